Background: an optimization exercise with open tools, aiming at small area, a short achievable clock period and few clock cycles per item. Do not read the settings as production practice. Only simulation tests tie the RTL to the original design; equivalence was not proved. The runs stand in the order in which they began. Some may have run side by side, so a run need not build on the results above it, and the first need not be the original design. Not every run is shown, and edits may drop behaviour that the tests do not exercise. Power and IR drop assume default switching activity.

--- flow/run.sh ---
#!/bin/bash
# synth_recipe.tcl (not shown) runs the flow's synth.tcl, then flattens the netlist and writes it again
# the make line also repeats each setting of config.mk as NAME=value (left out here)
make -C /OpenROAD-flow-scripts/flow DESIGN_CONFIG=/design/flow/config.mk WORK_HOME=/design/flow/orfs CLKGATE_MAP_FILE= SYNTH_SCRIPT=/design/flow/synth_recipe.tcl finish
--- flow/config.mk ---
export PLATFORM = sky130hd
export DESIGN_NAME = pite_engine
export DESIGN_NICKNAME = pite_engine
export VERILOG_FILES = /design/flow/design.v
export SDC_FILE = /design/flow/constraint.sdc
export NUM_CORES = 4
export LEC_CHECK = 0
export CAP_MARGIN = 20
export CORE_MARGIN = 2
export CORE_UTILIZATION = 40
export SLEW_MARGIN = 20
--- flow/constraint.sdc ---
create_clock -name core_clock -period 14.0 [get_ports {clk}]
set_input_delay 2.8000 -clock core_clock [delete_from_list [all_inputs] [get_ports {clk}]]
set_output_delay 2.8000 -clock core_clock [all_outputs]
set_load 0.01 [all_outputs]
--- flow/design.v ---
module pite_xform (
    input  wire        clk,
    input  wire        rst_n,         
    input  wire [2:0]  cfg_op,        
    input  wire        cfg_perch,     
    input  wire        cfg_chen,      
    input  wire [1:0]  cfg_chsel,
    input  wire [31:0] cfg_opnd0,
    input  wire [31:0] cfg_opnd1,
    input  wire [31:0] cfg_opnd2,
    input  wire [7:0]  cfg_outmin,    
    input  wire [7:0]  cfg_outmax,
    input  wire [7:0]  cfg_rmin,      
    input  wire [7:0]  cfg_rmax,
    input  wire        in_valid,
    output wire        in_ready,
    input  wire [7:0]  in_data,
    input  wire [2:0]  in_tag,        
    output wire        out_valid,
    input  wire        out_ready,
    output wire [7:0]  out_data
);
    localparam OP_SADD   = 3'd1;
    localparam OP_SSUB   = 3'd2;
    localparam OP_SMUL   = 3'd3;
    localparam OP_SDIV   = 3'd4;
    localparam OP_CSTR   = 3'd6;
    localparam OP_BPLANE = 3'd7;
    localparam S_IDLE = 2'd0;
    localparam S_CALC = 2'd1;
    localparam S_DIV  = 2'd2;
    localparam S_OUT  = 2'd3;
    localparam DW = 34;               
    localparam VW = 33;               
    reg  [1:0]  state;
    reg  [7:0]  v;                    
    reg  [2:0]  tag;                  
    reg  [7:0]  result;
    reg  [DW-1:0] div_q;              
    reg  [VW:0]   div_r;              
    reg  [VW-1:0] div_d;              
    reg  [5:0]    div_cnt;
    wire [1:0]  k       = tag[1:0];
    wire        sel     = !cfg_chen || (k == cfg_chsel);
    wire [31:0] opnd    = !cfg_perch ? cfg_opnd0 :
                          (k == 2'd1) ? cfg_opnd1 :
                          (k == 2'd2) ? cfg_opnd2 : cfg_opnd0;
    wire [32:0] add_sum = {25'd0, v} + {1'b0, opnd};
    wire [7:0]  add_res = (add_sum > 33'd255) ? 8'd255 : add_sum[7:0];
    wire [7:0]  sub_res = ({24'd0, v} > opnd) ? (v - opnd[7:0]) : 8'd0;
    wire [39:0] mul_p   = v * opnd;
    wire [40:0] mul_r   = {mul_p, 1'b0} + 41'd65536;
    wire [23:0] mul_q   = mul_r[40:17];
    wire [7:0]  mul_res = (mul_q > 24'd255) ? 8'd255 : mul_q[7:0];
    wire [7:0]  bp_res  = v[tag] ? 8'd255 : 8'd0;
    wire signed [9:0]  cs_dout = $signed({2'b00, cfg_outmax}) - $signed({2'b00, cfg_outmin});
    wire signed [9:0]  cs_dr   = $signed({2'b00, v}) - $signed({2'b00, cfg_rmin});
    wire signed [9:0]  cs_den0 = $signed({2'b00, cfg_rmax}) - $signed({2'b00, cfg_rmin});
    wire signed [19:0] cs_num0 = cs_dout * cs_dr;
    wire               cs_neg  = cs_den0[9];
    wire signed [9:0]  cs_den  = cs_neg ? -cs_den0 : cs_den0;
    wire signed [19:0] cs_num  = cs_neg ? -cs_num0 : cs_num0;
    wire signed [20:0] cs_t    = cs_num + $signed({13'd0, cfg_outmin}) * cs_den;
    wire               cs_tneg = cs_t[20];
    wire [21:0]        cs_dvd  = {cs_t, 1'b0} + {12'd0, cs_den};
    wire               cs_degen = (cfg_rmin == cfg_rmax);
    wire [DW-1:0] sd_dvd = {v, 17'd0} + {2'b00, opnd};
    wire [VW-1:0] sd_dvs = {opnd, 1'b0};
    wire [VW:0]   div_sh  = {div_r[VW-1:0], div_q[DW-1]};
    wire [VW+1:0] div_sub = {1'b0, div_sh} - {2'b00, div_d};
    wire          div_ge  = !div_sub[VW+1];
    wire [DW-1:0] div_quo = {div_q[DW-2:0], div_ge};
    always @(posedge clk) begin
        if (!rst_n) begin
            state  <= S_IDLE;
            result <= 8'd0;
        end else begin
            case (state)
            S_IDLE: begin
                if (in_valid) begin
                    v     <= in_data;
                    tag   <= in_tag;
                    state <= S_CALC;
                end
            end
            S_CALC: begin
                state <= S_OUT;
                case (cfg_op)
                OP_SADD:   result <= sel ? add_res : v;
                OP_SSUB:   result <= sel ? sub_res : v;
                OP_SMUL:   result <= sel ? mul_res : v;
                OP_SDIV: begin
                    if (sel) begin
                        div_q   <= sd_dvd;
                        div_d   <= sd_dvs;
                        div_r   <= {(VW+1){1'b0}};
                        div_cnt <= DW[5:0];
                        state   <= S_DIV;
                    end else begin
                        result  <= v;
                    end
                end
                OP_CSTR: begin
                    if (cs_degen) begin
                        result <= cfg_outmin;
                    end else if (cs_tneg) begin
                        result <= 8'd0;
                    end else begin
                        div_q   <= {{(DW-22){1'b0}}, cs_dvd};
                        div_d   <= {{(VW-10){1'b0}}, cs_den[8:0], 1'b0};
                        div_r   <= {(VW+1){1'b0}};
                        div_cnt <= DW[5:0];
                        state   <= S_DIV;
                    end
                end
                OP_BPLANE: result <= bp_res;
                default:   result <= v;
                endcase
            end
            S_DIV: begin
                div_q   <= div_quo;
                div_r   <= div_ge ? div_sub[VW:0] : div_sh;
                div_cnt <= div_cnt - 6'd1;
                if (div_cnt == 6'd1) begin
                    result <= (div_quo > {{(DW-8){1'b0}}, 8'd255}) ? 8'd255 : div_quo[7:0];
                    state  <= S_OUT;
                end
            end
            S_OUT: begin
                if (out_ready)
                    state <= S_IDLE;
            end
            endcase
        end
    end
    assign in_ready  = (state == S_IDLE);
    assign out_valid = (state == S_OUT);
    assign out_data  = result;
endmodule
module pite_engine (
    input  wire        clk,
    input  wire        rst_n,         
    input  wire        bus_req,
    input  wire        bus_we,
    input  wire [24:0] bus_addr,      
    input  wire [1:0]  bus_size,      
    input  wire [31:0] bus_wdata,
    output wire        bus_ack,
    output wire [31:0] bus_rdata,
    output wire        bus_err,
    output wire        irq
);
    localparam SRAM_BYTES = 128;
    localparam AW = 7;
    localparam [3:0] ERR_NONE    = 4'd0;
    localparam [3:0] ERR_DOMAIN  = 4'd1;
    localparam [3:0] ERR_SHAPE   = 4'd2;
    localparam [3:0] ERR_INVALID = 4'd3;
    localparam [3:0] ERR_ILLEGAL = 4'd4;
    localparam [3:0] OP_SADD = 4'd1, OP_SSUB = 4'd2, OP_SMUL = 4'd3, OP_SDIV = 4'd4,
                     OP_GAMMA = 4'd5, OP_CSTR = 4'd6, OP_BPLANE = 4'd7;
    localparam [2:0] E_IDLE = 3'd0, E_VALID = 3'd1, E_SCAN = 3'd2, E_RUN = 3'd3, E_DONE = 3'd4;
    reg        ctrl_ie;
    reg        st_busy, st_done, st_degen, st_werr;
    reg [3:0]  st_err;
    reg [31:0] r_cmd, r_src, r_dst, r_dims;
    reg [3:0]  r_fmt;
    reg [31:0] r_opnd0, r_opnd1, r_opnd2, r_gamma, r_gainc;
    reg [15:0] r_cstout, r_cstsrc;
    reg [16:0] r_cstobs;
    reg [7:0]  mem [0:SRAM_BYTES-1];
    wire        in_regs  = (bus_addr[24:8] == 17'd0);
    wire        in_ram   = bus_addr[24] && (bus_addr[23:AW] == 0);
    wire        misalign = (bus_size == 2'd1 && bus_addr[0]) ||
                           (bus_size == 2'd2 && bus_addr[1:0] != 2'b00);
    wire        berr     = misalign || (in_regs && bus_size != 2'd2);
    wire        wr       = bus_req && bus_we && !berr;
    wire        wr_reg   = wr && in_regs;
    wire [5:0]  reg_idx  = bus_addr[7:2];
    wire        srst     = wr_reg && reg_idx == 6'h02 && bus_wdata[1];
    wire        rst      = !rst_n || srst;
    reg [31:0] reg_rd;
    always @(*) begin
        case (reg_idx)
        6'h00: reg_rd = 32'h5049_0100;
        6'h01: reg_rd = SRAM_BYTES;
        6'h02: reg_rd = {31'd0, ctrl_ie};
        6'h03: reg_rd = {20'd0, st_err, 4'd0, st_werr, st_degen, st_done, st_busy};
        6'h04: reg_rd = r_cmd;
        6'h05: reg_rd = r_src;
        6'h06: reg_rd = r_dst;
        6'h07: reg_rd = r_dims;
        6'h08: reg_rd = {28'd0, r_fmt};
        6'h09: reg_rd = r_opnd0;
        6'h0A: reg_rd = r_opnd1;
        6'h0B: reg_rd = r_opnd2;
        6'h0C: reg_rd = r_gamma;
        6'h0D: reg_rd = r_gainc;
        6'h0E: reg_rd = {16'd0, r_cstout};
        6'h0F: reg_rd = {16'd0, r_cstsrc};
        6'h10: reg_rd = {15'd0, r_cstobs};
        default: reg_rd = 32'd0;
        endcase
    end
    wire [AW-1:0] ram_wa = {bus_addr[AW-1:2], 2'b00};
    wire [31:0]   ram_word = {mem[ram_wa + 3], mem[ram_wa + 2], mem[ram_wa + 1], mem[ram_wa]};
    reg  [31:0]   ram_rd;
    always @(*) begin
        case (bus_size)
        2'd0:    ram_rd = {24'd0, ram_word[8*bus_addr[1:0] +: 8]};
        2'd1:    ram_rd = {16'd0, ram_word[16*bus_addr[1] +: 16]};
        default: ram_rd = ram_word;
        endcase
    end
    assign bus_ack   = bus_req;
    assign bus_err   = bus_req && berr;
    assign bus_rdata = (!bus_req || berr || bus_we) ? 32'd0 :
                       in_regs ? reg_rd : in_ram ? ram_rd : 32'd0;
    assign irq       = st_done && ctrl_ie;
    wire [3:0]  c_op      = r_cmd[3:0];
    wire        c_perch   = r_cmd[4];
    wire        c_chen    = r_cmd[5];
    wire [1:0]  c_chsel   = r_cmd[7:6];
    wire        c_inplace = r_cmd[8];
    wire        c_expl    = r_cmd[9];
    wire        c_sat     = (c_op >= OP_SADD) && (c_op <= OP_SDIV);
    wire legal = (r_cmd[31:10] == 22'd0) &&
                 (c_op >= OP_SADD) && (c_op <= OP_BPLANE) && (c_op != OP_GAMMA) &&
                 (!c_sat || (!c_expl && (c_chen || c_chsel == 2'd0) && (!c_inplace || c_chen))) &&
                 (c_op != OP_CSTR || r_cmd[8:4] == 5'd0) &&
                 (c_op != OP_BPLANE || r_cmd[9:4] == 6'd0);
    wire [15:0] d_w = r_dims[15:0];
    wire [15:0] d_h = r_dims[31:16];
    wire [31:0] n_pix  = d_h * d_w;
    wire [35:0] n_in   = (r_fmt == 4'd3) ? ({4'd0, n_pix} * 36'd3) : {4'd0, n_pix};
    wire [35:0] n_out  = (c_op == OP_BPLANE) ? {1'b0, n_pix, 3'd0} : n_in;
    wire [36:0] s_end  = {5'd0, r_src} + {1'b0, n_in};
    wire [36:0] d_end  = {5'd0, r_dst} + {1'b0, n_out};
    wire        no_dst = c_sat && c_inplace;
    reg [3:0] v_err;
    always @(*) begin
        v_err = ERR_NONE;
        if (!legal)
            v_err = ERR_ILLEGAL;
        else if (d_w == 16'd0 || d_h == 16'd0 || (r_fmt != 4'd1 && r_fmt != 4'd3))
            v_err = ERR_INVALID;
        else if (c_sat && c_chen && {2'd0, c_chsel} >= r_fmt)
            v_err = ERR_SHAPE;
        else if (c_op == OP_BPLANE && r_fmt != 4'd1)
            v_err = ERR_SHAPE;
        else if (s_end > SRAM_BYTES)
            v_err = ERR_INVALID;
        else if (!no_dst && d_end > SRAM_BYTES)
            v_err = ERR_INVALID;
        else if (!no_dst && ({5'd0, r_src} < d_end) && ({5'd0, r_dst} < s_end))
            v_err = ERR_INVALID;
        else if (c_op == OP_SDIV &&
                 ((!c_perch && r_opnd0 == 0) ||
                  (c_perch && c_chen &&
                   ((c_chsel == 2'd0 && r_opnd0 == 0) || (c_chsel == 2'd1 && r_opnd1 == 0) ||
                    (c_chsel == 2'd2 && r_opnd2 == 0))) ||
                  (c_perch && !c_chen &&
                   (r_opnd0 == 0 || (r_fmt == 4'd3 && (r_opnd1 == 0 || r_opnd2 == 0))))))
            v_err = ERR_DOMAIN;
    end
    reg [2:0]    e_state;
    reg [3:0]    e_err;        
    reg          e_obs;        
    reg [AW:0]   rd_i;         
    reg [AW:0]   rd_n;         
    reg [AW-1:0] rd_ptr;
    reg [AW-1:0] wr_ptr;       
    reg [AW-1:0] wa_q;         
    reg          pend;         
    reg [1:0]    ch;           
    reg [2:0]    plane;        
    reg [7:0]    sc_min, sc_max;
    wire [1:0]   nch  = (r_fmt == 4'd3) ? 2'd2 : 2'd0;    
    wire         skip = no_dst && (ch != c_chsel);
    wire         x_in_ready, x_out_valid;
    wire [7:0]   x_out_data;
    wire         x_in_valid = (e_state == E_RUN) && (rd_i != rd_n) && !skip;
    wire [7:0]   rd_byte = mem[rd_ptr];
    pite_xform u_xform (
        .clk(clk), .rst_n(!rst),
        .cfg_op(c_op[2:0]), .cfg_perch(c_perch), .cfg_chen(c_chen), .cfg_chsel(c_chsel),
        .cfg_opnd0(r_opnd0), .cfg_opnd1(r_opnd1), .cfg_opnd2(r_opnd2),
        .cfg_outmin(r_cstout[7:0]), .cfg_outmax(r_cstout[15:8]),
        .cfg_rmin(sc_min), .cfg_rmax(sc_max),
        .in_valid(x_in_valid), .in_ready(x_in_ready),
        .in_data(rd_byte), .in_tag((c_op == OP_BPLANE) ? plane : {1'b0, ch}),
        .out_valid(x_out_valid), .out_ready(1'b1), .out_data(x_out_data)
    );
    wire x_fire = x_in_valid && x_in_ready;
    wire host_ram_wr = wr && in_ram && !st_busy;
    integer j;
    always @(posedge clk) begin
        if (host_ram_wr) begin
            case (bus_size)
            2'd0: mem[bus_addr[AW-1:0]] <= bus_wdata[7:0];
            2'd1: begin
                mem[{bus_addr[AW-1:1], 1'b0}] <= bus_wdata[7:0];
                mem[{bus_addr[AW-1:1], 1'b1}] <= bus_wdata[15:8];
            end
            default: begin
                for (j = 0; j < 4; j = j + 1)
                    mem[ram_wa + j[AW-1:0]] <= bus_wdata[8*j +: 8];
            end
            endcase
        end else if (e_state == E_RUN && x_out_valid) begin
            mem[wa_q] <= x_out_data;
        end
    end
    always @(posedge clk) begin
        if (rst) begin
            ctrl_ie  <= 1'b0;
            st_busy  <= 1'b0;
            st_done  <= 1'b0;
            st_degen <= 1'b0;
            st_werr  <= 1'b0;
            st_err   <= 4'd0;
            r_cmd    <= 32'd0;
            r_src    <= 32'd0;
            r_dst    <= 32'd0;
            r_dims   <= 32'd0;
            r_fmt    <= 4'd0;
            r_opnd0  <= 32'd0;
            r_opnd1  <= 32'd0;
            r_opnd2  <= 32'd0;
            r_gamma  <= 32'd0;
            r_gainc  <= 32'h0001_0000;
            r_cstout <= 16'd0;
            r_cstsrc <= 16'd0;
            r_cstobs <= 17'd0;
            e_state  <= E_IDLE;
            sc_min   <= 8'd0;
            sc_max   <= 8'd0;
        end else begin
            if (wr && in_ram && st_busy)
                st_werr <= 1'b1;
            if (wr_reg) begin
                case (reg_idx)
                6'h02: ctrl_ie <= bus_wdata[0];
                6'h03: begin
                    if (bus_wdata[1]) st_done <= 1'b0;
                    if (bus_wdata[3]) st_werr <= 1'b0;
                end
                default: ;
                endcase
                if (reg_idx >= 6'h04 && reg_idx <= 6'h0F) begin
                    if (st_busy) begin
                        st_werr <= 1'b1;
                    end else begin
                        case (reg_idx)
                        6'h04: begin
                            r_cmd    <= bus_wdata;
                            st_done  <= 1'b0;
                            st_degen <= 1'b0;
                            st_err   <= 4'd0;
                            st_busy  <= 1'b1;
                            e_state  <= E_VALID;
                        end
                        6'h05: r_src    <= bus_wdata;
                        6'h06: r_dst    <= bus_wdata;
                        6'h07: r_dims   <= bus_wdata;
                        6'h08: r_fmt    <= bus_wdata[3:0];
                        6'h09: r_opnd0  <= bus_wdata;
                        6'h0A: r_opnd1  <= bus_wdata;
                        6'h0B: r_opnd2  <= bus_wdata;
                        6'h0C: r_gamma  <= bus_wdata;
                        6'h0D: r_gainc  <= bus_wdata;
                        6'h0E: r_cstout <= bus_wdata[15:0];
                        6'h0F: r_cstsrc <= bus_wdata[15:0];
                        default: ;
                        endcase
                    end
                end
            end
            case (e_state)
            E_VALID: begin
                e_err <= v_err;
                e_obs <= 1'b0;
                if (v_err != ERR_NONE) begin
                    e_state <= E_DONE;
                end else begin
                    rd_ptr  <= r_src[AW-1:0];
                    wr_ptr  <= no_dst ? r_src[AW-1:0] : r_dst[AW-1:0];
                    rd_i    <= {(AW+1){1'b0}};
                    rd_n    <= n_in[AW:0];
                    ch      <= 2'd0;
                    plane   <= 3'd0;
                    pend    <= 1'b0;
                    if (c_op == OP_CSTR && !c_expl) begin
                        sc_min  <= 8'hFF;
                        sc_max  <= 8'h00;
                        e_state <= E_SCAN;
                    end else begin
                        sc_min  <= r_cstsrc[7:0];
                        sc_max  <= r_cstsrc[15:8];
                        e_state <= E_RUN;
                    end
                end
            end
            E_SCAN: begin
                if (rd_byte < sc_min) sc_min <= rd_byte;
                if (rd_byte > sc_max) sc_max <= rd_byte;
                if (rd_i + 1'b1 == rd_n) begin
                    rd_i    <= {(AW+1){1'b0}};
                    rd_ptr  <= r_src[AW-1:0];
                    e_state <= E_RUN;
                end else begin
                    rd_i    <= rd_i + 1'b1;
                    rd_ptr  <= rd_ptr + 1'b1;
                end
            end
            E_RUN: begin
                if (x_fire || (skip && rd_i != rd_n)) begin
                    rd_ptr <= rd_ptr + 1'b1;
                    ch     <= (ch == nch) ? 2'd0 : ch + 2'd1;
                    if (c_op == OP_BPLANE && rd_i + 1'b1 == rd_n && plane != 3'd7) begin
                        rd_i   <= {(AW+1){1'b0}};
                        rd_ptr <= r_src[AW-1:0];
                        plane  <= plane + 3'd1;
                    end else begin
                        rd_i   <= rd_i + 1'b1;
                    end
                end
                if (x_out_valid)
                    pend <= 1'b0;
                if (x_fire) begin
                    wa_q <= no_dst ? rd_ptr : wr_ptr;
                    wr_ptr <= wr_ptr + 1'b1;
                    pend <= 1'b1;
                end
                if (rd_i == rd_n && !pend) begin
                    e_obs   <= (c_op == OP_CSTR);
                    e_state <= E_DONE;
                end
            end
            E_DONE: begin
                st_err  <= e_err;
                if (e_obs) begin
                    st_degen <= (sc_min == sc_max);
                    if (!c_expl) r_cstobs <= {1'b1, sc_max, sc_min};
                end
                st_busy <= 1'b0;
                st_done <= 1'b1;
                e_state <= E_IDLE;
            end
            default: ;
            endcase
        end
    end
endmodule
==> impl_results.md, run 1 <==
* First-pass GRT wire length at 715000 um
* Cells after Synth at 12800
* Die Span X at 558 um
* Number of flip-flops in the largest register at 1024
* Pre-CTS WS at 160 ps
* DRT Wirelength at 504000 um
* Clock transition at path regs at 60 ps
* Max Cap Viol at 0
* Top reg by flops: mem
* Slew Viols, Final at 0
* Most common cell after layout, fill and taps aside: nand2_1
* Vias in the first global route at 97500
* Post-synth EDFFs at 1187
* Setup Skew at 134 ps
* Placed cell area at 128000 um^2
* Post-Layout Cell Count at 16800
* Worst-margin pin slew at 1220 ps
* Core Area at 306000 um^2
* Syn. warnings at 2
* CP Data Arrival Time at 14020 ps
* Overflow after GRT at 0
* H-tree depth at 4
* Drt drc at 0
* Logic pwr share at 12.8%
* Outcome: no timing/DRC/antenna violations
* IO Count at 98
* Drt first pass iters at 10
* Antenna violations before repair at 32
* CP Launch Type: flip-flop
* I/O Buffers at 97
* Crit path largest cell delay at 640 ps
* Total global-route track usage at 31.8%
* Clock buffer count from CTS at 177
* Synth cell types at 115
* Relative slew slack at 16.1%
* Net Sw Frac at 27.3%
* Vias after detailed routing at 103000
* CTS tree: built
* Setup violators final at 0
* WL/cell at 30.1 um
* Root Driver: clkbuf_16
* CP Max Fanout at 15
* Synth-to-layout area growth at 9.59%
* Clock network power share at 42.0%
* Clock buffer depth at 4
* FILL cells at 28900
* Worst skew pair latency at 940 ps
* CTS sink cnt at 1572
* Ys async rst share at 0%
* Fin crit share at 94.9%
* DP Cell Count at 16400
* Most used flip-flop cell after synthesis: edfxtp_1
* Worst path most repeated cell: fa_1
* Peak supply drop at 0.118 mV
* Cell area after layout at 134000 um^2
* Initial Util at 40.1%
* Synthesized area at 123000 um^2
* Crit Path Class: reg2reg
* Largest net degree at the start of global routing at 129
* Final hold vios at 0
* Seq/Total Area, Yosys at 35.4%
* Required @ worst endpoint at 14730 ps
* Routed Antenna Nets at 0
* HPWL after DPL at 357000 um
* Worst Setup End Kind: flip-flop
* CP max-delay cell: or4_4
* Sequential share of power at 45.2%
* Fmax at 75.3 MHz
* Final min period at 13290 ps
* Final nets at 13700
* PD cells at 82.9 nW/um^2
* FP Rows at 203
* Worst Slack Setup Final at 715 ps
* Path type of the worst min-delay path: reg2reg
* DR iter-0 viols at 15100
* Vias per cell at 6.15
* Top Registers: mem: 1024 flops, u_xform.div_q: 34 flops, u_xform.div_r: 33 flops
* Static Leak at 52.5 nW
* GPL Wtd Cong at 1.04
* Ratio of cells with drive above 1 in the final layout at 12.7%
* Internal at 8.10 mW
* Number of synthesized register bits at 1572
* Die H at 558 um
* Mean Syn Cell Area at 9.57 um^2
* Net Switching at 3.04 mW
* Final Util at 44.0%
* Total power at 11.1 mW
* Die area at 311000 um^2
* Commonest cells after routing, fill and taps aside: nand2_1, a21oi_1, nor2_1, edfxtp_1, inv_1
cells by family after synthesis:
logic type                 after synthesis  share of synthesized area (%)
other                                    2                        0.00612
muxes                                  771                           12.8
and+or+nand+nor                       4031                           14.4
buffers and inverters                 2072                           6.38
adders and majority gates             1069                           14.1
xor gates and xnor gates               324                           2.33
AOI/OAI and AO/OA                     2979                           14.5
DFF                                   1572                           35.4
metrics by stage:
step                TNS (ps)  hold WS, ps
detailed placement         0          447
floorplan                  0          419
global route           -34.2          470
global placement           0          440
finish                     0          455
CTS                        0          455
critical path, delay by kind of cell (launching register included):
family                     cells  cell delay, ps
and+or+nand+nor               17            4400
DFF                            1             400
muxes                          2             600
adders and majority gates     10            4520
buffers and inverters          8             910
xor gates and xnor gates       2             360
AOI/OAI and AO/OA             13            1960
layout make-up:
cell class                      count  area [um^2]  share of cell area (%)
Sequential cell                  1572        43400                    32.3
Multi-Input combinational cell   9192        72100                    53.7
Tap cell                         4100         5130                    3.82
Clock buffer                      234         4830                    3.59
Clock inverter                     78          694                   0.517
Antenna cell                       16         40.0                  0.0298
Inverter                         1055         3960                    2.95
Timing Repair Buffer              521         4240                    3.16
worst paths after layout:
check | slack [ps] | cells past startpoint | from | endpoint
max | 710 | 52 | r_dims[21]$_SDFFE_PP0P_ | sc_max[4]$_SDFFE_PP0P_
min reg2reg | 460 | 2 | r_gainc[11]$_SDFFE_PP0P_ | r_gainc[11]$_SDFFE_PP0P_
max reg2reg | 710 | 52 | r_dims[21]$_SDFFE_PP0P_ | sc_max[4]$_SDFFE_PP0P_
min | 460 | 2 | r_gainc[11]$_SDFFE_PP0P_ | r_gainc[11]$_SDFFE_PP0P_
metal layers:
layer  vias to the layer above  wire length, um  global-route usage [%]
met3                      1590            59400                    8.41
met1                     50200           183000                    39.8
met4                        16            44600                    22.8
met2                      6690           217000                    47.6
met5                         -              106                       0
li1                      44700                -                       -
timing repair:
item                       in CTS  in global routing
resized for setup               0                 58
hold buffers                    0                  0
setup endpoints to repair       0                 64
setup buffers                   0                  1
hold endpoints to repair        0                  0
cell usage after synthesis (all sizes together) (207+ instances only):
master  number  area share [%]
a21oi     1505             6.2
dfxtp      385             6.3
and2       298             1.5
nand2     1770             5.4
clkbuf     860             2.6
inv       1054             3.2
xnor2      207             1.5
mux4       637              12
edfxtp    1187              29
o21ai      546             2.2
nor2      1229             3.8
fa         527             8.6
ha         542             5.5
power groups by stage:
stage	sequential (mW)	combinational (mW)	clock, mW
detailed placement	5.14	1.38	0
global route	5.04	1.50	4.85
floorplan	5.13	0.877	0
global placement	5.14	1.37	0
CTS	5.04	1.38	4.68
finish	5.04	1.42	4.68
Testbench counts, summed over its fixed seeds: cycles 102,990, commands 240.
==> inputs of run 2 (changes only) <==
==> flow/design.v (replaced) <==
module pite_xform (
    input  wire        clk,
    input  wire [1:0]  mode,        
    input  wire [7:0]  v,           
    input  wire        sel,         
    input  wire [31:0] n,           
    input  wire [7:0]  k_rmin,      
    input  wire [7:0]  k_gabs,      
    input  wire        k_gneg,      
    input  wire [7:0]  k_den,       
    input  wire [7:0]  k_outmin,
    input  wire        k_degen,     
    output wire [7:0]  mul_out,
    output wire [7:0]  div_out
);
    localparam M_MUL = 2'd1, M_DIV = 2'd2, M_CST = 2'd3;
    wire       cs_lt = v < k_rmin;
    wire [7:0] cs_a  = cs_lt ? (k_rmin - v) : (v - k_rmin);
    reg  [7:0]  a1, v1;
    reg  [23:0] m1;
    reg  [24:0] n1;
    reg         big1, neg1, sel1, nz1;
    always @(posedge clk) begin
        v1   <= v;
        sel1 <= sel;
        a1   <= (mode == M_CST) ? cs_a : v;
        m1   <= (mode == M_CST) ? {16'd0, k_gabs} : n[23:0];
        big1 <= |n[31:24];
        neg1 <= cs_lt ^ k_gneg;
        n1   <= (mode == M_CST) ? {17'd0, k_den} : n[24:0];
        nz1  <= (mode != M_CST) && (|n[31:25]);
    end
    reg  [31:0] p2;
    reg  [7:0]  v2;
    reg  [24:0] n2;
    reg         big2, neg2, sel2, nz2;
    always @(posedge clk) begin
        p2   <= a1 * m1;
        v2   <= v1;
        n2   <= n1;
        big2 <= big1 && (v1 != 8'd0);
        neg2 <= neg1;
        sel2 <= sel1;
        nz2  <= nz1;
    end
    wire [32:0] pr = {1'b0, p2} + 33'd32768;
    wire [7:0]  mq = (big2 || (|pr[32:24])) ? 8'd255 : pr[23:16];
    assign mul_out = sel2 ? mq : v2;
    function [24:0] dstep;       
        input [23:0] r;
        input [24:0] d;
        input integer j;
        reg   [31:0] t;
        reg          fits;
        begin
            t    = {7'd0, d} << j;
            fits = (t[31:24] == 8'd0);
            if (fits && (r >= t[23:0])) dstep = {1'b1, r - t[23:0]};
            else                        dstep = {1'b0, r};
        end
    endfunction
    wire [23:0] x2  = (mode == M_DIV) ? {v2, 16'd0} : {8'd0, p2[15:0]};
    wire        sat2 = (n2[24:16] == 9'd0) && ({n2[15:0], 8'd0} <= x2);
    wire [24:0] s7 = dstep(x2, n2, 7);
    wire [24:0] s6 = dstep(s7[23:0], n2, 6);
    reg  [23:0] r3;
    reg  [1:0]  q3;
    reg  [24:0] n3;
    reg  [7:0]  v3;
    reg         sat3, neg3, sel3, nz3;
    always @(posedge clk) begin
        r3 <= s6[23:0];
        q3 <= {s7[24], s6[24]};
        n3 <= n2; v3 <= v2; sat3 <= sat2; neg3 <= neg2; sel3 <= sel2; nz3 <= nz2;
    end
    wire [24:0] s5 = dstep(r3, n3, 5);
    wire [24:0] s4 = dstep(s5[23:0], n3, 4);
    wire [24:0] s3 = dstep(s4[23:0], n3, 3);
    reg  [23:0] r4;
    reg  [4:0]  q4;
    reg  [24:0] n4;
    reg  [7:0]  v4;
    reg         sat4, neg4, sel4, nz4;
    always @(posedge clk) begin
        r4 <= s3[23:0];
        q4 <= {q3, s5[24], s4[24], s3[24]};
        n4 <= n3; v4 <= v3; sat4 <= sat3; neg4 <= neg3; sel4 <= sel3; nz4 <= nz3;
    end
    wire [24:0] s2 = dstep(r4, n4, 2);
    wire [24:0] s1 = dstep(s2[23:0], n4, 1);
    wire [24:0] s0 = dstep(s1[23:0], n4, 0);
    reg  [23:0] r5;
    reg  [7:0]  q5;
    reg  [24:0] n5;
    reg  [7:0]  v5;
    reg         sat5, neg5, sel5, nz5;
    always @(posedge clk) begin
        r5 <= s0[23:0];
        q5 <= {q4, s2[24], s1[24], s0[24]};
        n5 <= n4; v5 <= v4; sat5 <= sat4; neg5 <= neg4; sel5 <= sel4; nz5 <= nz4;
    end
    wire        rnd = ({r5, 1'b0} >= n5);
    wire        tie = ({r5, 1'b0} == n5);
    wire [8:0]  dsum = {1'b0, q5} + {8'd0, rnd};
    wire [7:0]  sdq = nz5 ? 8'd0 : (sat5 || dsum[8]) ? 8'd255 : dsum[7:0];
    wire signed [10:0] rel = neg5 ? ($signed({10'd0, tie}) - $signed({2'b00, dsum})) : $signed({2'b00, dsum});
    wire signed [10:0] csum = $signed({3'b000, k_outmin}) + rel;
    wire [7:0]  cq = k_degen ? k_outmin :
                     sat5 ? (neg5 ? 8'd0 : 8'd255) :
                     csum[10] ? 8'd0 : (|csum[9:8]) ? 8'd255 : csum[7:0];
    wire [7:0]  dq = (mode == M_CST) ? cq : sdq;
    assign div_out = sel5 ? dq : v5;
endmodule
module pite_engine (
    input  wire        clk,
    input  wire        rst_n,         
    input  wire        bus_req,
    input  wire        bus_we,
    input  wire [24:0] bus_addr,      
    input  wire [1:0]  bus_size,      
    input  wire [31:0] bus_wdata,
    output wire        bus_ack,
    output wire [31:0] bus_rdata,
    output wire        bus_err,
    output wire        irq
);
    localparam SRAM_BYTES = 128;
    localparam HL = 2;                     
    localparam HB = 1;                     
    localparam [3:0] ERR_NONE    = 4'd0;
    localparam [3:0] ERR_DOMAIN  = 4'd1;
    localparam [3:0] ERR_SHAPE   = 4'd2;
    localparam [3:0] ERR_INVALID = 4'd3;
    localparam [3:0] ERR_ILLEGAL = 4'd4;
    localparam [3:0] OP_SADD = 4'd1, OP_SSUB = 4'd2, OP_SMUL = 4'd3, OP_SDIV = 4'd4,
                     OP_GAMMA = 4'd5, OP_CSTR = 4'd6, OP_BPLANE = 4'd7;
    localparam [2:0] E_IDLE = 3'd0, E_RUN = 3'd1, E_WAIT = 3'd2, E_SCAN = 3'd3, E_SCANW = 3'd4;
    reg        ctrl_ie;
    reg        st_busy, st_done, st_degen, st_werr;
    reg [3:0]  st_err;
    reg [31:0] r_cmd, r_src, r_dst, r_dims;
    reg [3:0]  r_fmt;
    reg [31:0] r_opnd0, r_opnd1, r_opnd2, r_gamma, r_gainc;
    reg [15:0] r_cstout, r_cstsrc;
    reg [16:0] r_cstobs;
    reg [1023:0] ram;                      
    reg        ack_q, err_q, slow_q, stat_q, ramw_q, hreg_q, hram_q;
    reg [31:0] rdata_q;
    reg [6:0]  ha_q;
    reg [1:0]  hs_q;
    reg [31:0] hw_q;
    reg [5:0]  hidx_q;
    wire        cap      = bus_req && !ack_q && !slow_q;
    wire        in_regs  = (bus_addr[24:8] == 17'd0);
    wire        in_ram   = bus_addr[24] && (bus_addr[23:7] == 17'd0);
    wire        misalign = (bus_size == 2'd1 && bus_addr[0]) ||
                           (bus_size == 2'd2 && bus_addr[1:0] != 2'b00);
    wire        berr     = misalign || (in_regs && bus_size != 2'd2);
    wire        wr_reg   = cap && bus_we && !berr && in_regs;
    wire [5:0]  reg_idx  = bus_addr[7:2];
    wire        srst     = wr_reg && reg_idx == 6'h02 && bus_wdata[1];
    wire        rst      = !rst_n || srst;
    wire [31:0] status_w = {20'd0, st_err, 4'd0, st_werr, st_degen, st_done, st_busy};
    reg [31:0] reg_rd;
    always @(*) begin
        case (hidx_q)
        6'h00: reg_rd = 32'h5049_0100;
        6'h01: reg_rd = SRAM_BYTES;
        6'h02: reg_rd = {31'd0, ctrl_ie};
        6'h03: reg_rd = status_w;
        6'h04: reg_rd = r_cmd;
        6'h05: reg_rd = r_src;
        6'h06: reg_rd = r_dst;
        6'h07: reg_rd = r_dims;
        6'h08: reg_rd = {28'd0, r_fmt};
        6'h09: reg_rd = r_opnd0;
        6'h0A: reg_rd = r_opnd1;
        6'h0B: reg_rd = r_opnd2;
        6'h0C: reg_rd = r_gamma;
        6'h0D: reg_rd = r_gainc;
        6'h0E: reg_rd = {16'd0, r_cstout};
        6'h0F: reg_rd = {16'd0, r_cstsrc};
        6'h10: reg_rd = {15'd0, r_cstobs};
        default: reg_rd = 32'd0;
        endcase
    end
    wire [3:0]  eng_blk_a;
    wire [3:0]  blk_a   = st_busy ? eng_blk_a : ha_q[6:3];
    wire [3:0]  blk_b   = eng_blk_a + 4'd1;
    wire [63:0] rblk_a  = ram[64*blk_a +: 64];
    wire [63:0] rblk_b  = ram[64*blk_b +: 64];
    wire [31:0] ram_word = ha_q[2] ? rblk_a[63:32] : rblk_a[31:0];
    reg  [31:0] ram_rd;
    always @(*) begin
        case (hs_q)
        2'd0:    ram_rd = {24'd0, ram_word[8*ha_q[1:0] +: 8]};
        2'd1:    ram_rd = {16'd0, ram_word[16*ha_q[1] +: 16]};
        default: ram_rd = ram_word;
        endcase
    end
    always @(posedge clk) begin
        if (!rst_n) begin
            ack_q   <= 1'b0;
            err_q   <= 1'b0;
            slow_q  <= 1'b0;
            stat_q  <= 1'b0;
            ramw_q  <= 1'b0;
            rdata_q <= 32'd0;
        end else if (ack_q) begin
            ack_q   <= 1'b0;
            err_q   <= 1'b0;
            stat_q  <= 1'b0;
            ramw_q  <= 1'b0;
            rdata_q <= 32'd0;
        end else if (slow_q) begin
            slow_q  <= 1'b0;
            ack_q   <= 1'b1;
            rdata_q <= hreg_q ? reg_rd : hram_q ? ram_rd : 32'd0;
        end else if (bus_req) begin
            if (berr) begin
                ack_q <= 1'b1;
                err_q <= 1'b1;
            end else if (bus_we) begin
                ack_q  <= 1'b1;
                ramw_q <= in_ram;
            end else if (in_regs && reg_idx == 6'h03) begin
                ack_q  <= 1'b1;
                stat_q <= 1'b1;
            end else begin
                slow_q <= 1'b1;
            end
        end
    end
    always @(posedge clk) begin
        if (cap) begin
            ha_q   <= bus_addr[6:0];
            hs_q   <= bus_size;
            hw_q   <= bus_wdata;
            hidx_q <= reg_idx;
            hreg_q <= in_regs;
            hram_q <= in_ram;
        end
    end
    assign bus_ack   = ack_q;
    assign bus_err   = err_q;
    assign bus_rdata = rdata_q | (stat_q ? status_w : 32'd0);
    assign irq       = st_done && ctrl_ie;
    wire        host_ram_wr = ack_q && ramw_q && !st_busy;
    reg  [7:0]  host_lmask;                  
    always @(*) begin
        case (hs_q)
        2'd0:    host_lmask = 8'b1 << ha_q[2:0];
        2'd1:    host_lmask = 8'b11 << {ha_q[2:1], 1'b0};
        default: host_lmask = 8'b1111 << {ha_q[2], 2'b00};
        endcase
    end
    wire [15:0] d_w = r_dims[15:0];
    wire [15:0] d_h = r_dims[31:16];
    wire        fmt3 = (r_fmt == 4'd3);
    reg         p_dbig;               
    reg  [13:0] p_npix;               
    reg  [15:0] p_nin;
    always @(posedge clk) begin
        p_dbig <= (d_w > 16'd128) || (d_h > 16'd128);
        p_npix <= d_w[7:0] * d_h[7:0];
        p_nin  <= fmt3 ? (d_w[7:0] * d_h[7:0]) * 3 : {2'd0, d_w[7:0] * d_h[7:0]};
    end
    wire [32:0] sx = {1'b0, r_src};
    wire [32:0] dx = {1'b0, r_dst};
    wire        n_big  = p_dbig || (p_nin > 16'd128);
    wire        bp_big = p_dbig || (p_npix > 14'd16);
    wire [32:0] s_end  = sx + {17'd0, p_nin};
    wire [32:0] d_end_s = dx + {17'd0, p_nin};
    wire [32:0] d_end_b = dx + {16'd0, p_npix, 3'd0};
    reg  p_s_bad, p_ds_bad, p_db_bad, p_ov_s, p_ov_b;
    reg  [2:0] p_oz;                  
    reg  [2:0] p_b8;                  
    always @(posedge clk) begin
        p_s_bad  <= n_big || (s_end > 33'd128);
        p_ds_bad <= n_big || (d_end_s > 33'd128);
        p_db_bad <= bp_big || (d_end_b > 33'd128);
        p_ov_s   <= (sx < d_end_s) && (dx < s_end);
        p_ov_b   <= (sx < d_end_b) && (dx < s_end);
        p_oz     <= {r_opnd2 == 32'd0, r_opnd1 == 32'd0, r_opnd0 == 32'd0};
        p_b8     <= {|r_opnd2[31:8], |r_opnd1[31:8], |r_opnd0[31:8]};
    end
    wire [3:0]  c_op      = r_cmd[3:0];
    wire        c_perch   = r_cmd[4];
    wire        c_chen    = r_cmd[5];
    wire [1:0]  c_chsel   = r_cmd[7:6];
    wire        c_inplace = r_cmd[8];
    wire        c_expl    = r_cmd[9];
    wire        c_sat     = (c_op >= OP_SADD) && (c_op <= OP_SDIV);
    wire        no_dst    = c_sat && c_inplace;
    wire legal = (r_cmd[31:10] == 22'd0) &&
                 (c_op >= OP_SADD) && (c_op <= OP_BPLANE) && (c_op != OP_GAMMA) &&
                 (!c_sat || (!c_expl && (c_chen || c_chsel == 2'd0) && (!c_inplace || c_chen))) &&
                 (c_op != OP_CSTR || r_cmd[8:4] == 5'd0) &&
                 (c_op != OP_BPLANE || r_cmd[9:4] == 6'd0);
    reg [3:0] v_err;
    always @(*) begin
        v_err = ERR_NONE;
        if (!legal)
            v_err = ERR_ILLEGAL;
        else if (d_w == 16'd0 || d_h == 16'd0 || (r_fmt != 4'd1 && r_fmt != 4'd3))
            v_err = ERR_INVALID;
        else if (c_sat && c_chen && {2'd0, c_chsel} >= r_fmt)
            v_err = ERR_SHAPE;
        else if (c_op == OP_BPLANE && r_fmt != 4'd1)
            v_err = ERR_SHAPE;
        else if (p_s_bad)
            v_err = ERR_INVALID;
        else if (!no_dst && ((c_op == OP_BPLANE) ? (p_db_bad || p_ov_b) : (p_ds_bad || p_ov_s)))
            v_err = ERR_INVALID;
        else if (c_op == OP_SDIV &&
                 ((!c_perch && p_oz[0]) ||
                  (c_perch && c_chen && p_oz[c_chsel]) ||
                  (c_perch && !c_chen && (p_oz[0] || (fmt3 && (p_oz[1] || p_oz[2]))))))
            v_err = ERR_DOMAIN;
    end
    reg [2:0]  e_st;
    reg        e_val;                  
    reg        e_heavy;                
    reg [6:0]  cur;                    
    reg [6:0]  lo;                     
    reg [7:0]  hi;
    reg [6:0]  soff;                   
    reg [2:0]  plane;
    reg [1:0]  c8;                     
    reg [7:0]  sc_min, sc_max;
    wire c_simple = (c_op == OP_SADD) || (c_op == OP_SSUB) || (c_op == OP_BPLANE);
    wire c_mul    = (c_op == OP_SMUL);
    assign eng_blk_a = cur[6:3] + soff[6:3];
    wire [127:0] rpair = {rblk_b, rblk_a};
    wire [63:0]  win   = rpair[8*soff[2:0] +: 64];
    wire [7:0] him1 = hi - 8'd1;
    wire issuing = (e_st == E_RUN) || (e_st == E_SCAN);
    wire last_blk = e_heavy ? (cur[6:HB] == him1[6:HB]) : (cur[6:3] == him1[6:3]);
    function [1:0] mod3;
        input [3:0] x;
        begin
            mod3 = x % 3;
        end
    endfunction
    reg [7:0] i_mask;
    integer l;
    always @(*) begin
        for (l = 0; l < 8; l = l + 1) begin
            i_mask[l] = ({1'b0, cur[6:3], l[2:0]} >= {1'b0, lo}) && ({1'b0, cur[6:3], l[2:0]} < hi);
            if (e_heavy && (l[2:HB] != cur[2:HB])) i_mask[l] = 1'b0;
            if (no_dst && (e_st == E_RUN) && ((fmt3 ? mod3({2'd0, c8} + l[3:0]) : 2'd0) != c_chsel))
                i_mask[l] = 1'b0;
        end
    end
    wire [3:0]  w_op    = bus_wdata[3:0];
    wire        w_sat   = (w_op >= OP_SADD) && (w_op <= OP_SDIV);
    wire        w_inpl  = w_sat && bus_wdata[8];
    wire        w_scan  = (w_op == OP_CSTR) && !bus_wdata[9];
    wire        w_heavy = (w_op == OP_SMUL) || (w_op == OP_SDIV) || (w_op == OP_CSTR && bus_wdata[9]);
    wire [6:0]  w_lo    = (w_inpl || w_scan) ? r_src[6:0] : r_dst[6:0];
    wire [6:0]  w_soff  = (w_inpl || w_scan) ? 7'd0 : (r_src[6:0] - r_dst[6:0]);
    wire        cmd_wr  = wr_reg && reg_idx == 6'h04 && !st_busy && !srst;
    function [1:0] negmod3;             
        input [2:0] x;
        begin
            case (x)
            3'd0, 3'd3, 3'd6: negmod3 = 2'd0;
            3'd1, 3'd4, 3'd7: negmod3 = 2'd2;
            default:          negmod3 = 2'd1;
            endcase
        end
    endfunction
    reg         s1_v, s1_last, s1_scan;
    reg [3:0]   s1_blk;
    reg [7:0]   s1_mask;
    reg [63:0]  s1_win;
    reg [2-HB:0] s1_sub;
    reg [1:0]   s1_c8;
    reg [2:0]   s1_plane;
    reg  [63:0] sres;
    reg  [7:0]  sv, sn;
    reg  [1:0]  sch;
    reg         sbig, ssel;
    reg  [8:0]  ssum;
    always @(*) begin
        for (l = 0; l < 8; l = l + 1) begin
            sv   = s1_win[8*l +: 8];
            sch  = fmt3 ? mod3({2'd0, s1_c8} + l[3:0]) : 2'd0;
            sn   = !c_perch ? r_opnd0[7:0] : (sch == 2'd1) ? r_opnd1[7:0] : (sch == 2'd2) ? r_opnd2[7:0] : r_opnd0[7:0];
            sbig = !c_perch ? p_b8[0] : p_b8[sch];
            ssel = !c_chen || (sch == c_chsel);
            if (c_op == OP_BPLANE) begin
                sres[8*l +: 8] = sv[s1_plane] ? 8'hFF : 8'h00;
            end else if (c_op == OP_SSUB) begin
                ssum = {1'b0, sv} - {1'b0, sn};
                sres[8*l +: 8] = !ssel ? sv : (sbig || ssum[8]) ? 8'd0 : ssum[7:0];
            end else begin
                ssum = {1'b0, sv} + {1'b0, sn};
                sres[8*l +: 8] = !ssel ? sv : (sbig || ssum[8]) ? 8'hFF : ssum[7:0];
            end
        end
    end
    reg  [7:0] mn [0:7];
    reg  [7:0] mx [0:7];
    reg  [7:0] mn4 [0:3];
    reg  [7:0] mx4 [0:3];
    always @(*) begin
        for (l = 0; l < 8; l = l + 1) begin
            mn[l] = s1_mask[l] ? s1_win[8*l +: 8] : 8'hFF;
            mx[l] = s1_mask[l] ? s1_win[8*l +: 8] : 8'h00;
        end
        for (l = 0; l < 4; l = l + 1) begin
            mn4[l] = (mn[2*l] < mn[2*l+1]) ? mn[2*l] : mn[2*l+1];
            mx4[l] = (mx[2*l] > mx[2*l+1]) ? mx[2*l] : mx[2*l+1];
        end
    end
    wire [7:0] mn2a = (mn4[0] < mn4[1]) ? mn4[0] : mn4[1];
    wire [7:0] mn2b = (mn4[2] < mn4[3]) ? mn4[2] : mn4[3];
    wire [7:0] mx2a = (mx4[0] > mx4[1]) ? mx4[0] : mx4[1];
    wire [7:0] mx2b = (mx4[2] > mx4[3]) ? mx4[2] : mx4[3];
    reg        sc_v, sc_last;
    reg [7:0]  sc_mna, sc_mnb, sc_mxa, sc_mxb;
    wire [7:0] sc_mn1 = (sc_mna < sc_mnb) ? sc_mna : sc_mnb;
    wire [7:0] sc_mx1 = (sc_mxa > sc_mxb) ? sc_mxa : sc_mxb;
    wire [7:0] rmn = c_expl ? r_cstsrc[7:0]  : sc_min;
    wire [7:0] rmx = c_expl ? r_cstsrc[15:8] : sc_max;
    reg  [7:0] k_rmin, k_gabs, k_den;
    reg        k_gneg, k_degen;
    wire signed [9:0] k_den0 = $signed({2'b00, rmx}) - $signed({2'b00, rmn});
    wire signed [9:0] k_dout = $signed({2'b00, r_cstout[15:8]}) - $signed({2'b00, r_cstout[7:0]});
    wire signed [9:0] k_g    = k_den0[9] ? -k_dout : k_dout;
    always @(posedge clk) begin
        k_rmin  <= rmn;
        k_den   <= k_den0[9] ? -k_den0[7:0] : k_den0[7:0];
        k_gneg  <= k_g[9];
        k_gabs  <= k_g[9] ? -k_g[7:0] : k_g[7:0];
        k_degen <= (rmn == rmx);
    end
    wire [1:0] h_mode = (c_op == OP_SMUL) ? 2'd1 : (c_op == OP_SDIV) ? 2'd2 : 2'd3;
    wire [7:0]  h_mul [0:HL-1];
    wire [7:0]  h_div [0:HL-1];
    genvar g;
    generate
        for (g = 0; g < HL; g = g + 1) begin : lane
            wire [2:0]  li  = {s1_sub, g[HB-1:0]};
            wire [7:0]  hv  = s1_win[8*li +: 8];
            wire [1:0]  hch = fmt3 ? mod3({2'd0, s1_c8} + {1'b0, li}) : 2'd0;
            wire [31:0] hn  = !c_perch ? r_opnd0 : (hch == 2'd1) ? r_opnd1 : (hch == 2'd2) ? r_opnd2 : r_opnd0;
            wire        hsel = !c_chen || (hch == c_chsel);
            pite_xform u_x (
                .clk(clk), .mode(h_mode), .v(hv), .sel(hsel), .n(hn),
                .k_rmin(k_rmin), .k_gabs(k_gabs), .k_gneg(k_gneg), .k_den(k_den),
                .k_outmin(r_cstout[7:0]), .k_degen(k_degen),
                .mul_out(h_mul[g]), .div_out(h_div[g])
            );
        end
    endgenerate
    reg        m_v [1:5];
    reg        m_last [1:5];
    reg [3:0]  m_blk [1:5];
    reg [7:0]  m_mask [1:5];
    wire w_simple = c_simple && s1_v && !s1_scan;
    wire w_mul    = c_mul && m_v[2];
    wire w_div    = !c_simple && !c_mul && m_v[5];
    wire eng_wr   = st_busy && !e_val && (w_simple || w_mul || w_div);
    wire [3:0] eng_wblk  = c_simple ? s1_blk : c_mul ? m_blk[2] : m_blk[5];
    wire [7:0] eng_wmask = c_simple ? s1_mask : c_mul ? m_mask[2] : m_mask[5];
    wire eng_last = c_simple ? s1_last : c_mul ? m_last[2] : m_last[5];
    reg [63:0] eng_wd;
    always @(*) begin
        for (l = 0; l < 8; l = l + 1)
            eng_wd[8*l +: 8] = c_simple ? sres[8*l +: 8] :
                               c_mul ? h_mul[l % HL] : h_div[l % HL];
    end
    reg [63:0] lane_wd;
    always @(*) begin
        for (l = 0; l < 8; l = l + 1)
            lane_wd[8*l +: 8] = st_busy ? eng_wd[8*l +: 8] :
                                (hs_q == 2'd0) ? hw_q[7:0] :
                                (hs_q == 2'd1) ? hw_q[8*(l % 2) +: 8] : hw_q[8*(l % 4) +: 8];
    end
    integer b;
    always @(posedge clk) begin
        for (b = 0; b < 16; b = b + 1)
            for (l = 0; l < 8; l = l + 1)
                if ((eng_wr && eng_wblk == b && eng_wmask[l]) ||
                    (host_ram_wr && ha_q[6:3] == b && host_lmask[l]))
                    ram[64*b + 8*l +: 8] <= lane_wd[8*l +: 8];
    end
    wire abort = e_val && (v_err != ERR_NONE);
    wire done_now = st_busy && !e_val && (w_simple || w_mul || w_div) && eng_last;
    wire scan_end = sc_v && sc_last;
    integer k;
    always @(posedge clk) begin
        s1_v    <= issuing && !abort;
        s1_last <= last_blk && (e_st != E_RUN || c_op != OP_BPLANE || plane == 3'd7);
        s1_scan <= (e_st == E_SCAN);
        s1_blk  <= cur[6:3];
        s1_mask <= i_mask;
        s1_win  <= win;
        s1_sub  <= cur[2:HB];
        s1_c8   <= c8;
        s1_plane <= plane;
        sc_v    <= s1_v && s1_scan && !abort;
        sc_last <= s1_last;
        sc_mna  <= mn2a; sc_mnb <= mn2b; sc_mxa <= mx2a; sc_mxb <= mx2b;
        m_v[1]    <= s1_v && !s1_scan && !abort;
        m_last[1] <= s1_last;
        m_blk[1]  <= s1_blk;
        m_mask[1] <= s1_mask;
        for (k = 2; k <= 5; k = k + 1) begin
            m_v[k]    <= m_v[k-1];
            m_last[k] <= m_last[k-1];
            m_blk[k]  <= m_blk[k-1];
            m_mask[k] <= m_mask[k-1];
        end
        if (rst) begin
            ctrl_ie  <= 1'b0;
            st_busy  <= 1'b0;
            st_done  <= 1'b0;
            st_degen <= 1'b0;
            st_werr  <= 1'b0;
            st_err   <= 4'd0;
            r_cmd    <= 32'd0;
            r_src    <= 32'd0;
            r_dst    <= 32'd0;
            r_dims   <= 32'd0;
            r_fmt    <= 4'd0;
            r_opnd0  <= 32'd0;
            r_opnd1  <= 32'd0;
            r_opnd2  <= 32'd0;
            r_gamma  <= 32'd0;
            r_gainc  <= 32'h0001_0000;
            r_cstout <= 16'd0;
            r_cstsrc <= 16'd0;
            r_cstobs <= 17'd0;
            e_st     <= E_IDLE;
            e_val    <= 1'b0;
            sc_min   <= 8'd0;
            sc_max   <= 8'd0;
            s1_v     <= 1'b0;
            sc_v     <= 1'b0;
            for (k = 1; k <= 5; k = k + 1) m_v[k] <= 1'b0;
        end else begin
            if (ack_q && ramw_q && st_busy)
                st_werr <= 1'b1;
            if (wr_reg) begin
                case (reg_idx)
                6'h02: ctrl_ie <= bus_wdata[0];
                6'h03: begin
                    if (bus_wdata[1]) st_done <= 1'b0;
                    if (bus_wdata[3]) st_werr <= 1'b0;
                end
                default: ;
                endcase
                if (reg_idx >= 6'h04 && reg_idx <= 6'h0F) begin
                    if (st_busy) begin
                        st_werr <= 1'b1;
                    end else begin
                        case (reg_idx)
                        6'h05: r_src    <= bus_wdata;
                        6'h06: r_dst    <= bus_wdata;
                        6'h07: r_dims   <= bus_wdata;
                        6'h08: r_fmt    <= bus_wdata[3:0];
                        6'h09: r_opnd0  <= bus_wdata;
                        6'h0A: r_opnd1  <= bus_wdata;
                        6'h0B: r_opnd2  <= bus_wdata;
                        6'h0C: r_gamma  <= bus_wdata;
                        6'h0D: r_gainc  <= bus_wdata;
                        6'h0E: r_cstout <= bus_wdata[15:0];
                        6'h0F: r_cstsrc <= bus_wdata[15:0];
                        default: ;
                        endcase
                    end
                end
            end
            if (cmd_wr) begin
                r_cmd    <= bus_wdata;
                st_done  <= 1'b0;
                st_degen <= 1'b0;
                st_err   <= 4'd0;
                st_busy  <= 1'b1;
                e_val    <= 1'b1;
                e_st     <= w_scan ? E_SCAN : E_RUN;
                e_heavy  <= w_heavy;
                lo       <= w_lo;
                hi       <= {1'b0, w_lo} + p_nin[7:0];
                soff     <= w_soff;
                cur      <= w_heavy ? (w_lo & ~(HL - 1)) : (w_lo & 7'h78);
                c8       <= negmod3(w_lo[2:0]);
                plane    <= 3'd0;
                sc_min   <= 8'hFF;
                sc_max   <= 8'h00;
            end else if (st_busy) begin
                e_val <= 1'b0;
                if (abort) begin
                    st_err  <= v_err;
                    st_busy <= 1'b0;
                    st_done <= 1'b1;
                    e_st    <= E_IDLE;
                end else begin
                    if (issuing) begin
                        if (last_blk) begin
                            if (e_st == E_SCAN) begin
                                e_st <= E_SCANW;
                            end else if (c_op == OP_BPLANE && plane != 3'd7) begin
                                plane <= plane + 3'd1;
                                lo    <= lo + p_nin[6:0];
                                hi    <= hi + p_nin[7:0];
                                soff  <= soff - p_nin[6:0];
                                cur   <= (lo + p_nin[6:0]) & 7'h78;
                            end else begin
                                e_st <= E_WAIT;
                            end
                        end else begin
                            cur <= cur + (e_heavy ? HL : 7'd8);
                            if (!e_heavy || (cur[2:0] + HL >= 8))
                                c8 <= (c8 == 2'd0) ? 2'd2 : (c8 == 2'd1) ? 2'd0 : 2'd1;
                        end
                    end
                    if (sc_v) begin
                        if (sc_mn1 < sc_min) sc_min <= sc_mn1;
                        if (sc_mx1 > sc_max) sc_max <= sc_mx1;
                    end
                    if (scan_end) begin
                        e_st    <= E_RUN;
                        e_heavy <= 1'b1;
                        lo      <= r_dst[6:0];
                        hi      <= {1'b0, r_dst[6:0]} + p_nin[7:0];
                        soff    <= r_src[6:0] - r_dst[6:0];
                        cur     <= r_dst[6:0] & ~(HL - 1);
                        c8      <= negmod3(r_dst[2:0]);
                    end
                    if (done_now) begin
                        st_busy <= 1'b0;
                        st_done <= 1'b1;
                        st_err  <= ERR_NONE;
                        e_st    <= E_IDLE;
                        if (c_op == OP_CSTR) begin
                            st_degen <= (rmn == rmx);
                            if (!c_expl) r_cstobs <= {1'b1, sc_max, sc_min};
                        end
                    end
                end
            end
        end
    end
endmodule
==> run 2 against run 1 <==
Net effect: critical endpoint is now lane[0].u_x.r4[17]$_DFF_P_; first-iteration DRC count up 0.57%; via count up 19%; cell count up 21%; flip-flop and latch count up 832; clock skew up 15 ps; still clean; total power up 50%; sequential share of layout area up 2.4 points; largest power group is now the clock network.
==> impl_results.md, run 2 <==
* Path type of the worst min-delay path: reg2reg (unchanged)
* I/O Buffers at 97 (unchanged)
* Required @ worst endpoint at 14750 ps (was 14730 ps)
* Largest net degree at the start of global routing at 100 (was 129)
* Register area at 59200 um^2 (was 43400 um^2)
* Peak supply drop at 0.142 mV (was 0.118 mV)
* Crit Path Class: reg2reg (unchanged)
* Vias in the first global route at 116000 (was 97500)
* CP bufs+invs at 2 (was 8)
* Die Span X at 623 um (was 558 um)
* Post-CTS Resized at 0 (unchanged)
* Total power at 16.7 mW (was 11.1 mW)
* Routed Antenna Nets at 0 (unchanged)
* Drt drc at 0 (unchanged)
* Hold-fix buffers, CTS at 0 (unchanged)
* CP Launch Type: flip-flop (unchanged)
* CP max-delay cell: o221a_2 (was or4_4)
* Fmax at 103 MHz (was 75.3 MHz)
* GPL Wtd Cong at 1.03 (was 1.04)
* HPWL after DPL at 416000 um (was 357000 um)
* Vias per cell at 6.04 (was 6.15)
* Syn. warnings at 18 (was 2)
* Post-synth top area share at 21.6% (was 29.1%)
* Top cells by area, synth: edfxtp_1, dfxtp_1, ha_1 (was edfxtp_1, mux4_2, fa_1)
* Fin crit share at 69.2% (was 94.9%)
* Antenna violations before repair at 49 (was 32)
* Most common cell after layout, fill and taps aside: nand2_1 (unchanged)
* H-tree depth at 5 (was 4)
* IO Count at 98 (unchanged)
* Worst-margin pin slew at 1300 ps (was 1220 ps)
* Cell taking the most area after synthesis: edfxtp_1 (unchanged)
* Static Leak at 68.1 nW (was 52.5 nW)
* Synth-to-layout area growth at 11.4% (was 9.59%)
* PD cells at 98.1 nW/um^2 (was 82.9 nW/um^2)
* Die area at 388000 um^2 (was 311000 um^2)
* Post-synth top cells: nand2_1, dfxtp_1, a21oi_1, edfxtp_1, ha_1 (was nand2_1, a21oi_1, nor2_1, edfxtp_1, inv_1)
* Drt first pass iters at 8 (was 10)
* Worst Slack Setup Final at 4310 ps (was 715 ps)
* Met3 usage in global routing at 5.69% (was 8.41%)
* GRT met2 Usage at 42.4% (was 47.6%)
* Pre-CTS WS at 4250 ps (was 160 ps)
* Synthesized area at 153000 um^2 (was 123000 um^2)
* Clock transition at path regs at 70 ps (was 60 ps)
* Most used flip-flop cell after synthesis: dfxtp_1 (was edfxtp_1)
* Die H at 623 um (was 558 um)
* Final hold vios at 0 (unchanged)
* Most common cell in the netlist: nand2_1 (unchanged)
* Cells after Synth at 15000 (was 12800)
* CP delay by family, top: compound AO/OA/AOI/OAI gates (was adder cells)
* CTS tree: built (unchanged)
* CP Data Arrival Time at 10440 ps (was 14020 ps)
* Worst Setup End Kind: flip-flop (unchanged)
* GR peak layer: met2 (unchanged)
* Area of the multi-input gates at 87800 um^2 (was 72100 um^2)
* Final min period at 9690 ps (was 13290 ps)
* Number of synthesized register bits at 2404 (was 1572)
* Outcome: no timing/DRC/antenna violations (unchanged)
* DRT Wirelength at 559000 um (was 504000 um)
* Top Registers: ram: 1024 flops, lane.u_x.p2: 64 flops, s1_win: 64 flops (was mem: 1024 flops, u_xform.div_q: 34 flops, u_xform.div_r: 33 flops)
* Ratio of cells with drive above 1 in the final layout at 13.1% (was 12.7%)
* Number of flip-flops in the largest register at 1024 (unchanged)
* Clock buffer depth at 4 (unchanged)
* Post-synth EDFFs at 1102 (was 1187)
* Relative slew slack at 13.6% (was 16.1%)
* Commonest cells after routing, fill and taps aside: nand2_1, dfxtp_1, a21oi_1, edfxtp_1, ha_1 (was nand2_1, a21oi_1, nor2_1, edfxtp_1, inv_1)
* Core Area at 382000 um^2 (was 306000 um^2)
* FP Rows at 227 (was 203)
* Mean Syn Cell Area at 10.2 um^2 (was 9.57 um^2)
* Post-CTS Setup Inserts at 0 (unchanged)
* Crit path largest cell delay at 620 ps (was 640 ps)
* Seq/Total Area, Yosys at 38.6% (was 35.4%)
* CP Max Fanout at 26 (was 15)
* CTS sink cnt at 2404 (was 1572)
* WL/cell at 27.5 um (was 30.1 um)
* Setup violators final at 0 (unchanged)
* RSZ-0062 raised after global routing: false
* Met1 Use GR at 36.4% (was 39.8%)
* Setup Skew at 149 ps (was 134 ps)
* DR iter-0 viols at 15200 (was 15100)
* Final nets at 16500 (was 13700)
* Post-route setup TNS at 0 ps (unchanged)
* Root Driver: clkbuf_16 (unchanged)
* Vias after detailed routing at 123000 (was 103000)
* Worst skew pair latency at 990 ps (was 940 ps)
* Total global-route track usage at 27.9% (was 31.8%)
* First-pass GRT wire length at 803000 um (was 715000 um)
* Max Cap Viol at 0 (unchanged)
* Initial Util at 40.1% (about the same)
* Top reg by flops: ram (was mem)
* FILL cells at 35900 (was 28900)
* Ys async rst share at 0% (unchanged)
* Synth cell types at 115 (unchanged)
* Slew Viols, Final at 0 (unchanged)
* Overflow after GRT at 0 (unchanged)
* Clock buffer count from CTS at 278 (was 177)
-- run 2: final cells by class --
cell class	instances	area share, %
Multi-Input combinational cell	10800	51.5
Sequential cell	2404	34.7
Clock buffer	370	4.57
Tap cell	5038	3.69
Timing Repair Buffer	513	2.45
Inverter	988	2.17
Clock inverter	134	0.933
Antenna cell	34	0.0499
-- run 2: path summary, 6_finish.rpt --
kind | slack (ps) | from | cells after the start | to
min reg2reg | 310 | lane[0].u_x.v4[0]$_DFF_P_ | 0 | lane[0].u_x.v5[0]$_DFF_P_
max reg2reg | 4310 | lane[0].u_x.n3[1]$_DFF_P_ | 32 | lane[0].u_x.r4[17]$_DFF_P_
min | 310 | lane[0].u_x.v4[0]$_DFF_P_ | 0 | lane[0].u_x.v5[0]$_DFF_P_
max | 4310 | lane[0].u_x.n3[1]$_DFF_P_ | 32 | lane[0].u_x.r4[17]$_DFF_P_
-- run 2: metrics by stage --
step	instance area [um^2]	utilization [%]	hold WS, ps	instances
after floorplan	153000	-	310	15000
after global placement	161000	42.2	310	19800
after detailed placement	161000	42.2	312	19800
after CTS	170000	44.6	318	20300
after global routing	171000	44.7	326	20300
final	171000	44.7	313	20300
-- run 2: logic make-up after synthesis --
logic type               synth area share (%)
AO/OA/AOI/OAI                            14.7
XOR/XNOR                                 3.49
adder cells (fa/ha/maj)                  13.5
buffers and inverters                    4.55
flip-flops                               38.6
multiplexers                             12.8
AND/OR/NAND/NOR                          12.3
-- run 2: metal layers --
metal	vias to the layer above	routed length (um)
met3	1383	53800
met5	-	190
met2	6125	243000
met1	60400	221000
li1	54700	-
met4	26	40700
-- run 2: power by group --
group	leakage [nW]	total, mW	internal, mW	switching, mW
clock network	4.56	7.57	4.42	3.15
logic	43.0	1.61	0.552	1.05
registers	20.5	7.55	7.45	0.102
Testbench counts for the RTL of run 2, summed over its fixed seeds: cycles 5,212, commands 240.
==> inputs of run 3 (changes only) <==
--- a/flow/design.v
+++ b/flow/design.v
@@ -10,8 +10,8 @@
     input  wire [7:0]  k_den,       
     input  wire [7:0]  k_outmin,
     input  wire        k_degen,     
-    output wire [7:0]  mul_out,
-    output wire [7:0]  div_out
+    output reg  [7:0]  mul_out,
+    output reg  [7:0]  div_out
 );
     localparam M_MUL = 2'd1, M_DIV = 2'd2, M_CST = 2'd3;
     wire       cs_lt = v < k_rmin;
@@ -43,23 +43,25 @@
         sel2 <= sel1;
         nz2  <= nz1;
     end
-    wire [32:0] pr = {1'b0, p2} + 33'd32768;
-    wire [7:0]  mq = (big2 || (|pr[32:24])) ? 8'd255 : pr[23:16];
-    assign mul_out = sel2 ? mq : v2;
+    wire        m_ovf = big2 || (p2[31:24] != 8'd0) || (p2[23:15] == 9'h1FF);
+    wire [8:0]  m_rnd = {1'b0, p2[23:16]} + {8'd0, p2[15]};
+    always @(posedge clk)
+        mul_out <= !sel2 ? v2 : (m_ovf || m_rnd[8]) ? 8'd255 : m_rnd[7:0];
     function [24:0] dstep;       
         input [23:0] r;
         input [24:0] d;
         input integer j;
-        reg   [31:0] t;
+        reg   [24:0] rh, df;
         reg          fits;
         begin
-            t    = {7'd0, d} << j;
-            fits = (t[31:24] == 8'd0);
-            if (fits && (r >= t[23:0])) dstep = {1'b1, r - t[23:0]};
-            else                        dstep = {1'b0, r};
+            rh   = {1'b0, r} >> j;
+            fits = (({7'd0, d} >> (24 - j)) == 32'd0);
+            df   = rh - d;
+            if (fits && !df[24]) dstep = {1'b1, (df[23:0] << j) | (r & ((24'd1 << j) - 24'd1))};
+            else                 dstep = {1'b0, r};
         end
     endfunction
-    wire [23:0] x2  = (mode == M_DIV) ? {v2, 16'd0} : {8'd0, p2[15:0]};
+    wire [23:0] x2   = (mode == M_DIV) ? {v2, 16'd0} : {8'd0, p2[15:0]};
     wire        sat2 = (n2[24:16] == 9'd0) && ({n2[15:0], 8'd0} <= x2);
     wire [24:0] s7 = dstep(x2, n2, 7);
     wire [24:0] s6 = dstep(s7[23:0], n2, 6);
@@ -75,41 +77,56 @@
     end
     wire [24:0] s5 = dstep(r3, n3, 5);
     wire [24:0] s4 = dstep(s5[23:0], n3, 4);
-    wire [24:0] s3 = dstep(s4[23:0], n3, 3);
     reg  [23:0] r4;
-    reg  [4:0]  q4;
+    reg  [3:0]  q4;
     reg  [24:0] n4;
     reg  [7:0]  v4;
     reg         sat4, neg4, sel4, nz4;
     always @(posedge clk) begin
-        r4 <= s3[23:0];
-        q4 <= {q3, s5[24], s4[24], s3[24]};
+        r4 <= s4[23:0];
+        q4 <= {q3, s5[24], s4[24]};
         n4 <= n3; v4 <= v3; sat4 <= sat3; neg4 <= neg3; sel4 <= sel3; nz4 <= nz3;
     end
-    wire [24:0] s2 = dstep(r4, n4, 2);
-    wire [24:0] s1 = dstep(s2[23:0], n4, 1);
-    wire [24:0] s0 = dstep(s1[23:0], n4, 0);
+    wire [24:0] s3 = dstep(r4, n4, 3);
+    wire [24:0] s2 = dstep(s3[23:0], n4, 2);
     reg  [23:0] r5;
-    reg  [7:0]  q5;
+    reg  [5:0]  q5;
     reg  [24:0] n5;
     reg  [7:0]  v5;
     reg         sat5, neg5, sel5, nz5;
     always @(posedge clk) begin
-        r5 <= s0[23:0];
-        q5 <= {q4, s2[24], s1[24], s0[24]};
+        r5 <= s2[23:0];
+        q5 <= {q4, s3[24], s2[24]};
         n5 <= n4; v5 <= v4; sat5 <= sat4; neg5 <= neg4; sel5 <= sel4; nz5 <= nz4;
     end
-    wire        rnd = ({r5, 1'b0} >= n5);
-    wire        tie = ({r5, 1'b0} == n5);
-    wire [8:0]  dsum = {1'b0, q5} + {8'd0, rnd};
-    wire [7:0]  sdq = nz5 ? 8'd0 : (sat5 || dsum[8]) ? 8'd255 : dsum[7:0];
-    wire signed [10:0] rel = neg5 ? ($signed({10'd0, tie}) - $signed({2'b00, dsum})) : $signed({2'b00, dsum});
-    wire signed [10:0] csum = $signed({3'b000, k_outmin}) + rel;
-    wire [7:0]  cq = k_degen ? k_outmin :
-                     sat5 ? (neg5 ? 8'd0 : 8'd255) :
-                     csum[10] ? 8'd0 : (|csum[9:8]) ? 8'd255 : csum[7:0];
-    wire [7:0]  dq = (mode == M_CST) ? cq : sdq;
-    assign div_out = sel5 ? dq : v5;
+    wire [24:0] s1 = dstep(r5, n5, 1);
+    wire [24:0] s0 = dstep(s1[23:0], n5, 0);
+    reg  [23:0] r6;
+    reg  [7:0]  q6;
+    reg  [24:0] n6;
+    reg  [7:0]  v6;
+    reg         sat6, neg6, sel6, nz6;
+    always @(posedge clk) begin
+        r6 <= s0[23:0];
+        q6 <= {q5, s1[24], s0[24]};
+        n6 <= n5; v6 <= v5; sat6 <= sat5; neg6 <= neg5; sel6 <= sel5; nz6 <= nz5;
+    end
+    wire        rnd = ({r6, 1'b0} >= n6);
+    wire        tie = ({r6, 1'b0} == n6);
+    wire [7:0]  q6p = q6 + 8'd1;
+    wire [7:0]  sdq = nz6 ? 8'd0 : sat6 ? 8'd255 :
+                      !rnd ? q6 : (q6 == 8'hFF) ? 8'hFF : q6p;
+    wire [9:0]  ca0 = {2'b00, k_outmin} + {2'b00, q6};              
+    wire [9:0]  ca1 = {2'b00, k_outmin} + {2'b00, q6} + 10'd1;      
+    wire [9:0]  cb0 = {2'b00, k_outmin} - {2'b00, q6};              
+    wire [9:0]  cb1 = {2'b00, k_outmin} - {2'b00, q6} - 10'd1;      
+    wire [9:0]  cs  = neg6 ? ((rnd && !tie) ? cb1 : cb0) : (rnd ? ca1 : ca0);
+    wire [7:0]  cq  = k_degen ? k_outmin :
+                      sat6 ? (neg6 ? 8'd0 : 8'd255) :
+                      neg6 ? (cs[9] ? 8'd0 : cs[7:0]) :
+                             (cs[8] ? 8'd255 : cs[7:0]);
+    always @(posedge clk)
+        div_out <= !sel6 ? v6 : (mode == M_CST) ? cq : sdq;
 endmodule
 module pite_engine (
     input  wire        clk,
@@ -159,7 +176,9 @@
     wire        wr_reg   = cap && bus_we && !berr && in_regs;
     wire [5:0]  reg_idx  = bus_addr[7:2];
     wire        srst     = wr_reg && reg_idx == 6'h02 && bus_wdata[1];
-    wire        rst      = !rst_n || srst;
+    reg         srst_q;                   
+    wire        rst      = !rst_n || srst_q;
+    always @(posedge clk) srst_q <= rst_n && srst;
     wire [31:0] status_w = {20'd0, st_err, 4'd0, st_werr, st_degen, st_done, st_busy};
     reg [31:0] reg_rd;
     always @(*) begin
@@ -260,10 +279,17 @@
     reg         p_dbig;               
     reg  [13:0] p_npix;               
     reg  [15:0] p_nin;
+    wire [13:0] c_npix = d_w[7:0] * d_h[7:0];
+    wire [15:0] c_nin  = fmt3 ? {1'b0, c_npix, 1'b0} + {2'd0, c_npix} : {2'd0, c_npix};
+    reg  [7:0]  p_hi_s, p_hi_d;       
+    reg  [6:0]  p_soff;               
     always @(posedge clk) begin
         p_dbig <= (d_w > 16'd128) || (d_h > 16'd128);
-        p_npix <= d_w[7:0] * d_h[7:0];
-        p_nin  <= fmt3 ? (d_w[7:0] * d_h[7:0]) * 3 : {2'd0, d_w[7:0] * d_h[7:0]};
+        p_npix <= c_npix;
+        p_nin  <= c_nin;
+        p_hi_s <= {1'b0, r_src[6:0]} + c_nin[7:0];
+        p_hi_d <= {1'b0, r_dst[6:0]} + c_nin[7:0];
+        p_soff <= r_src[6:0] - r_dst[6:0];
     end
     wire [32:0] sx = {1'b0, r_src};
     wire [32:0] dx = {1'b0, r_dst};
@@ -357,9 +383,11 @@
     wire        w_inpl  = w_sat && bus_wdata[8];
     wire        w_scan  = (w_op == OP_CSTR) && !bus_wdata[9];
     wire        w_heavy = (w_op == OP_SMUL) || (w_op == OP_SDIV) || (w_op == OP_CSTR && bus_wdata[9]);
-    wire [6:0]  w_lo    = (w_inpl || w_scan) ? r_src[6:0] : r_dst[6:0];
-    wire [6:0]  w_soff  = (w_inpl || w_scan) ? 7'd0 : (r_src[6:0] - r_dst[6:0]);
-    wire        cmd_wr  = wr_reg && reg_idx == 6'h04 && !st_busy && !srst;
+    wire        w_fs    = w_inpl || w_scan;         
+    wire [6:0]  w_lo    = w_fs ? r_src[6:0] : r_dst[6:0];
+    wire [7:0]  w_hi    = w_fs ? p_hi_s : p_hi_d;
+    wire [6:0]  w_soff  = w_fs ? 7'd0 : p_soff;
+    wire        cmd_wr  = wr_reg && reg_idx == 6'h04 && !st_busy;
     function [1:0] negmod3;             
         input [2:0] x;
         begin
@@ -455,17 +483,17 @@
             );
         end
     endgenerate
-    reg        m_v [1:5];
-    reg        m_last [1:5];
-    reg [3:0]  m_blk [1:5];
-    reg [7:0]  m_mask [1:5];
+    reg        m_v [1:7];
+    reg        m_last [1:7];
+    reg [3:0]  m_blk [1:7];
+    reg [7:0]  m_mask [1:7];
     wire w_simple = c_simple && s1_v && !s1_scan;
-    wire w_mul    = c_mul && m_v[2];
-    wire w_div    = !c_simple && !c_mul && m_v[5];
+    wire w_mul    = c_mul && m_v[3];
+    wire w_div    = !c_simple && !c_mul && m_v[7];
     wire eng_wr   = st_busy && !e_val && (w_simple || w_mul || w_div);
-    wire [3:0] eng_wblk  = c_simple ? s1_blk : c_mul ? m_blk[2] : m_blk[5];
-    wire [7:0] eng_wmask = c_simple ? s1_mask : c_mul ? m_mask[2] : m_mask[5];
-    wire eng_last = c_simple ? s1_last : c_mul ? m_last[2] : m_last[5];
+    wire [3:0] eng_wblk  = c_simple ? s1_blk : c_mul ? m_blk[3] : m_blk[7];
+    wire [7:0] eng_wmask = c_simple ? s1_mask : c_mul ? m_mask[3] : m_mask[7];
+    wire eng_last = c_simple ? s1_last : c_mul ? m_last[3] : m_last[7];
     reg [63:0] eng_wd;
     always @(*) begin
         for (l = 0; l < 8; l = l + 1)
@@ -508,7 +536,7 @@
         m_last[1] <= s1_last;
         m_blk[1]  <= s1_blk;
         m_mask[1] <= s1_mask;
-        for (k = 2; k <= 5; k = k + 1) begin
+        for (k = 2; k <= 7; k = k + 1) begin
             m_v[k]    <= m_v[k-1];
             m_last[k] <= m_last[k-1];
             m_blk[k]  <= m_blk[k-1];
@@ -540,7 +568,7 @@
             sc_max   <= 8'd0;
             s1_v     <= 1'b0;
             sc_v     <= 1'b0;
-            for (k = 1; k <= 5; k = k + 1) m_v[k] <= 1'b0;
+            for (k = 1; k <= 7; k = k + 1) m_v[k] <= 1'b0;
         end else begin
             if (ack_q && ramw_q && st_busy)
                 st_werr <= 1'b1;
@@ -584,7 +612,7 @@
                 e_st     <= w_scan ? E_SCAN : E_RUN;
                 e_heavy  <= w_heavy;
                 lo       <= w_lo;
-                hi       <= {1'b0, w_lo} + p_nin[7:0];
+                hi       <= w_hi;
                 soff     <= w_soff;
                 cur      <= w_heavy ? (w_lo & ~(HL - 1)) : (w_lo & 7'h78);
                 c8       <= negmod3(w_lo[2:0]);
@@ -626,8 +654,8 @@
                         e_st    <= E_RUN;
                         e_heavy <= 1'b1;
                         lo      <= r_dst[6:0];
-                        hi      <= {1'b0, r_dst[6:0]} + p_nin[7:0];
-                        soff    <= r_src[6:0] - r_dst[6:0];
+                        hi      <= p_hi_d;
+                        soff    <= p_soff;
                         cur     <= r_dst[6:0] & ~(HL - 1);
                         c8      <= negmod3(r_dst[2:0]);
                     end
==> run 3 against run 2 <==
Net effect: highest routed layer unchanged; synthesized cell count increased by 1.9%; combinational power about the same; register-to-register slack improved by 1700 ps; wire length decreased by 2.4%; die area increased by 3.1%; still clean.
==> impl_results.md, run 3 <==
* Routed Antenna Nets at 0 (unchanged)
* Worst skew pair latency at 1000 ps (was 990 ps)
* Register area at 63500 um^2 (was 59200 um^2)
* HPWL after DPL at 401000 um (was 416000 um)
* Total global-route track usage at 26.6% (was 27.9%)
* I/O Buffers at 97 (unchanged)
* Worst-margin pin slew at 1260 ps (was 1300 ps)
* Hold path depth at 0 (unchanged)
* R2R Path Start: r_cmd[2]$_SDFFE_PN0P_ (was lane[0].u_x.n3[1]$_DFF_P_)
* Top reg by flops: ram (unchanged)
* Area of the multi-input gates at 87900 um^2 (was 87800 um^2)
* Die Span X at 632 um (was 623 um)
* PD cells at 101 nW/um^2 (was 98.1 nW/um^2)
* Largest net degree at the start of global routing at 105 (was 100)
* Antenna violations before repair at 33 (was 49)
* Most common cell in the netlist: nand2_1 (unchanged)
* WHS Endpoint: m_blk[7][2]$_DFF_P_ (was lane[0].u_x.v5[0]$_DFF_P_)
* Hold-fix buffers, CTS at 0 (unchanged)
* Setup Skew at 133 ps (was 149 ps)
* Cell taking the most area after synthesis: edfxtp_1 (unchanged)
* Reg2Reg Setup Slack at 6020 ps (was 4310 ps)
* CP Max Fanout at 35 (was 26)
* Peak supply drop at 0.147 mV (was 0.142 mV)
* Fmax at 125 MHz (was 103 MHz)
* Required @ worst endpoint at 14760 ps (was 14750 ps)
* IO Count at 98 (unchanged)
* Slew Viols, Final at 0 (unchanged)
* Post-CTS Setup Inserts at 0 (unchanged)
* Final min period at 7980 ps (was 9690 ps)
* Top Registers: ram: 1024 flops, lane.u_x.p2: 64 flops, s1_win: 64 flops (unchanged)
* DR iter-0 viols at 14000 (was 15200)
* Die H at 632 um (was 623 um)
* First-pass GRT wire length at 792000 um (was 803000 um)
* Seq/Total Area, Yosys at 40.2% (was 38.6%)
* CP Data Arrival Time at 8740 ps (was 10440 ps)
* FP Rows at 230 (was 227)
* Number of synthesized register bits at 2620 (was 2404)
* Overflow after GRT at 0 (unchanged)
* Ratio of cells with drive above 1 in the final layout at 12.7% (was 13.1%)
* Crit path largest cell delay at 690 ps (was 620 ps)
* Final nets at 16800 (was 16500)
* Synth cell types at 111 (was 115)
* Max Cap Viol at 0 (unchanged)
* FF-to-FF End: lane[0].u_x.r3[16]$_DFF_P_ (was lane[0].u_x.r4[17]$_DFF_P_)
* Outcome: no timing/DRC/antenna violations (unchanged)
* Clock transition at path regs at 70 ps (about the same)
* Vias after detailed routing at 123000 (about the same)
* GPL Wtd Cong at 1.01 (was 1.03)
* Post-synth EDFFs at 1102 (unchanged)
* Worst Setup End Kind: flip-flop (unchanged)
* R2R depth at 26 (was 32)
* CTS tree: built (unchanged)
* Top cells by area, synth: edfxtp_1, dfxtp_1, ha_1 (unchanged)
* Drt first pass iters at 9 (was 8)
* Post-route setup TNS at 0 ps (unchanged)
* Total power at 17.6 mW (was 16.7 mW)
* Vias per cell at 5.91 (was 6.04)
* RSZ-0062 raised after global routing: false (unchanged)
* Fin crit share at 57.0% (was 69.2%)
* Static Leak at 70.0 nW (was 68.1 nW)
* Post-CTS Resized at 0 (unchanged)
* Clock buffer count from CTS at 297 (was 278)
* Initial Util at 40.2% (was 40.1%)
* Mean Syn Cell Area at 10.3 um^2 (was 10.2 um^2)
* Synth-to-layout area growth at 11.1% (was 11.4%)
* Final Util at 44.7% (about the same)
* Ys async rst share at 0% (unchanged)
* H-tree depth at 5 (unchanged)
* CTS sink cnt at 2620 (was 2404)
* Relative slew slack at 15.6% (was 13.6%)
* Root Driver: clkbuf_16 (unchanged)
* Most used flip-flop cell after synthesis: dfxtp_1 (unchanged)
* Syn. warnings at 18 (unchanged)
* Post-synth top area share at 20.9% (was 21.6%)
* WL/cell at 26.3 um (was 27.5 um)
* Post-synth top cells: nand2_1, dfxtp_1, a21oi_1, ha_1, edfxtp_1 (was nand2_1, dfxtp_1, a21oi_1, edfxtp_1, ha_1)
* Hold_sp: m_blk[6][2]$_DFF_P_ (was lane[0].u_x.v4[0]$_DFF_P_)
* Die area at 400000 um^2 (was 388000 um^2)
* Crit Path Class: reg2reg (unchanged)
* Path type of the worst min-delay path: reg2reg (unchanged)
* Number of flip-flops in the largest register at 1024 (unchanged)
* Vias in the first global route at 118000 (was 116000)
* CP Launch Type: flip-flop (unchanged)
* Setup violators final at 0 (unchanged)
* Core Area at 393000 um^2 (was 382000 um^2)
* Most common cell after layout, fill and taps aside: nand2_1 (unchanged)
* Drt drc at 0 (unchanged)
* Clock buffer depth at 4 (unchanged)
* WHS at 261 ps (was 313 ps)
* Commonest cells after routing, fill and taps aside: nand2_1, dfxtp_1, a21oi_1, ha_1, edfxtp_1 (was nand2_1, dfxtp_1, a21oi_1, edfxtp_1, ha_1)
* Cells after Synth at 15300 (was 15000)
* Final hold vios at 0 (unchanged)
* Synthesized area at 158000 um^2 (was 153000 um^2)
* FILL cells at 36600 (was 35900)
* DRT Wirelength at 545000 um (was 559000 um)
* CP max-delay cell: dfxtp_1 (was o221a_2)
## run 3: changes by cell type in the layout (fill, tap and decap cells not counted), sizes merged, moves of 35 or more
| cell | before | now |
|---|---|---|
| buf | 415 | 361 |
| o22a | 3 | 42 |
| nand2b | 191 | 153 |
| a21o | 284 | 319 |
| o211ai | 85 | 132 |
| nor2b | 216 | 159 |
| a211oi | 183 | 136 |
| nor3 | 205 | 155 |
| inv | 1005 | 1046 |
| dfxtp | 1302 | 1518 |
## run 3: cell type report
type	instances	area share [%]
Tap cell	5220	3.72
Multi-Input combinational cell	10900	50.1
Clock buffer	377	4.67
Clock inverter	156	0.977
Timing Repair Buffer	460	2.15
Antenna cell	23	0.0328
Sequential cell	2620	36.2
Inverter	1023	2.19
## run 3: worst max-delay path by stage
stage	startpoint	end	slack (ps)
2_1_floorplan	bus_req	hi[0]$_DFFE_PP_	4530
3_3_place_gp	r_cmd[2]$_SDFFE_PN0P_	lane[0].u_x.r3[11]$_DFF_P_	5790
3_5_place_dp	r_cmd[2]$_SDFFE_PN0P_	lane[0].u_x.r3[19]$_DFF_P_	5890
4_1_cts	r_cmd[2]$_SDFFE_PN0P_	lane[0].u_x.r3[22]$_DFF_P_	5800
5_1_grt	r_cmd[2]$_SDFFE_PN0P_	lane[0].u_x.r3[16]$_DFF_P_	5540
6_report	r_cmd[2]$_SDFFE_PN0P_	lane[0].u_x.r3[16]$_DFF_P_	6020
## run 3: cells by family (layout without fill, tap and decap cells)
logic type | after synthesis | after routing | share of synthesized area (%)
flip-flops | 2620 | 2620 | 40.2
adder cells (fa/ha/maj) | 1467 | 1467 | 13.3
multiplexers | 1182 | 1182 | 12.3
buffers and inverters | 1789 | 2016 | 4.52
other | 0 | 23 | 0
XOR/XNOR | 593 | 593 | 3.30
AO/OA/AOI/OAI | 3631 | 3631 | 14.6
AND/OR/NAND/NOR | 4004 | 4004 | 11.7
## run 3: stage by stage
stage | worst slack (ps) | area (um^2) | instances
floorplan | 4530 | 158000 | 15300
global placement | 5790 | 165000 | 20200
global route | 5540 | 176000 | 20700
detailed placement | 5890 | 165000 | 20200
finish | 6020 | 176000 | 20800
CTS | 5800 | 175000 | 20700
## run 3: metal layers
metal / global-route usage [%] / vias up / share of wire [%]
met5: 0.0725 / - / 0.013
met4: 16.0 / 12 / 7.1
met3: 5.78 / 1325 / 9.5
met2: 40.8 / 5841 / 44
met1: 34.2 / 60000 / 40
li1: - / 55500 / -
## run 3: worst max-delay path, delay by kind of cell (launching register included)
| kind | cells | cell delay (ps) |
|---|---|---|
| multiplexers | 2 | 850 |
| AND/OR/NAND/NOR | 3 | 1030 |
| adder cells (fa/ha/maj) | 3 | 870 |
| buffers and inverters | 2 | 340 |
| flip-flops | 1 | 690 |
| AO/OA/AOI/OAI | 16 | 3930 |
## run 3: power by group
part	switching [mW]	total (mW)	internal, mW
combinational	0.994	1.61	0.617
sequential	0.0332	8.06	8.03
clock	3.39	7.97	4.59
total	4.41	17.6	13.2
Testbench counts for the RTL of run 3, summed over its fixed seeds: cycles 5,394, commands 240.
==> inputs of run 4 (changes only) <==
==> flow/design.v (replaced) <==
module pite_xform (
    input  wire        clk,
    input  wire [1:0]  mode,        
    input  wire [7:0]  v,           
    input  wire        sel,         
    input  wire [31:0] n,           
    input  wire [7:0]  k_rmin,      
    input  wire [7:0]  k_gabs,      
    input  wire        k_gneg,      
    input  wire [7:0]  k_den,       
    input  wire [7:0]  k_outmin,
    input  wire        k_degen,     
    output reg  [7:0]  mul_out,
    output reg  [7:0]  div_out
);
    localparam M_MUL = 2'd1, M_DIV = 2'd2, M_CST = 2'd3;
    wire       cs_lt = v < k_rmin;
    wire [7:0] cs_a  = cs_lt ? (k_rmin - v) : (v - k_rmin);
    reg  [7:0]  a1, v1;
    reg  [23:0] m1;
    reg  [24:0] n1;
    reg         big1, neg1, sel1, nz1;
    always @(posedge clk) begin
        v1   <= v;
        sel1 <= sel;
        a1   <= (mode == M_CST) ? cs_a : v;
        m1   <= (mode == M_CST) ? {16'd0, k_gabs} : n[23:0];
        big1 <= |n[31:24];
        neg1 <= cs_lt ^ k_gneg;
        n1   <= (mode == M_CST) ? {17'd0, k_den} : n[24:0];
        nz1  <= (mode != M_CST) && (|n[31:25]);
    end
    function [63:0] csa;         
        input [31:0] x, y, z;
        begin
            csa = {((x & y) | (x & z) | (y & z)) << 1, x ^ y ^ z};
        end
    endfunction
    reg [31:0] pp [0:8];
    integer i;
    always @(*) begin
        for (i = 0; i < 8; i = i + 1)
            pp[i] = a1[i] ? ({8'd0, m1} << i) : 32'd0;
        pp[8] = (mode == M_MUL) ? 32'd32768 : 32'd0;
    end
    wire [63:0] l1a = csa(pp[0], pp[1], pp[2]);
    wire [63:0] l1b = csa(pp[3], pp[4], pp[5]);
    wire [63:0] l1c = csa(pp[6], pp[7], pp[8]);
    wire [63:0] l2a = csa(l1a[31:0], l1a[63:32], l1b[31:0]);
    wire [63:0] l2b = csa(l1b[63:32], l1c[31:0], l1c[63:32]);
    wire [63:0] l3a = csa(l2a[31:0], l2a[63:32], l2b[31:0]);
    wire [63:0] l4a = csa(l3a[31:0], l3a[63:32], l2b[63:32]);
    reg  [31:0] ps2, pc2;
    reg  [7:0]  v2;
    reg  [24:0] n2;
    reg  [26:0] t2;                   
    reg         big2, neg2, sel2, nz2;
    always @(posedge clk) begin
        ps2  <= l4a[31:0];
        pc2  <= l4a[63:32];
        v2   <= v1;
        n2   <= n1;
        t2   <= {2'd0, n1} + {1'b0, n1, 1'b0};
        big2 <= big1 && (v1 != 8'd0);
        neg2 <= neg1;
        sel2 <= sel1;
        nz2  <= nz1;
    end
    wire [31:0] p = ps2 + pc2;
    always @(posedge clk)
        mul_out <= !sel2 ? v2 : (big2 || (p[31:24] != 8'd0)) ? 8'd255 : p[23:16];
    function [25:0] r4step;      
        input [23:0] r;
        input [24:0] d;
        input [26:0] d3;
        input integer k;
        reg   [23:0] rh;
        reg   [27:0] t1, t2, t3;
        reg   [23:0] th;
        reg   [1:0]  q;
        begin
            rh = r >> (2 * k);
            t1 = {4'd0, rh} - {3'd0, d};
            t2 = {4'd0, rh} - {2'd0, d, 1'b0};
            t3 = {4'd0, rh} - {1'd0, d3};
            if (!t3[27])      begin q = 2'd3; th = t3[23:0]; end
            else if (!t2[27]) begin q = 2'd2; th = t2[23:0]; end
            else if (!t1[27]) begin q = 2'd1; th = t1[23:0]; end
            else              begin q = 2'd0; th = rh; end
            r4step = {q, (th << (2 * k)) | (r & ((24'd1 << (2 * k)) - 24'd1))};
        end
    endfunction
    wire [23:0] x2   = (mode == M_DIV) ? {v2, 16'd0} : {8'd0, p[15:0]};
    wire        sat2 = (n2[24:16] == 9'd0) && ({n2[15:0], 8'd0} <= x2);
    wire [25:0] s3 = r4step(x2, n2, t2, 3);
    reg  [23:0] r4;
    reg  [1:0]  q4;
    reg  [24:0] n4;
    reg  [26:0] t4;
    reg  [7:0]  v4;
    reg         sat4, neg4, sel4, nz4;
    always @(posedge clk) begin
        r4 <= s3[23:0]; q4 <= s3[25:24];
        n4 <= n2; t4 <= t2; v4 <= v2; sat4 <= sat2; neg4 <= neg2; sel4 <= sel2; nz4 <= nz2;
    end
    wire [25:0] s2 = r4step(r4, n4, t4, 2);
    reg  [23:0] r5;
    reg  [3:0]  q5;
    reg  [24:0] n5;
    reg  [26:0] t5;
    reg  [7:0]  v5;
    reg         sat5, neg5, sel5, nz5;
    always @(posedge clk) begin
        r5 <= s2[23:0]; q5 <= {q4, s2[25:24]};
        n5 <= n4; t5 <= t4; v5 <= v4; sat5 <= sat4; neg5 <= neg4; sel5 <= sel4; nz5 <= nz4;
    end
    wire [25:0] s1 = r4step(r5, n5, t5, 1);
    reg  [23:0] r6;
    reg  [5:0]  q6;
    reg  [24:0] n6;
    reg  [26:0] t6;
    reg  [7:0]  v6;
    reg         sat6, neg6, sel6, nz6;
    always @(posedge clk) begin
        r6 <= s1[23:0]; q6 <= {q5, s1[25:24]};
        n6 <= n5; t6 <= t5; v6 <= v5; sat6 <= sat5; neg6 <= neg5; sel6 <= sel5; nz6 <= nz5;
    end
    wire [25:0] s0 = r4step(r6, n6, t6, 0);
    reg  [23:0] r7;
    reg  [7:0]  q7;
    reg  [24:0] n7;
    reg  [7:0]  v7;
    reg         sat7, neg7, sel7, nz7;
    always @(posedge clk) begin
        r7 <= s0[23:0]; q7 <= {q6, s0[25:24]};
        n7 <= n6; v7 <= v6; sat7 <= sat6; neg7 <= neg6; sel7 <= sel6; nz7 <= nz6;
    end
    wire        rnd = ({r7, 1'b0} >= n7);
    wire        tie = ({r7, 1'b0} == n7);
    wire [7:0]  q7p = q7 + 8'd1;
    wire [7:0]  sdq = nz7 ? 8'd0 : sat7 ? 8'd255 :
                      !rnd ? q7 : (q7 == 8'hFF) ? 8'hFF : q7p;
    wire [8:0]  q7x = {1'b0, q7} + 9'd1;
    wire [9:0]  ca0 = {2'b00, k_outmin} + {2'b00, q7};
    wire [9:0]  ca1 = {2'b00, k_outmin} + {1'b0, q7x};
    wire [9:0]  cb0 = {2'b00, k_outmin} - {2'b00, q7};
    wire [9:0]  cb1 = {2'b00, k_outmin} + {2'b11, ~q7};         
    wire [9:0]  cs  = neg7 ? ((rnd && !tie) ? cb1 : cb0) : (rnd ? ca1 : ca0);
    wire [7:0]  cq  = k_degen ? k_outmin :
                      sat7 ? (neg7 ? 8'd0 : 8'd255) :
                      neg7 ? (cs[9] ? 8'd0 : cs[7:0]) :
                             (cs[8] ? 8'd255 : cs[7:0]);
    always @(posedge clk)
        div_out <= !sel7 ? v7 : (mode == M_CST) ? cq : sdq;
endmodule
module pite_engine (
    input  wire        clk,
    input  wire        rst_n,         
    input  wire        bus_req,
    input  wire        bus_we,
    input  wire [24:0] bus_addr,      
    input  wire [1:0]  bus_size,      
    input  wire [31:0] bus_wdata,
    output wire        bus_ack,
    output wire [31:0] bus_rdata,
    output wire        bus_err,
    output wire        irq
);
    localparam SRAM_BYTES = 128;
    localparam HL = 2;                     
    localparam HB = 1;                     
    localparam [3:0] ERR_NONE    = 4'd0;
    localparam [3:0] ERR_DOMAIN  = 4'd1;
    localparam [3:0] ERR_SHAPE   = 4'd2;
    localparam [3:0] ERR_INVALID = 4'd3;
    localparam [3:0] ERR_ILLEGAL = 4'd4;
    localparam [3:0] OP_SADD = 4'd1, OP_SSUB = 4'd2, OP_SMUL = 4'd3, OP_SDIV = 4'd4,
                     OP_GAMMA = 4'd5, OP_CSTR = 4'd6, OP_BPLANE = 4'd7;
    localparam [2:0] E_IDLE = 3'd0, E_RUN = 3'd1, E_WAIT = 3'd2, E_SCAN = 3'd3, E_SCANW = 3'd4,
                     E_HOLD = 3'd5;
    localparam MW = 3;                     
    localparam DW = 7;                     
    reg        ctrl_ie;
    reg        st_busy, st_done, st_degen, st_werr;
    reg [3:0]  st_err;
    reg [31:0] r_cmd, r_src, r_dst, r_dims;
    reg [3:0]  r_fmt;
    reg [31:0] r_opnd0, r_opnd1, r_opnd2, r_gamma, r_gainc;
    reg [15:0] r_cstout, r_cstsrc;
    reg [16:0] r_cstobs;
    reg [1023:0] ram;                      
    reg        ack_q, ack_o, err_q, slow_q;
    reg [31:0] rdata_q;
    reg        q_wr_reg, q_wr_ram, q_rd_reg, q_rd_ram;
    reg [5:0]  q_idx;
    reg [6:0]  q_a;
    reg [1:0]  q_size;
    reg [31:0] q_wdata;
    wire        cap      = bus_req && !ack_q && !slow_q;
    wire        in_regs  = (bus_addr[24:8] == 17'd0);
    wire        in_ram   = bus_addr[24] && (bus_addr[23:7] == 17'd0);
    wire        misalign = (bus_size == 2'd1 && bus_addr[0]) ||
                           (bus_size == 2'd2 && bus_addr[1:0] != 2'b00);
    wire        berr     = misalign || (in_regs && bus_size != 2'd2);
    wire        is_stat  = in_regs && (bus_addr[7:2] == 6'h03) && !bus_we && !berr;
    wire        cmd_now  = cap && bus_we && (bus_addr == 25'h10) && (bus_size == 2'd2) && !st_busy;
    reg         q_cmd1;               
    always @(posedge clk) begin
        if (!rst_n) begin
            ack_q    <= 1'b0;
            ack_o    <= 1'b0;
            err_q    <= 1'b0;
            slow_q   <= 1'b0;
            q_wr_reg <= 1'b0;
            q_wr_ram <= 1'b0;
            q_rd_reg <= 1'b0;
            q_rd_ram <= 1'b0;
        end else if (ack_q) begin
            ack_q    <= 1'b0;
            ack_o    <= 1'b0;
            err_q    <= 1'b0;
            q_wr_reg <= 1'b0;
            q_wr_ram <= 1'b0;
        end else if (slow_q) begin
            slow_q   <= 1'b0;
            ack_q    <= 1'b1;
            ack_o    <= 1'b1;
            q_rd_reg <= 1'b0;
            q_rd_ram <= 1'b0;
        end else if (bus_req) begin
            err_q    <= berr;
            ack_q    <= berr || bus_we || is_stat;
            ack_o    <= berr || bus_we || is_stat;
            slow_q   <= !berr && !bus_we && !is_stat;
            q_wr_reg <= !berr && bus_we && in_regs;
            q_wr_ram <= !berr && bus_we && in_ram;
            q_rd_reg <= !berr && !bus_we && in_regs && !is_stat;
            q_rd_ram <= !berr && !bus_we && in_ram;
        end
    end
    always @(posedge clk) begin
        if (cap) begin
            q_cmd1  <= cmd_now;
            q_idx   <= bus_addr[7:2];
            q_a     <= bus_addr[6:0];
            q_size  <= bus_size;
            q_wdata <= bus_wdata;
        end
    end
    wire        hw_reg  = ack_q && q_wr_reg;
    wire        hw_ram  = ack_q && q_wr_ram;
    wire        srst    = hw_reg && q_idx == 6'h02 && q_wdata[1];
    wire        rst     = !rst_n || srst;
    wire [15:0] d_w = r_dims[15:0];
    wire [15:0] d_h = r_dims[31:16];
    wire        fmt3 = (r_fmt == 4'd3);
    reg         p_dbig;               
    reg  [13:0] p_npix;               
    reg  [7:0]  p_nlo;                
    reg  [6:0]  p_soff;               
    reg  [3:0]  p_blk_s, p_blk_d;     
    reg  [1:0]  p_age;                
    wire [13:0] c_npix = d_w[7:0] * d_h[7:0];
    wire [7:0]  c_plo  = d_w[7:0] * d_h[7:0];
    wire [6:0]  c_sd   = r_src[6:0] - {4'd0, r_dst[2:0]};
    wire        p_wr   = hw_reg && !st_busy && (q_idx >= 6'h05) && (q_idx <= 6'h08);
    wire        fresh  = p_age[1];    
    always @(posedge clk) begin
        p_dbig  <= (d_w > 16'd128) || (d_h > 16'd128);
        p_npix  <= c_npix;
        p_nlo   <= fmt3 ? {c_plo[6:0], 1'b0} + c_plo : c_plo;
        p_soff  <= r_src[6:0] - r_dst[6:0];
        p_blk_s <= r_src[6:3];
        p_blk_d <= c_sd[6:3];
        p_age   <= (p_wr || !rst_n) ? 2'd0 : (p_age == 2'd3) ? 2'd3 : p_age + 2'd1;
    end
    wire        n_big  = p_dbig || (fmt3 ? (p_npix > 14'd42) : (p_npix > 14'd128));
    wire        bp_big = p_dbig || (p_npix > 14'd16);
    wire [8:0]  nin9   = {1'b0, p_nlo};
    wire [8:0]  nbp9   = {1'b0, p_npix[4:0], 3'd0};
    wire        s_far  = (r_src[31:7] != 25'd0);
    wire        d_far  = (r_dst[31:7] != 25'd0);
    wire [9:0]  s_end  = {3'd0, r_src[6:0]} + {1'b0, nin9};
    wire [9:0]  d_end_s = {3'd0, r_dst[6:0]} + {1'b0, nin9};
    wire [9:0]  d_end_b = {3'd0, r_dst[6:0]} + {1'b0, nbp9};
    reg  p_s_bad, p_ds_bad, p_db_bad, p_ov_s, p_ov_b;
    reg  [7:0] p_hi_s, p_hi_d;        
    reg  [2:0] p_oz;                  
    reg  [2:0] p_b8;                  
    always @(posedge clk) begin
        p_hi_s   <= {1'b0, r_src[6:0]} + p_nlo;
        p_hi_d   <= {1'b0, r_dst[6:0]} + p_nlo;
        p_s_bad  <= n_big || s_far || (s_end > 10'd128);
        p_ds_bad <= n_big || d_far || (d_end_s > 10'd128);
        p_db_bad <= bp_big || d_far || (d_end_b > 10'd128);
        p_ov_s   <= ({3'd0, r_src[6:0]} < d_end_s) && ({3'd0, r_dst[6:0]} < s_end);
        p_ov_b   <= ({3'd0, r_src[6:0]} < d_end_b) && ({3'd0, r_dst[6:0]} < s_end);
        p_oz     <= {r_opnd2 == 32'd0, r_opnd1 == 32'd0, r_opnd0 == 32'd0};
        p_b8     <= {|r_opnd2[31:8], |r_opnd1[31:8], |r_opnd0[31:8]};
    end
    wire [3:0]  c_op      = r_cmd[3:0];
    wire        c_perch   = r_cmd[4];
    wire        c_chen    = r_cmd[5];
    wire [1:0]  c_chsel   = r_cmd[7:6];
    wire        c_inplace = r_cmd[8];
    wire        c_expl    = r_cmd[9];
    wire        c_sat     = (c_op >= OP_SADD) && (c_op <= OP_SDIV);
    wire        no_dst    = c_sat && c_inplace;
    wire legal = (r_cmd[31:10] == 22'd0) &&
                 (c_op >= OP_SADD) && (c_op <= OP_BPLANE) && (c_op != OP_GAMMA) &&
                 (!c_sat || (!c_expl && (c_chen || c_chsel == 2'd0) && (!c_inplace || c_chen))) &&
                 (c_op != OP_CSTR || r_cmd[8:4] == 5'd0) &&
                 (c_op != OP_BPLANE || r_cmd[9:4] == 6'd0);
    reg [3:0] v_err;
    always @(*) begin
        v_err = ERR_NONE;
        if (!legal)
            v_err = ERR_ILLEGAL;
        else if (d_w == 16'd0 || d_h == 16'd0 || (r_fmt != 4'd1 && r_fmt != 4'd3))
            v_err = ERR_INVALID;
        else if (c_sat && c_chen && {2'd0, c_chsel} >= r_fmt)
            v_err = ERR_SHAPE;
        else if (c_op == OP_BPLANE && r_fmt != 4'd1)
            v_err = ERR_SHAPE;
        else if (p_s_bad)
            v_err = ERR_INVALID;
        else if (!no_dst && ((c_op == OP_BPLANE) ? (p_db_bad || p_ov_b) : (p_ds_bad || p_ov_s)))
            v_err = ERR_INVALID;
        else if (c_op == OP_SDIV &&
                 ((!c_perch && p_oz[0]) ||
                  (c_perch && c_chen && p_oz[c_chsel]) ||
                  (c_perch && !c_chen && (p_oz[0] || (fmt3 && (p_oz[1] || p_oz[2]))))))
            v_err = ERR_DOMAIN;
    end
    reg [2:0]  e_st;
    reg        e_val;                  
    reg        e_heavy;                
    reg [6:0]  cur;                    
    reg [6:0]  lo;                     
    reg [7:0]  hi;
    reg [6:0]  soff;                   
    reg [2:0]  plane;
    reg [1:0]  c8;                     
    reg [7:0]  sc_min, sc_max;
    reg [15:0] oh_a;                   
    reg [7:0]  oh_r;                   
    reg  c_simple, c_mul, c_add, c_bp;   
    reg [63:0] rblk_a, rblk_b;
    integer b, l, k;
    always @(*) begin
        rblk_a = 64'd0;
        rblk_b = 64'd0;
        for (b = 0; b < 16; b = b + 1) begin
            rblk_a = rblk_a | (ram[64*b +: 64] & {64{oh_a[b]}});
            rblk_b = rblk_b | (ram[64*b +: 64] & {64{oh_a[(b + 15) % 16]}});
        end
    end
    wire [127:0] rpair = {rblk_b, rblk_a};
    reg  [63:0]  win;                  
    always @(*) begin
        win = 64'd0;
        for (k = 0; k < 8; k = k + 1)
            win = win | (rpair[8*k +: 64] & {64{oh_r[k]}});
    end
    wire [7:0] him1 = hi - 8'd1;
    wire issuing = (e_st == E_RUN) || (e_st == E_SCAN);
    wire last_blk = e_heavy ? (cur[6:HB] == him1[6:HB]) : (cur[6:3] == him1[6:3]);
    function [1:0] mod3;
        input [3:0] x;
        begin
            mod3 = x % 3;
        end
    endfunction
    function [1:0] negmod3;             
        input [2:0] x;
        begin
            case (x)
            3'd0, 3'd3, 3'd6: negmod3 = 2'd0;
            3'd1, 3'd4, 3'd7: negmod3 = 2'd2;
            default:          negmod3 = 2'd1;
            endcase
        end
    endfunction
    reg [7:0]  i_mask;
    reg [15:0] i_ch;
    reg [63:0] i_n8;
    reg [7:0]  i_big, i_sel;
    always @(*) begin
        for (l = 0; l < 8; l = l + 1) begin
            i_ch[2*l +: 2] = fmt3 ? mod3({2'd0, c8} + l[3:0]) : 2'd0;
            i_n8[8*l +: 8] = !c_perch ? r_opnd0[7:0] : (i_ch[2*l +: 2] == 2'd1) ? r_opnd1[7:0] :
                             (i_ch[2*l +: 2] == 2'd2) ? r_opnd2[7:0] : r_opnd0[7:0];
            i_big[l] = !c_perch ? p_b8[0] : p_b8[i_ch[2*l +: 2]];
            i_sel[l] = !c_chen || (i_ch[2*l +: 2] == c_chsel);
            i_mask[l] = ({1'b0, cur[6:3], l[2:0]} >= {1'b0, lo}) && ({1'b0, cur[6:3], l[2:0]} < hi);
            if (e_heavy && (l[2:HB] != cur[2:HB])) i_mask[l] = 1'b0;
            if (no_dst && (e_st == E_RUN) && (i_ch[2*l +: 2] != c_chsel))
                i_mask[l] = 1'b0;
        end
    end
    reg         s1_v, s1_last, s1_scan;
    reg [3:0]   s1_blk;
    reg [7:0]   s1_mask;
    reg [63:0]  s1_win;
    reg [2-HB:0] s1_sub;
    reg [15:0]  s1_ch;
    reg [63:0]  s1_n8;
    reg [7:0]   s1_big, s1_sel;
    reg [2:0]   s1_plane;
    reg  [63:0] sres;
    reg  [7:0]  sv, sn;
    reg  [1:0]  sch;
    reg         sbig, ssel;
    reg  [8:0]  ssum;
    always @(*) begin
        for (l = 0; l < 8; l = l + 1) begin
            sv   = s1_win[8*l +: 8];
            sn   = s1_n8[8*l +: 8];
            sbig = s1_big[l];
            ssel = s1_sel[l];
            if (c_bp) begin
                sres[8*l +: 8] = sv[s1_plane] ? 8'hFF : 8'h00;
            end else if (!c_add) begin
                ssum = {1'b0, sv} - {1'b0, sn};
                sres[8*l +: 8] = !ssel ? sv : (sbig || ssum[8]) ? 8'd0 : ssum[7:0];
            end else begin
                ssum = {1'b0, sv} + {1'b0, sn};
                sres[8*l +: 8] = !ssel ? sv : (sbig || ssum[8]) ? 8'hFF : ssum[7:0];
            end
        end
    end
    reg  [7:0] mn [0:7];
    reg  [7:0] mx [0:7];
    reg  [7:0] mn4 [0:3];
    reg  [7:0] mx4 [0:3];
    always @(*) begin
        for (l = 0; l < 8; l = l + 1) begin
            mn[l] = s1_mask[l] ? s1_win[8*l +: 8] : 8'hFF;
            mx[l] = s1_mask[l] ? s1_win[8*l +: 8] : 8'h00;
        end
        for (l = 0; l < 4; l = l + 1) begin
            mn4[l] = (mn[2*l] < mn[2*l+1]) ? mn[2*l] : mn[2*l+1];
            mx4[l] = (mx[2*l] > mx[2*l+1]) ? mx[2*l] : mx[2*l+1];
        end
    end
    wire [7:0] mn2a = (mn4[0] < mn4[1]) ? mn4[0] : mn4[1];
    wire [7:0] mn2b = (mn4[2] < mn4[3]) ? mn4[2] : mn4[3];
    wire [7:0] mx2a = (mx4[0] > mx4[1]) ? mx4[0] : mx4[1];
    wire [7:0] mx2b = (mx4[2] > mx4[3]) ? mx4[2] : mx4[3];
    reg        sc_v, sc_last;
    reg [7:0]  sc_mna, sc_mnb, sc_mxa, sc_mxb;
    wire [7:0] sc_mn1 = (sc_mna < sc_mnb) ? sc_mna : sc_mnb;
    wire [7:0] sc_mx1 = (sc_mxa > sc_mxb) ? sc_mxa : sc_mxb;
    wire [7:0] rmn = c_expl ? r_cstsrc[7:0]  : sc_min;
    wire [7:0] rmx = c_expl ? r_cstsrc[15:8] : sc_max;
    reg  [7:0] k_rmin, k_gabs, k_den;
    reg        k_gneg, k_degen;
    wire signed [9:0] k_den0 = $signed({2'b00, rmx}) - $signed({2'b00, rmn});
    wire signed [9:0] k_dout = $signed({2'b00, r_cstout[15:8]}) - $signed({2'b00, r_cstout[7:0]});
    wire signed [9:0] k_g    = k_den0[9] ? -k_dout : k_dout;
    always @(posedge clk) begin
        k_rmin  <= rmn;
        k_den   <= k_den0[9] ? -k_den0[7:0] : k_den0[7:0];
        k_gneg  <= k_g[9];
        k_gabs  <= k_g[9] ? -k_g[7:0] : k_g[7:0];
        k_degen <= (rmn == rmx);
    end
    wire [1:0] h_mode = (c_op == OP_SMUL) ? 2'd1 : (c_op == OP_SDIV) ? 2'd2 : 2'd3;
    wire [7:0]  h_mul [0:HL-1];
    wire [7:0]  h_div [0:HL-1];
    genvar g;
    generate
        for (g = 0; g < HL; g = g + 1) begin : lane
            wire [2:0]  li  = {s1_sub, g[HB-1:0]};
            wire [7:0]  hv  = s1_win[8*li +: 8];
            wire [1:0]  hch = s1_ch[2*li +: 2];
            wire [31:0] hn  = !c_perch ? r_opnd0 : (hch == 2'd1) ? r_opnd1 : (hch == 2'd2) ? r_opnd2 : r_opnd0;
            wire        hsel = !c_chen || (hch == c_chsel);
            pite_xform u_x (
                .clk(clk), .mode(h_mode), .v(hv), .sel(hsel), .n(hn),
                .k_rmin(k_rmin), .k_gabs(k_gabs), .k_gneg(k_gneg), .k_den(k_den),
                .k_outmin(r_cstout[7:0]), .k_degen(k_degen),
                .mul_out(h_mul[g]), .div_out(h_div[g])
            );
        end
    endgenerate
    reg        m_v [1:DW];
    reg        m_last [1:DW];
    reg [3:0]  m_blk [1:DW];
    reg [7:0]  m_mask [1:DW];
    wire w_simple = c_simple && s1_v && !s1_scan;
    wire w_mul    = c_mul && m_v[MW];
    wire w_div    = !c_simple && !c_mul && m_v[DW];
    wire eng_wr   = st_busy && !e_val && (w_simple || w_mul || w_div);
    wire [3:0] eng_wblk  = c_simple ? s1_blk : c_mul ? m_blk[MW] : m_blk[DW];
    wire [7:0] eng_wmask = c_simple ? s1_mask : c_mul ? m_mask[MW] : m_mask[DW];
    wire eng_last = c_simple ? s1_last : c_mul ? m_last[MW] : m_last[DW];
    reg [63:0] eng_wd;
    always @(*) begin
        for (l = 0; l < 8; l = l + 1)
            eng_wd[8*l +: 8] = c_simple ? sres[8*l +: 8] :
                               c_mul ? h_mul[l % HL] : h_div[l % HL];
    end
    reg  [7:0]  host_lmask;
    always @(*) begin
        case (q_size)
        2'd0:    host_lmask = 8'b1 << q_a[2:0];
        2'd1:    host_lmask = 8'b11 << {q_a[2:1], 1'b0};
        default: host_lmask = 8'b1111 << {q_a[2], 2'b00};
        endcase
    end
    wire host_ram_wr = hw_ram && !st_busy;
    reg [63:0] lane_wd;
    always @(*) begin
        for (l = 0; l < 8; l = l + 1)
            lane_wd[8*l +: 8] = st_busy ? eng_wd[8*l +: 8] :
                                (q_size == 2'd0) ? q_wdata[7:0] :
                                (q_size == 2'd1) ? q_wdata[8*(l % 2) +: 8] : q_wdata[8*(l % 4) +: 8];
    end
    always @(posedge clk) begin
        for (b = 0; b < 16; b = b + 1)
            for (l = 0; l < 8; l = l + 1)
                if ((eng_wr && eng_wblk == b && eng_wmask[l]) ||
                    (host_ram_wr && q_a[6:3] == b && host_lmask[l]))
                    ram[64*b + 8*l +: 8] <= lane_wd[8*l +: 8];
    end
    wire abort    = e_val && (v_err != ERR_NONE);
    wire done_now = st_busy && !e_val && (w_simple || w_mul || w_div) && eng_last;
    wire scan_end = sc_v && sc_last;
    wire [3:0]  w_op    = bus_wdata[3:0];
    wire        w_sat   = (w_op >= OP_SADD) && (w_op <= OP_SDIV);
    wire        w_inpl  = w_sat && bus_wdata[8];
    wire        w_scan  = (w_op == OP_CSTR) && !bus_wdata[9];
    wire        w_heavy = (w_op == OP_SMUL) || (w_op == OP_SDIV) || (w_op == OP_CSTR && bus_wdata[9]);
    wire        w_fs    = w_inpl || w_scan;         
    wire [6:0]  w_lo    = w_fs ? r_src[6:0] : r_dst[6:0];
    wire [6:0]  w_soff  = w_fs ? 7'd0 : p_soff;
    wire        cmd_wr  = cmd_now;
    wire        r_inpl  = c_sat && c_inplace;
    wire        r_scan  = (c_op == OP_CSTR) && !c_expl;
    wire        r_fs    = r_inpl || r_scan;
    wire        r_heavy = (c_op == OP_SMUL) || (c_op == OP_SDIV) || (c_op == OP_CSTR && c_expl);
    reg [6:0] n_cur, n_lo, n_soff;
    reg [7:0] n_hi;
    reg [1:0] n_c8;
    reg [2:0] n_plane, n_st;
    reg       n_heavy;
    always @(*) begin
        n_cur = cur; n_lo = lo; n_hi = hi; n_soff = soff; n_c8 = c8;
        n_plane = plane; n_st = e_st; n_heavy = e_heavy;
        if (!st_busy) begin
            n_st    = !cmd_wr ? E_IDLE : !fresh ? E_HOLD : w_scan ? E_SCAN : E_RUN;
            n_heavy = w_heavy;
            n_lo    = w_lo;
            n_hi    = w_fs ? p_hi_s : p_hi_d;
            n_soff  = w_soff;
            n_cur   = w_heavy ? (w_lo & ~(HL - 1)) : (w_lo & 7'h78);
            n_c8    = negmod3(w_lo[2:0]);
            n_plane = 3'd0;
        end else if (st_busy && !abort) begin
            if (issuing) begin
                if (last_blk) begin
                    if (e_st == E_SCAN) begin
                        n_st = E_SCANW;
                    end else if (c_op == OP_BPLANE && plane != 3'd7) begin
                        n_plane = plane + 3'd1;
                        n_lo    = lo + p_nlo[6:0];
                        n_hi    = hi + p_nlo;
                        n_soff  = soff - p_nlo[6:0];
                        n_cur   = (lo + p_nlo[6:0]) & 7'h78;
                    end else begin
                        n_st = E_WAIT;
                    end
                end else begin
                    n_cur = cur + (e_heavy ? HL : 7'd8);
                    if (!e_heavy || (cur[2:0] + HL >= 8))
                        n_c8 = (c8 == 2'd0) ? 2'd2 : (c8 == 2'd1) ? 2'd0 : 2'd1;
                end
            end
            if (e_st == E_HOLD && fresh) begin
                n_st    = r_fs ? (r_scan ? E_SCAN : E_RUN) : E_RUN;
                n_heavy = r_heavy;
                n_lo    = r_fs ? r_src[6:0] : r_dst[6:0];
                n_hi    = r_fs ? p_hi_s : p_hi_d;
                n_soff  = r_fs ? 7'd0 : p_soff;
                n_cur   = r_heavy ? ((r_fs ? r_src[6:0] : r_dst[6:0]) & ~(HL - 1)) :
                                    ((r_fs ? r_src[6:0] : r_dst[6:0]) & 7'h78);
                n_c8    = negmod3(r_fs ? r_src[2:0] : r_dst[2:0]);
                n_plane = 3'd0;
            end
            if (scan_end) begin
                n_st    = E_RUN;
                n_heavy = 1'b1;
                n_lo    = r_dst[6:0];
                n_hi    = p_hi_d;
                n_soff  = p_soff;
                n_cur   = r_dst[6:0] & ~(HL - 1);
                n_c8    = negmod3(r_dst[2:0]);
            end
            if (done_now)
                n_st = E_IDLE;
        end else if (st_busy && abort) begin
            n_st = E_IDLE;
        end
    end
    wire [3:0] n_blk = n_cur[6:3] + n_soff[6:3];
    always @(posedge clk) begin
        if (st_busy) begin
            oh_a <= 16'd1 << n_blk;
            oh_r <= 8'd1 << n_soff[2:0];
        end else if (cap) begin
            oh_a <= 16'd1 << (!bus_we ? bus_addr[6:3] : w_fs ? p_blk_s : p_blk_d);
            oh_r <= 8'd1 << w_soff[2:0];
        end
    end
    reg       n_busy, n_done, n_degen, n_werr;
    reg [3:0] n_err;
    always @(*) begin
        n_busy = st_busy; n_done = st_done; n_degen = st_degen; n_werr = st_werr; n_err = st_err;
        if (rst) begin
            n_busy = 1'b0; n_done = 1'b0; n_degen = 1'b0; n_werr = 1'b0; n_err = 4'd0;
        end else begin
            if (hw_ram && st_busy)
                n_werr = 1'b1;
            if (hw_reg && q_idx == 6'h03) begin
                if (q_wdata[1]) n_done = 1'b0;
                if (q_wdata[3]) n_werr = 1'b0;
            end
            if (hw_reg && q_idx >= 6'h05 && q_idx <= 6'h0F && st_busy)
                n_werr = 1'b1;
            if (hw_reg && q_idx == 6'h04 && !q_cmd1)
                n_werr = 1'b1;
            if (cmd_wr) begin
                n_done = 1'b0; n_degen = 1'b0; n_err = 4'd0; n_busy = 1'b1;
            end else if (st_busy) begin
                if (abort) begin
                    n_err = v_err; n_busy = 1'b0; n_done = 1'b1;
                end else if (done_now) begin
                    n_busy = 1'b0; n_done = 1'b1; n_err = ERR_NONE;
                    if (c_op == OP_CSTR) n_degen = (rmn == rmx);
                end
            end
        end
    end
    reg [31:0] reg_rd;
    always @(*) begin
        case (q_idx)
        6'h00: reg_rd = 32'h5049_0100;
        6'h01: reg_rd = SRAM_BYTES;
        6'h02: reg_rd = {31'd0, ctrl_ie};
        6'h03: reg_rd = {20'd0, st_err, 4'd0, st_werr, st_degen, st_done, st_busy};
        6'h04: reg_rd = r_cmd;
        6'h05: reg_rd = r_src;
        6'h06: reg_rd = r_dst;
        6'h07: reg_rd = r_dims;
        6'h08: reg_rd = {28'd0, r_fmt};
        6'h09: reg_rd = r_opnd0;
        6'h0A: reg_rd = r_opnd1;
        6'h0B: reg_rd = r_opnd2;
        6'h0C: reg_rd = r_gamma;
        6'h0D: reg_rd = r_gainc;
        6'h0E: reg_rd = {16'd0, r_cstout};
        6'h0F: reg_rd = {16'd0, r_cstsrc};
        6'h10: reg_rd = {15'd0, r_cstobs};
        default: reg_rd = 32'd0;
        endcase
    end
    wire [31:0] ram_word = q_a[2] ? rblk_a[63:32] : rblk_a[31:0];
    reg  [31:0] ram_rd;
    always @(*) begin
        case (q_size)
        2'd0:    ram_rd = {24'd0, ram_word[8*q_a[1:0] +: 8]};
        2'd1:    ram_rd = {16'd0, ram_word[16*q_a[1] +: 16]};
        default: ram_rd = ram_word;
        endcase
    end
    always @(posedge clk) begin
        if (!rst_n)
            rdata_q <= 32'd0;
        else if (ack_q)
            rdata_q <= 32'd0;
        else if (slow_q)
            rdata_q <= q_rd_reg ? reg_rd : q_rd_ram ? ram_rd : 32'd0;
        else if (bus_req && is_stat)
            rdata_q <= {20'd0, n_err, 4'd0, n_werr, n_degen, n_done, n_busy};
    end
    assign bus_ack   = ack_o;
    assign bus_err   = err_q;
    assign bus_rdata = rdata_q;
    assign irq       = st_done && ctrl_ie;
    always @(posedge clk) begin
        s1_v    <= issuing && st_busy && !abort && !rst;
        s1_last <= last_blk && (e_st != E_RUN || c_op != OP_BPLANE || plane == 3'd7);
        s1_scan <= (e_st == E_SCAN);
        s1_blk  <= cur[6:3];
        s1_mask <= i_mask;
        s1_win  <= win;
        s1_sub  <= cur[2:HB];
        s1_ch   <= i_ch;
        s1_n8   <= i_n8;
        s1_big  <= i_big;
        s1_sel  <= i_sel;
        s1_plane <= plane;
        sc_v    <= s1_v && s1_scan && !abort && !rst;
        sc_last <= s1_last;
        sc_mna  <= mn2a; sc_mnb <= mn2b; sc_mxa <= mx2a; sc_mxb <= mx2b;
        m_v[1]    <= s1_v && !s1_scan && !abort && !rst;
        m_last[1] <= s1_last;
        m_blk[1]  <= s1_blk;
        m_mask[1] <= s1_mask;
        for (k = 2; k <= DW; k = k + 1) begin
            m_v[k]    <= m_v[k-1] && !rst;
            m_last[k] <= m_last[k-1];
            m_blk[k]  <= m_blk[k-1];
            m_mask[k] <= m_mask[k-1];
        end
        st_busy  <= n_busy;
        st_done  <= n_done;
        st_degen <= n_degen;
        st_werr  <= n_werr;
        st_err   <= n_err;
        cur     <= n_cur;
        lo      <= n_lo;
        hi      <= n_hi;
        soff    <= n_soff;
        c8      <= n_c8;
        plane   <= n_plane;
        e_heavy <= n_heavy;
        if (rst) begin
            ctrl_ie  <= 1'b0;
            r_cmd    <= 32'd0;
            r_src    <= 32'd0;
            r_dst    <= 32'd0;
            r_dims   <= 32'd0;
            r_fmt    <= 4'd0;
            r_opnd0  <= 32'd0;
            r_opnd1  <= 32'd0;
            r_opnd2  <= 32'd0;
            r_gamma  <= 32'd0;
            r_gainc  <= 32'h0001_0000;
            r_cstout <= 16'd0;
            r_cstsrc <= 16'd0;
            r_cstobs <= 17'd0;
            e_st     <= E_IDLE;
            e_val    <= 1'b0;
            sc_min   <= 8'd0;
            sc_max   <= 8'd0;
        end else begin
            e_st  <= n_st;
            e_val <= (cmd_wr && fresh) || (st_busy && e_st == E_HOLD && fresh);
            if (hw_reg) begin
                if (q_idx == 6'h02) ctrl_ie <= q_wdata[0];
                if (!st_busy) begin
                    case (q_idx)
                    6'h05: r_src    <= q_wdata;
                    6'h06: r_dst    <= q_wdata;
                    6'h07: r_dims   <= q_wdata;
                    6'h08: r_fmt    <= q_wdata[3:0];
                    6'h09: r_opnd0  <= q_wdata;
                    6'h0A: r_opnd1  <= q_wdata;
                    6'h0B: r_opnd2  <= q_wdata;
                    6'h0C: r_gamma  <= q_wdata;
                    6'h0D: r_gainc  <= q_wdata;
                    6'h0E: r_cstout <= q_wdata[15:0];
                    6'h0F: r_cstsrc <= q_wdata[15:0];
                    default: ;
                    endcase
                end
            end
            if (cmd_wr) begin
                r_cmd    <= bus_wdata;
                c_simple <= (w_op == OP_SADD) || (w_op == OP_SSUB) || (w_op == OP_BPLANE);
                c_mul    <= (w_op == OP_SMUL);
                c_add    <= (w_op == OP_SADD);
                c_bp     <= (w_op == OP_BPLANE);
                sc_min <= 8'hFF;
                sc_max <= 8'h00;
            end else if (st_busy && !abort) begin
                if (sc_v) begin
                    if (sc_mn1 < sc_min) sc_min <= sc_mn1;
                    if (sc_mx1 > sc_max) sc_max <= sc_mx1;
                end
                if (done_now && c_op == OP_CSTR && !c_expl)
                    r_cstobs <= {1'b1, sc_max, sc_min};
            end
        end
    end
endmodule
--- a/flow/config.mk
+++ b/flow/config.mk
@@ -7,5 +7,6 @@
 export LEC_CHECK = 0
 export CAP_MARGIN = 20
 export CORE_MARGIN = 2
-export CORE_UTILIZATION = 40
+export CORE_UTILIZATION = 55
+export PLACE_DENSITY = 0.7
 export SLEW_MARGIN = 20
==> run 4 against run 3 <==
Net effect: synthesized cell count increased by 13%; non-clock buffer count increased by 49; design area increased by 5.4%; clock power increased by 13%; register-to-register slack improved by 2200 ps; area after synthesis increased by 6.0%; via count increased by 15%; largest power group unchanged.
==> impl_results.md, run 4 <==
* Pre-CTS WS at 7050 ps (was 5890 ps)
* DP Cell Count at 20900 (was 20200)
* Synth cell types at 108 (was 111)
* Synthesized area at 167000 um^2 (was 158000 um^2)
* Post-route setup TNS at 0 ps (unchanged)
* Die Span X at 556 um (was 632 um)
* Max Cap Viol at 0 (unchanged)
* Seq/Total Area, Yosys at 41.9% (was 40.2%)
* DRT Wirelength at 587000 um (was 545000 um)
* Top Registers: ram: 1024 flops, lane.u_x.ps2: 64 flops, s1_win: 64 flops (was ram: 1024 flops, lane.u_x.p2: 64 flops, s1_win: 64 flops)
* WL/cell at 27.2 um (was 26.3 um)
* FILL cells at 25300 (was 36600)
* Clock transition at path regs at 60 ps (was 70 ps)
* Most used flip-flop cell after synthesis: dfxtp_1 (unchanged)
* Post-synth top area share at 21.9% (was 20.9%)
* PD cells at 103 nW/um^2 (was 101 nW/um^2)
* GPL Wtd Cong at 1.05 (was 1.01)
* Cell taking the most area after synthesis: dfxtp_1 (was edfxtp_1)
* Setup violators final at 0 (unchanged)
* Core Area at 303000 um^2 (was 393000 um^2)
* Post-synth top cells: dfxtp_1, nand2_1, a21oi_1, inv_1, ha_1 (was nand2_1, dfxtp_1, a21oi_1, ha_1, edfxtp_1)
* IO Count at 98 (unchanged)
* Relative slew slack at 6.96% (was 15.6%)
* Synth-to-layout area growth at 10.6% (was 11.1%)
* Drt first pass iters at 10 (was 9)
* Syn. warnings at 19 (was 18)
* Final nets at 18900 (was 16800)
* Vias after detailed routing at 141000 (was 123000)
* CP bufs+invs at 3 (was 2)
* Static Leak at 73.0 nW (was 70.0 nW)
* HPWL after DPL at 424000 um (was 401000 um)
* Worst Setup End Kind: flip-flop (unchanged)
* Post-Layout Cell Count at 21500 (was 20800)
* Ratio of cells with drive above 1 in the final layout at 7.30% (was 12.7%)
* Fmax at 167 MHz (was 125 MHz)
* Number of flip-flops in the largest register at 1024 (unchanged)
* CTS sink cnt at 2945 (was 2620)
* CP max-delay cell: clkdlybuf4s50_1 (was dfxtp_1)
* Post-CTS Resized at 0 (unchanged)
* Worst-margin pin slew at 1400 ps (was 1260 ps)
* Post-synth EDFFs at 1115 (was 1102)
* RSZ-0062 raised after global routing: false (unchanged)
* Initial Util at 55.3% (was 40.2%)
* Register area at 70100 um^2 (was 63500 um^2)
* Peak supply drop at 0.132 mV (was 0.147 mV)
* Required @ worst endpoint at 14740 ps (was 14760 ps)
* GR peak layer: met2 (unchanged)
* Drt drc at 0 (unchanged)
* CP Launch Type: primary input (was flip-flop)
* Crit-path cells: clkdlybuf4s50_1 -> nand2b_1 -> a21boi_0 -> o21bai_2 -> buf_4 -> mux2i_1 -> o221ai_1 -> ha_1 -> fa_1 -> a21oi_1 -> inv_1 -> nand2_1 -> or2_2 -> and2b_1
* Worst Slack Setup Final at 8020 ps (was 6020 ps)
* Commonest cells after routing, fill and taps aside: dfxtp_1, nand2_1, a21oi_1, inv_1, ha_1 (was nand2_1, dfxtp_1, a21oi_1, ha_1, edfxtp_1)
* Setup Skew at 98.9 ps (was 133 ps)
* Slew Viols, Final at 0 (unchanged)
* Met3 usage in global routing at 10.6% (was 5.78%)
* Largest net degree at the start of global routing at 205 (was 105)
* I/O Buffers at 97 (unchanged)
* Fin crit share at 42.7% (was 57.0%)
* Mean Syn Cell Area at 9.67 um^2 (was 10.3 um^2)
* CP delay by family, top: buffers and inverters (was compound AO/OA/AOI/OAI gates)
* Met1 Use GR at 47.3% (was 34.2%)
* H-tree depth at 5 (unchanged)
* Cell area after layout at 185000 um^2 (was 176000 um^2)
* Die area at 309000 um^2 (was 400000 um^2)
* First-pass GRT wire length at 861000 um (was 792000 um)
* Vias per cell at 6.57 (was 5.91)
* Top cells by area, synth: dfxtp_1, edfxtp_1, ha_1 (was edfxtp_1, dfxtp_1, ha_1)
* Path type of the worst min-delay path: reg2reg (unchanged)
* Post-CTS Setup Inserts at 0 (unchanged)
* Ys async rst share at 0% (unchanged)
* Vias in the first global route at 134000 (was 118000)
* CP Data Arrival Time at 6720 ps (was 8740 ps)
* Outcome: no timing/DRC/antenna violations (unchanged)
* Clock buffer count from CTS at 317 (was 297)
* Most common cell after layout, fill and taps aside: dfxtp_1 (was nand2_1)
* GRT met2 Usage at 54.7% (was 40.8%)
* Total power at 19.1 mW (was 17.6 mW)
* Root Driver: clkbuf_16 (unchanged)
* Overflow after GRT at 0 (unchanged)
* Routed Antenna Nets at 0 (unchanged)
* Final min period at 5980 ps (was 7980 ps)
* CP Max Fanout at 35 (unchanged)
* Final hold vios at 0 (unchanged)
* Placed cell area at 174000 um^2 (was 165000 um^2)
* Cells after Synth at 17300 (was 15300)
* Total global-route track usage at 36.9% (was 26.6%)
* Clock buffer depth at 4 (unchanged)
* Number of synthesized register bits at 2945 (was 2620)
* DR iter-0 viols at 19000 (was 14000)
* Crit path largest cell delay at 700 ps (was 690 ps)
* Most common cell in the netlist: dfxtp_1 (was nand2_1)
* Die H at 556 um (was 632 um)
* Top reg by flops: ram (unchanged)
* CTS tree: built (unchanged)
* Crit Path Class: in2reg (was reg2reg)
* Antenna violations before repair at 50 (was 33)
* Area of the multi-input gates at 89700 um^2 (was 87900 um^2)
* Worst skew pair latency at 990 ps (was 1000 ps)
* FP Rows at 202 (was 230)
* Hold-fix buffers, CTS at 0 (unchanged)
==> run 4: changes by cell type after synthesis, sizes merged, moves of 137 or more <==
cell    before   now
mux2       329   100
o21ai      632   769
a221oi      69   475
nor2       743   963
nand4      103   244
dfxtp     1518  1830
clkbuf     530   743
nand2     1798  1478
a22o        36   451
and2       322   491
a22oi       64   378
mux4       577    32
inv       1020  1254
==> run 4: kinds of logic after synthesis <==
family / Yosys count / share of synthesized area, %
AO/OA/AOI/OAI: 5170 / 21.1
AND/OR/NAND/NOR: 4496 / 13.0
flip-flops: 2945 / 41.9
buffers and inverters: 2131 / 4.79
adder cells (fa/ha/maj): 1574 / 13.4
XOR/XNOR: 627 / 3.29
multiplexers: 374 / 2.55
==> run 4: worst paths after layout <==
path | startpoint | to | slack (ps) | cells after the start
min | m_blk[1][1]$_DFF_P_ | m_blk[2][1]$_DFF_P_ | 310 | 0
max reg2reg | r_cmd[3]$_SDFFE_PN0P_ | oh_a[11]$_SDFFCE_PN0P_ | 8220 | 15
max | bus_wdata[1] | oh_a[11]$_SDFFCE_PN0P_ | 8020 | 14
min reg2reg | m_blk[1][1]$_DFF_P_ | m_blk[2][1]$_DFF_P_ | 310 | 0
==> run 4: worst register-to-register path: cells and delay by family, from the launching register on <==
| kind | cells | cell delay, ps |
|---|---|---|
| adders and majority gates | 2 | 670 |
| and+or+nand+nor | 8 | 2890 |
| buffers and inverters | 1 | 120 |
| DFF | 1 | 440 |
| AOI/OAI and AO/OA | 4 | 1440 |
==> run 4: layout make-up <==
type                    count  share of cell area (%)
multi-input cells       12200                    48.5
flip-flops and latches   2945                    37.9
clock buffers             400                    4.69
well taps                3978                    2.69
inverters                1261                    2.56
repair buffers            509                    2.29
clock inverters           178                    1.36
diodes                     30                  0.0406
==> run 4: power by group <==
part	internal [mW]	switching, mW
combinational	0.298	0.782
clock	5.33	3.66
sequential	8.97	0.0535
total	14.6	4.50
==> run 4: per-layer routing <==
layer	vias up	wire (um)
li1	63300	-
met2	8602	246000
met3	2017	72200
met4	48	43200
met5	-	481
met1	67500	225000
==> run 4: metrics by stage <==
| step | util [%] | hold WS (ps) |
|---|---|---|
| 2_1_floorplan | - | 310 |
| 3_3_place_gp | 57.3 | 310 |
| 3_5_place_dp | 57.3 | 312 |
| 4_1_cts | 61.0 | 298 |
| 5_1_grt | 61.1 | 309 |
| 6_report | 61.1 | 314 |
Testbench counts for the RTL of run 4, summed over its fixed seeds: cycles 5,394, commands 240.

## afterwards: timing with drivers on the ports
No port has a modelled driver above. Below, the same layouts with a new extraction and two added sets of constraints. Step 1 assumes that a clkbuf_16 drives the clock port and a buf_2 every other input. Step 2 moves the port delays by t, midway between the first and last clock arrival at a register: inputs arrive t later, outputs are due t later. That takes back most of the time a late clock gives input paths. Slacks: ideal ports / drivers / drivers and shift; pairs: ideal ports / drivers.
run	t (ns)	setup slack, ns	worst setup path after step 2	worst register clock-pin slew, ns
run 1	0.975	0.715 / 0.715 / 0.715	register to register	0.08 / 0.08
run 2	1.038	4.315 / 4.315 / 4.315	register to register	0.08 / 0.08
run 3	1.038	6.022 / 6.022 / 6.022	register to register	0.07 / 0.07
run 4	1.054	8.018 / 8.114 / 7.059	input to register	0.07 / 0.07
After both steps setup and hold are still met in every run listed. The setup slack of run 4, which loses most, moves by +0.096 ns with the drivers and by -0.959 ns with both steps.
